Background: an optimization exercise with open tools, aiming at a short achievable clock period and few clock cycles per item. Do not read the settings as production practice. In this exercise RTL edits were held to simulation tests only and were not proved equivalent to the original. Runs are listed by start time; runs that overlapped did not see each other's results, and the first one shown may already differ from the original design. Some runs may be left out. An edit can pass the tests and still lose a function that they never use. Power figures rest on the tool's default switching activity, not on a simulated workload.

**flow/run.sh**
```bash
#!/bin/bash
# synth_recipe.tcl (not shown) runs the flow's synth.tcl, then flattens the netlist and writes it again
# the make line also repeats each setting of config.mk as NAME=value (left out here)
make -C /OpenROAD-flow-scripts/flow DESIGN_CONFIG=/design/flow/config.mk WORK_HOME=/design/flow/orfs CLKGATE_MAP_FILE= SYNTH_SCRIPT=/design/flow/synth_recipe.tcl finish
```
**flow/config.mk**
```make
export PLATFORM = sky130hd
export DESIGN_NAME = pll_ctrl
export DESIGN_NICKNAME = pll_ctrl
export VERILOG_FILES = /design/flow/design.v
export SDC_FILE = /design/flow/constraint.sdc
export NUM_CORES = 4
export LEC_CHECK = 0
export CAP_MARGIN = 20
export CORE_MARGIN = 2
export CORE_UTILIZATION = 40
export PLACE_DENSITY = 0.6
export SLEW_MARGIN = 20
```
**flow/constraint.sdc**
```tcl
create_clock -name core_clock -period 20.0 [get_ports {clk}]
set_input_delay 4.0000 -clock core_clock [delete_from_list [all_inputs] [get_ports {clk}]]
set_output_delay 4.0000 -clock core_clock [all_outputs]
set_load 0.01 [all_outputs]
```
**flow/design.v**
```verilog
module pll_divu #(
    parameter NW = 34,    
    parameter DW = 33     
) (
    input               clk,
    input               rst,
    input               start,
    input  [NW-1:0]     num,
    input  [DW-1:0]     den,
    output reg          busy,
    output [NW-1:0]     quo,
    output [DW-1:0]     rem
);
    localparam CW = $clog2(NW + 1);
    reg [DW-1:0] r;        
    reg [NW-1:0] q;        
    reg [DW-1:0] d;
    reg [CW-1:0] cnt;
    wire [DW:0] shifted = {r, q[NW-1]};
    wire [DW:0] trial   = shifted - {1'b0, d};
    wire        fits    = ~trial[DW];
    always @(posedge clk) begin
        if (rst) begin
            busy <= 1'b0;
            cnt  <= {CW{1'b0}};
        end else if (start) begin
            busy <= 1'b1;
            cnt  <= NW[CW-1:0];
            r    <= {DW{1'b0}};
            q    <= num;
            d    <= den;
        end else if (busy) begin
            r    <= fits ? trial[DW-1:0] : shifted[DW-1:0];
            q    <= {q[NW-2:0], fits};
            cnt  <= cnt - 1'b1;
            if (cnt == 1)
                busy <= 1'b0;
        end
    end
    assign quo = q;
    assign rem = r;
endmodule
module pll_ctrl (
    input             clk,
    input             rst,           
    input             in_valid,
    output            in_ready,
    input      [63:0] in_word,
    output            out_valid,
    input             out_ready,
    output     [63:0] out_word,
    output            synth_valid,
    output     [31:0] synth_reg
);
    localparam [33:0] TWO_TICK_CS   = 34'd9600000000;   
    localparam [3:0]  FRAC_INIT     = 4'd8;             
    localparam [3:0]  FRAC_MAX      = 4'd15;
    localparam signed [31:0] I_MAX  = 32'sh7FFFFFFF;
    localparam        KP_SHIFT      = 3;                
    localparam        GAIN_SHIFT    = 4;
    localparam signed [33:0] MAX_STEP = 34'sd4;
    localparam [16:0] LOCK_THRESHOLD   = 17'd4;
    localparam [16:0] UNLOCK_THRESHOLD = 17'd16;
    localparam [3:0]  MIN_DWELL     = 4'd8;
    localparam [1:0] SRC_INTERNAL = 2'd0;
    localparam [1:0] UNLOCKED  = 2'd0;
    localparam [1:0] ACQUIRING = 2'd1;
    localparam [1:0] LOCKED    = 2'd2;
    localparam F_UNSUP    = 0;
    localparam F_STALL    = 3;
    localparam F_HARDFAIL = 4;
    localparam F_LOS      = 5;
    localparam F_BADCMD   = 6;
    localparam F_FALLBACK = 7;
    reg  [1:0]         active_src;
    reg  [31:0]        current_rate;
    reg                rate_valid;
    reg  [7:0]         flags;
    reg  [15:0]        adder;
    reg  [3:0]         frac_index;
    reg                first_update;
    reg  [15:0]        prev_count;
    reg                prev_valid;
    reg  signed [31:0] integ;
    reg  [1:0]         lock;
    reg  [3:0]         dwell;
    localparam [1:0] S_IDLE = 2'd0;
    localparam [1:0] S_CALC = 2'd1;
    localparam [1:0] S_RESP = 2'd2;
    reg  [1:0]  state;
    reg         calc_for_rate;    
    reg  [31:0] calc_freq;
    reg  [63:0] resp;
    assign in_ready  = (state == S_IDLE);
    assign out_valid = (state == S_RESP);
    assign out_word  = resp;
    wire accept = in_valid & in_ready;
    wire [63:0] w = in_word;
    wire [1:0]  w_src   = w[33:32];
    wire [31:0] w_freq  = w[31:0];
    wire [15:0] w_count = w[15:0];
    wire [7:0]  w_mask  = w[7:0];
    wire is_selsrc  = (w[63:34] == {8'h10, 22'd0}) && (w[31:0] == 32'd0);
    wire is_setrate = (w[63:32] == 32'h11000000);
    wire is_getstat = (w == 64'h1200000000000000);
    wire is_clrflag = (w[63:8] == 56'h13000000000000);
    wire is_synget  = (w[63:32] == 32'h14000000);
    wire is_refev   = (w[63:35] == {8'h20, 21'd0}) && (w[31:16] == 16'd0);
    wire is_los     = (w[63:34] == {8'h21, 22'd0}) && (w[31:0] == 32'd0);
    wire is_rateirq = (w[63:32] == 32'h30000000);
    wire is_audmsg  = (w[63:32] == 32'h40000000);
    wire is_pinport = (w[63:60] == 4'h6) || (w[63:60] == 4'h7);   
    wire is_legal   = is_selsrc | is_setrate | is_getstat | is_clrflag | is_synget |
                      is_refev | is_los | is_rateirq | is_audmsg;
    wire        calc_start = accept & ((is_synget) |
                             ((is_setrate | is_rateirq) & ~(rate_valid & (w_freq == current_rate))));
    wire        div_busy, m48_busy, m441_busy;
    wire [33:0] div_quo;
    wire [32:0] div_rem;
    wire [31:0] m48_quo, m441_quo;
    wire [15:0] m48_rem, m441_rem;
    pll_divu #(.NW(34), .DW(33)) u_div (
        .clk(clk), .rst(rst), .start(calc_start),
        .num(TWO_TICK_CS + {2'b00, w_freq}), .den({w_freq, 1'b0}),
        .busy(div_busy), .quo(div_quo), .rem(div_rem)
    );
    pll_divu #(.NW(32), .DW(16)) u_mod48 (
        .clk(clk), .rst(rst), .start(calc_start),
        .num(w_freq), .den(16'd48000),
        .busy(m48_busy), .quo(m48_quo), .rem(m48_rem)
    );
    pll_divu #(.NW(32), .DW(16)) u_mod441 (
        .clk(clk), .rst(rst), .start(calc_start),
        .num(w_freq), .den(16'd44100),
        .busy(m441_busy), .quo(m441_quo), .rem(m441_rem)
    );
    wire        calc_done = (state == S_CALC) & ~div_busy & ~m48_busy & ~m441_busy;
    wire        supported = (calc_freq != 32'd0) && ((m48_rem == 16'd0) || (m441_rem == 16'd0));
    wire [15:0] calc_adder = div_quo[15:0];
    wire [15:0]        adv   = w_count - prev_count;           
    wire [15:0]        resid = adv - adder;                    
    wire signed [15:0] e     = resid;                          
    wire signed [32:0] isum  = integ + e;
    wire signed [31:0] integ_new = (isum >  I_MAX) ?  I_MAX :
                                   (isum < -I_MAX) ? -I_MAX : isum[31:0];
    wire signed [33:0] pi_sum = (e <<< KP_SHIFT) + integ_new;   
    wire signed [33:0] u      = pi_sum >>> GAIN_SHIFT;          
    wire signed [33:0] c      = (u >  MAX_STEP) ?  MAX_STEP :
                                (u < -MAX_STEP) ? -MAX_STEP : u;
    wire signed [33:0] step   = first_update ? c :
                                (c > 0) ? 34'sd1 : (c < 0) ? -34'sd1 : 34'sd0;
    wire signed [33:0] fsum   = $signed({30'd0, frac_index}) + step;
    wire [3:0]         frac_new = (fsum < 0) ? 4'd0 :
                                  (fsum > $signed({30'd0, FRAC_MAX})) ? FRAC_MAX : fsum[3:0];
    wire [16:0]        abs_e  = e[15] ? -{e[15], e} : {1'b0, e};
    wire forwarded = (w_src == active_src) & rate_valid;
    always @(posedge clk) begin
        if (rst) begin
            state        <= S_IDLE;
            calc_for_rate<= 1'b0;
            calc_freq    <= 32'd0;
            resp         <= 64'd0;
            active_src   <= SRC_INTERNAL;
            current_rate <= 32'd0;
            rate_valid   <= 1'b0;
            flags        <= 8'd0;
            adder        <= 16'd0;
            frac_index   <= FRAC_INIT;
            first_update <= 1'b1;
            prev_count   <= 16'd0;
            prev_valid   <= 1'b0;
            integ        <= 32'sd0;
            lock         <= UNLOCKED;
            dwell        <= 4'd0;
        end else begin
            case (state)
            S_IDLE: if (accept) begin
                if (calc_start) begin
                    state         <= S_CALC;
                    calc_for_rate <= ~is_synget;
                    calc_freq     <= w_freq;
                end else if (is_getstat) begin
                    resp  <= {8'h92, 8'h00, flags, 3'b000, rate_valid, lock, active_src, current_rate};
                    state <= S_RESP;
                end else if (is_selsrc) begin
                    if (flags[F_HARDFAIL] && w_src != SRC_INTERNAL)
                        flags[F_BADCMD] <= 1'b1;
                    else if (w_src != active_src) begin
                        active_src   <= w_src;
                        integ        <= 32'sd0;
                        lock         <= UNLOCKED;
                        dwell        <= 4'd0;
                        prev_valid   <= 1'b0;
                        first_update <= 1'b1;
                        if (rate_valid)
                            frac_index <= FRAC_INIT;    
                    end
                end else if (is_clrflag) begin
                    flags <= flags & ~(w_mask & 8'hEF);
                end else if (is_los) begin
                    if (w_src == active_src && w_src != SRC_INTERNAL) begin
                        flags[F_LOS]      <= 1'b1;
                        flags[F_FALLBACK] <= 1'b1;
                        active_src   <= SRC_INTERNAL;
                        integ        <= 32'sd0;
                        lock         <= UNLOCKED;
                        dwell        <= 4'd0;
                        prev_valid   <= 1'b0;
                        first_update <= 1'b1;
                        if (rate_valid)
                            frac_index <= FRAC_INIT;
                    end
                end else if (is_refev) begin
                    if (forwarded) begin
                        if (!prev_valid) begin
                            prev_count <= w_count;             
                            prev_valid <= 1'b1;
                        end else if (w_count == prev_count) begin
                            flags[F_STALL] <= 1'b1;            
                        end else begin
                            prev_count   <= w_count;
                            integ        <= integ_new;
                            frac_index   <= frac_new;
                            first_update <= 1'b0;
                            case (lock)
                            UNLOCKED: begin
                                lock  <= ACQUIRING;
                                dwell <= 4'd0;
                            end
                            ACQUIRING: begin
                                if (abs_e < LOCK_THRESHOLD) begin
                                    if (dwell + 4'd1 >= MIN_DWELL) begin
                                        dwell <= MIN_DWELL;
                                        lock  <= LOCKED;
                                    end else
                                        dwell <= dwell + 4'd1;
                                end else
                                    dwell <= 4'd0;
                            end
                            default: begin
                                if (abs_e > UNLOCK_THRESHOLD) begin
                                    lock  <= ACQUIRING;
                                    dwell <= 4'd0;
                                end
                            end
                            endcase
                        end
                    end
                end else if (is_pinport || is_legal) begin
                end else begin
                    flags[F_BADCMD] <= 1'b1;
                end
            end
            S_CALC: if (calc_done) begin
                if (calc_for_rate) begin
                    if (supported) begin
                        current_rate <= calc_freq;
                        rate_valid   <= 1'b1;
                        adder        <= calc_adder;
                        frac_index   <= FRAC_INIT;
                        first_update <= 1'b1;
                        integ        <= 32'sd0;
                        lock         <= UNLOCKED;
                        dwell        <= 4'd0;
                        prev_valid   <= 1'b0;
                    end else
                        flags[F_UNSUP] <= 1'b1;
                    state <= S_IDLE;
                end else begin
                    if (supported)
                        resp <= {8'h94, 6'd0, 1'b0, 1'b1, 12'd0, FRAC_INIT, 16'd0, calc_adder};
                    else
                        resp <= {8'h94, 24'h020000, 32'd0};
                    state <= S_RESP;
                end
            end
            S_RESP: if (out_ready)
                state <= S_IDLE;
            default: state <= S_IDLE;
            endcase
        end
    end
    reg [31:0] frac_table;
    always @(*) begin
        case (frac_index)
            4'd0:  frac_table = 32'h3F9DB22D;
            4'd1:  frac_table = 32'h3FDFE131;
            4'd2:  frac_table = 32'h4021B7A4;
            4'd3:  frac_table = 32'h40640B01;
            4'd4:  frac_table = 32'h40A5ACF0;
            4'd5:  frac_table = 32'h40E75B3D;
            4'd6:  frac_table = 32'h412914A5;
            4'd7:  frac_table = 32'h416B5917;
            4'd8:  frac_table = 32'h41AD0000;
            4'd9:  frac_table = 32'h41EEF723;
            4'd10: frac_table = 32'h4230938C;
            4'd11: frac_table = 32'h427248C4;
            4'd12: frac_table = 32'h42B4B001;
            4'd13: frac_table = 32'h42F70F52;
            4'd14: frac_table = 32'h4338BC4D;
            default: frac_table = 32'h437AC0BC;
        endcase
    end
    assign synth_valid = rate_valid;
    assign synth_reg   = frac_table;
endmodule
```
==> impl_metrics.tcl, run 1 <==
set metrics [dict create \
    status "timing/DRC/antenna clean" \
    drv_cap 0 \
    drt-total-wl_um 80890 \
    setup_viol_count_final 0 \
    hold_violations 0 \
    synth_warnings 3 \
    io_buffer_count 151 \
    synth-xor-area-share 0.05946 \
    wl_per_cell_um 19.17 \
    synth.avg_cell_area_um2 8.577 \
    start_kind "primary input" \
    placedCellCount 4114 \
    regMostFlops "resp" \
    p_clk_frac 0.376 \
    synthToLayoutAreaGrowth_pct 16.46 \
    crit_fanout 24 \
    period_needed_ns 18.99 \
    grt_usage 0.2247 \
    vias 23520 \
    layout.cells.most_common "nand2_1" \
    clkSinkCount 443 \
    ys_seq_elements 443 \
    required_ns 20.51 \
    dieArea_um2 70230 \
    fillers 6548 \
    ios 167 \
    slew_headroom 0.3171 \
    drive_gt1_frac 0.07952 \
    ys_types 105 \
    via_per_inst 5.573 \
    die_y_um 265 \
    ir_drop_v 0.00006287 \
    fin_skew_ns 0.05625 \
    combPwrFrac 0.248 \
    tightest_slew_ns 1.024 \
    p_leak_nw 12.10 \
    largest_reg_flops 49 \
    synth_comb_area_leader "simple AND/OR/NAND/NOR gates" \
    drt-pass1-iter-count 5 \
    multiInputGateArea_um2 15380 \
    grt_antenna_before_repair 3 \
    gp_congestion 0.9375 \
    seq_area_um2 10820 \
    slowest_delay_ns 0.49 \
    synthFlopType "dfxtp_1" \
    synth.area.mux_share 0.03159 \
    cts-root-buf "clkbuf_16" \
    synthArstFlopShare 0 \
    seqPwrFrac 0.376 \
    fin_util 0.4717 \
    nNetsFinal 3528 \
    clkLatencyLatePin_ns 0.64 \
    finalNonFillerCells 4220 \
    whs_path_depth 2 \
    overflow 0 \
    cpMostUsedCell "o21ai_0" \
    min_path_type "reg -> reg" \
    final_cell_mix "493 x nand2_1, 320 x nor2_1, 248 x dfxtp_1" \
    grt_max_degree 96 \
    p_sw_frac 0.3184 \
    clk_path_buf_depth 3 \
    largest_registers "resp (49), u_div.q (34), u_div.r (33)" \
    report.final.slew_viol_count 0 \
    synth_edf_count 195 \
    fp.coreArea_um2 67280 \
    fmax_ghz 0.05267 \
    rows 95 \
    ys_seq_area_frac 0.3971 \
    place_hpwl_um 58510 \
    intPower_mw 1.701 \
    ctsHtreeMaxLevel 2 \
    drtIter0Drc 2248 \
    end_kind "register" \
    powerDensity_nw_per_um2 78.62 \
    grt_pass1_wl_um 125800 \
    synth_compound_area_frac 0.1719 \
    reg2regPathDepth 77 \
    crit_arrival_ns 19.50 \
    start_util 0.4050 \
    tns_ns 0 \
    synthCells 3177 \
    drc 0 \
    ant_nets 0 \
    synthAdderAreaFrac 0.07880 \
    cts_buffers 50 \
    grt_pass1_vias 21810 \
    fin_crit_sh 0.9493 \
    die_w_um 265 \
    clk_pin_slew_ns 0.06 \
    ff2ff_setup_slack_ns 4.48 \
    cts_tree "built" \
    crit_type "in -> reg" \
    synth-simple-area-share 0.2110 \
    power.switching_mw 0.7945 \
    worst_path_max_delay_cell "clkdlybuf4s50_1" \
    syn_area_um2 27250 \
]
-- power groups by stage --
| stage | combinational (mW) | sequential [mW] | clock (mW) |
|---|---|---|---|
| after global placement | 0.592 | 0.957 | 0 |
| after detailed placement | 0.583 | 0.958 | 0 |
| after global routing | 0.669 | 0.937 | 0.993 |
| after floorplan | 0.400 | 0.957 | 0 |
| after CTS | 0.587 | 0.938 | 0.959 |
| final | 0.618 | 0.938 | 0.939 |
-- per-stage QoR --
| step | hold slack [ns] | area (um^2) | worst slack [ns] | total power, mW |
|---|---|---|---|---|
| after floorplan | 0.4273 | 27300 | 0.4197 | 1.358 |
| after global placement | 0.4448 | 29790 | 0.1042 | 1.549 |
| after detailed placement | 0.4501 | 29790 | -0.1897 | 1.541 |
| after CTS | 0.4366 | 31470 | 0.3784 | 2.484 |
| after global routing | 0.4737 | 31730 | -0.05150 | 2.600 |
| final | 0.4437 | 31730 | 1.013 | 2.495 |
-- metal layers --
metal / track usage / vias to the layer above / wire, um
met5: 0 / - / 8
met4: 0.06154 / 2 / 1826
met3: 0.02945 / 113 / 5229
met2: 0.3391 / 750 / 34980
met1: 0.3352 / 11180 / 38850
li1: - / 11470 / -
-- synthesized netlist by cell type, types with 63 or more instances --
cell | n | share of area
dfxtp_1 | 248 | 0.18
mux2i_1 | 77 | 0.028
inv_1 | 156 | 0.021
xnor2_1 | 122 | 0.039
nor3_1 | 67 | 0.012
a21oi_1 | 223 | 0.041
clkbuf_1 | 136 | 0.019
nand2_1 | 493 | 0.068
o21ai_0 | 150 | 0.028
nor2_1 | 329 | 0.045
xor2_1 | 63 | 0.020
ha_1 | 138 | 0.063
edfxtp_1 | 195 | 0.21
-- timing repair --
item / 4_1_cts / 5_1_grt
hold buffers: 0 / 0
setup endpoints to repair: 0 / 28
setup buffers: 0 / 9
gates resized for setup: 0 / 38
-- worst paths after layout --
check | to | startpoint
min reg2reg | current_rate[11] | calc_freq[11]
max reg2reg | synth_reg[12] | prev_count[0]
min | current_rate[11] | calc_freq[11]
max | synth_reg[12] | in_word[0]
-- critical path: cells and delay by family --
kind	cells	cell delay [ns]
AO/OA/AOI/OAI	37	6.84
XOR/XNOR	1	0.18
adder cells (fa/ha/maj)	7	2.51
buffers and inverters	8	1.60
multiplexers	1	0.32
AND/OR/NAND/NOR	23	4.09
-- layout make-up --
type	count	share of cell area
Multi-Input combinational cell	2416	0.4846
Sequential cell	443	0.3410
Timing Repair Buffer	235	0.06825
Clock buffer	62	0.04246
Tap cell	873	0.03442
Inverter	157	0.01865
Clock inverter	32	0.01053
Antenna cell	2	0.0001577
-- logic make-up after synthesis --
kind of cell / Yosys count
AOI/OAI and AO/OA: 721
xor gates and xnor gates: 185
adders and majority gates: 161
buffers and inverters: 333
DFF: 443
muxes: 85
other: 1
and+or+nand+nor: 1248
Testbench counts, summed over its fixed seeds: cycles 89,263, messages 24,000.
==> inputs of run 2 (changes only) <==
==> flow/design.v (replaced) <==
module pll_divu #(
    parameter HI = 16,
    parameter LO = 0
) (
    input      [33:0] r,
    input      [32:0] d,
    output     [33:0] r_o,
    output [HI-LO:0]  q
);
    wire [33:0] rr [HI+1:LO];
    assign rr[HI+1] = r;
    genvar i;
    generate
        for (i = HI; i >= LO; i = i - 1) begin : g_step
            wire [50:0] sh   = {18'd0, d} << i;
            wire [50:0] cur  = {17'd0, rr[i+1]};
            wire        fits = (cur >= sh);
            wire [50:0] diff = cur - sh;
            assign rr[i]     = fits ? diff[33:0] : rr[i+1];
            assign q[i-LO]   = fits;
        end
    endgenerate
    assign r_o = rr[LO];
endmodule
module pll_ctrl (
    input             clk,
    input             rst,           
    input             in_valid,
    output            in_ready,
    input      [63:0] in_word,
    output            out_valid,
    input             out_ready,
    output     [63:0] out_word,
    output            synth_valid,
    output     [31:0] synth_reg
);
    localparam [33:0] TWO_TICK_CS = 34'd9600000000;   
    localparam [3:0]  FRAC_INIT   = 4'd8;
    localparam [31:0] I_MAX       = 32'h7FFFFFFF;
    localparam [31:0] I_MIN       = 32'h80000001;     
    reg  [1:0]  active_src;
    reg  [31:0] current_rate;
    reg         rate_valid;
    reg         fl_unsup, fl_stall, fl_los, fl_badcmd, fl_fallback;
    reg  [15:0] adder;
    reg  [3:0]  frac_index;
    reg         first_update;
    reg  [15:0] prev_count;
    reg         prev_valid;
    reg  [31:0] integ;           
    reg  [1:0]  lock;
    reg  [3:0]  dwell;
    wire [7:0]  flags = {fl_fallback, fl_badcmd, fl_los, 1'b0, fl_stall, 2'b00, fl_unsup};
    reg         in_ready_r;
    assign in_ready = in_ready_r;
    wire        acc = in_valid & in_ready_r;
    wire [63:0] w     = in_word;
    wire [1:0]  w_src = w[33:32];
    wire [31:0] w_freq = w[31:0];
    wire [15:0] cnt   = w[15:0];
    wire is_selsrc  = (w[63:34] == {8'h10, 22'd0}) && (w[31:0] == 32'd0);
    wire is_setrate = (w[63:32] == 32'h11000000);
    wire is_getstat = (w == 64'h1200000000000000);
    wire is_clrflag = (w[63:8] == 56'h13000000000000);
    wire is_synget  = (w[63:32] == 32'h14000000);
    wire is_refev   = (w[63:35] == {8'h20, 21'd0}) && (w[31:16] == 16'd0);
    wire is_los     = (w[63:34] == {8'h21, 22'd0}) && (w[31:0] == 32'd0);
    wire is_rateirq = (w[63:32] == 32'h30000000);
    wire is_audmsg  = (w[63:32] == 32'h40000000);
    wire is_pinport = (w[63:61] == 3'b011);
    wire is_illegal = ~(is_selsrc | is_setrate | is_getstat | is_clrflag | is_synget |
                        is_refev | is_los | is_rateirq | is_audmsg | is_pinport);
    wire rate_any    = is_setrate | is_rateirq;
    wire same_rate   = rate_valid & (w_freq == current_rate);
    wire quick_unsup = (w_freq[1:0] != 2'd0) | (w_freq[31:2] == 30'd0);   
    wire rate_req    = acc & rate_any & ~same_rate & ~quick_unsup;        
    wire rate_bad    = acc & rate_any & ~same_rate &  quick_unsup;
    wire [15:0] kn   = 16'd0 - (prev_count + adder);           
    wire [35:0] ix   = {{4{integ[31]}}, integ};
    wire [35:0] wv   = ix + {20'd0, kn} + {17'd0, kn, 3'd0};   
    wire [35:0] pm0  = wv;
    wire [35:0] pm1  = wv - 36'd589824;
    wire [35:0] pm2  = wv - 36'd1179648;
    wire [33:0] g0   = ix[33:0] + {18'd0, kn};
    wire [33:0] g1   = g0 - 34'h10000;
    wire [33:0] g2   = g0 - 34'h20000;
    wire [15:0] kn3  = kn + 16'd3;
    wire [15:0] kn16 = kn + 16'd16;
    function [3:0] fclamp(input [3:0] f, input integer s);
        integer v;
        begin
            v = f + s;
            fclamp = (v < 0) ? 4'd0 : (v > 15) ? 4'd15 : v[3:0];
        end
    endfunction
    wire [3:0] fr_m4 = fclamp(frac_index, -4);
    wire [3:0] fr_m3 = fclamp(frac_index, -3);
    wire [3:0] fr_m2 = fclamp(frac_index, -2);
    wire [3:0] fr_m1 = fclamp(frac_index, -1);
    wire [3:0] fr_p1 = fclamp(frac_index,  1);
    wire [3:0] fr_p2 = fclamp(frac_index,  2);
    wire [3:0] fr_p3 = fclamp(frac_index,  3);
    wire [3:0] fr_p4 = fclamp(frac_index,  4);
    wire [16:0] d17 = {1'b0, cnt} + {1'b0, kn};
    wire        sel0 = ~d17[16] & ~d17[15];
    wire        sel1 = d17[16] ^ d17[15];
    function [7:0] thermo(input [35:0] pm, input [15:0] c);
        reg [20:0] s;
        reg [15:0] hi;
        reg        gpos, z, m1, m2;
        integer    j;
        begin
            s    = {1'b0, pm[19:0]} + {5'd0, c} + {2'd0, c, 3'd0};
            hi   = pm[35:20];
            gpos = ~hi[15] & (hi != 16'd0);
            z    = (hi == 16'd0);
            m1   = (hi == 16'hFFFF);
            m2   = (hi == 16'hFFFE);
            for (j = -3; j <= 4; j = j + 1)
                thermo[j+3] = gpos
                            | (z  & ((j <= 0) || (s >= 16*j)))
                            | (m1 & (s >= (1 << 20) + 16*j))
                            | (m2 & (j < 0) && (s >= (1 << 21) + 16*j));
        end
    endfunction
    wire [7:0] th0 = thermo(pm0, cnt);
    wire [7:0] th1 = thermo(pm1, cnt);
    wire [7:0] th2 = thermo(pm2, cnt);
    wire [7:0] th  = sel0 ? th0 : sel1 ? th1 : th2;
    reg [3:0] frac_calc;
    always @(*) begin
        if (first_update) begin
            if (!th[0])                 frac_calc = fr_m4;
            else if (!th[1])            frac_calc = fr_m3;
            else if (!th[2])            frac_calc = fr_m2;
            else if (!th[3])            frac_calc = fr_m1;
            else if (!th[4])            frac_calc = frac_index;
            else if (!th[5])            frac_calc = fr_p1;
            else if (!th[6])            frac_calc = fr_p2;
            else if (!th[7])            frac_calc = fr_p3;
            else                        frac_calc = fr_p4;
        end else begin
            if (!th[3])                 frac_calc = fr_m1;
            else if (th[4])             frac_calc = fr_p1;
            else                        frac_calc = frac_index;
        end
    end
    function [31:0] isat(input [33:0] g, input [15:0] c);
        reg [16:0] lo;
        reg [17:0] hi;
        begin
            lo = {1'b0, g[15:0]} + {1'b0, c};
            hi = g[33:16] + {17'd0, lo[16]};
            if (!hi[17] && (hi[16] | hi[15]))
                isat = I_MAX;
            else if (hi[17] && (!(hi[16] & hi[15]) || (hi[14:0] == 15'd0 && lo[15:0] == 16'd0)))
                isat = I_MIN;
            else
                isat = {hi[15:0], lo[15:0]};
        end
    endfunction
    wire [31:0] is0 = isat(g0, cnt);
    wire [31:0] is1 = isat(g1, cnt);
    wire [31:0] is2 = isat(g2, cnt);
    wire [31:0] integ_calc = sel0 ? is0 : sel1 ? is1 : is2;
    wire [15:0] v3  = cnt + kn3;
    wire [15:0] v16 = cnt + kn16;
    wire        e_small = (v3 <= 16'd6);
    wire        e_big   = (v16 > 16'd32);
    reg [1:0] lock_calc;
    reg [3:0] dwell_calc;
    always @(*) begin
        lock_calc  = lock;
        dwell_calc = dwell;
        case (lock)
        2'd0: begin
            lock_calc  = 2'd1;
            dwell_calc = 4'd0;
        end
        2'd1: begin
            if (e_small) begin
                if (dwell >= 4'd7) begin
                    dwell_calc = 4'd8;
                    lock_calc  = 2'd2;
                end else
                    dwell_calc = dwell + 4'd1;
            end else
                dwell_calc = 4'd0;
        end
        default: begin
            if (e_big) begin
                lock_calc  = 2'd1;
                dwell_calc = 4'd0;
            end
        end
        endcase
    end
    wire forwarded = (w_src == active_src) & rate_valid;
    wire ev_prime  = acc & is_refev & forwarded & ~prev_valid;
    wire ev_same   = (cnt == prev_count);
    wire ev_stall  = acc & is_refev & forwarded & prev_valid & ev_same;
    wire ev_calc   = acc & is_refev & forwarded & prev_valid & ~ev_same;
    reg  [31:0] s0_f;
    reg         s0_rate, s0_syn, s0_gs;
    reg  [44:0] s0_stat;
    function supported(input [31:0] f);
        reg [24:0] p48;
        reg [29:0] p441;
        begin
            p48  = f[31:7] * 25'h1A32847;        
            p441 = f[31:2] * 30'h13BE25F1;       
            supported = (f != 32'd0) &&
                        (((f[6:0] == 7'd0) && (p48 <= 25'd89478)) ||
                         ((f[1:0] == 2'd0) && (p441 <= 30'd97391)));
        end
    endfunction
    wire sup0 = supported(s0_f);
    wire [33:0] r1_o;
    wire [5:0]  q1;
    pll_divu #(.HI(16), .LO(11)) u_div1 (
        .r(TWO_TICK_CS + {2'b00, s0_f}), .d({s0_f, 1'b0}), .r_o(r1_o), .q(q1));
    reg  [33:0] s1_r;
    reg  [32:0] s1_d;
    reg  [5:0]  s1_q;
    reg         s1_ans, s1_syn, s1_sup, s1_apply;
    reg  [44:0] s1_stat;
    wire [33:0] r2_o;
    wire [5:0]  q2;
    pll_divu #(.HI(10), .LO(5)) u_div2 (.r(s1_r), .d(s1_d), .r_o(r2_o), .q(q2));
    reg  [33:0] s2_r;
    reg  [32:0] s2_d;
    reg  [11:0] s2_q;
    reg         s2_ans, s2_syn, s2_sup, s2_apply;
    reg  [44:0] s2_stat;
    wire [33:0] r3_o;
    wire [4:0]  q3;
    pll_divu #(.HI(4), .LO(0)) u_div3 (.r(s2_r), .d(s2_d), .r_o(r3_o), .q(q3));
    wire [16:0] quo = {s2_q, q3};
    wire        pv = s2_ans;
    wire [63:0] pw = !s2_syn ? {8'h92, 8'h00, s2_stat[44:37], 3'b000, s2_stat[36:0]} :
                     s2_sup  ? {8'h94, 24'h010008, 16'h0000, quo[15:0]} :
                               {8'h94, 24'h020000, 32'h0};
    reg  [63:0] fifo [0:7];
    reg  [2:0]  f_rd, f_wr;
    reg  [3:0]  f_cnt;
    reg         ov;
    reg  [63:0] ow;
    reg  [3:0]  n_ans;           
    assign out_valid = ov;
    assign out_word  = ow;
    wire pop      = ov & out_ready;
    wire load     = ~ov | pop;
    wire from_mem = load & (f_cnt != 4'd0);
    wire bypass   = load & (f_cnt == 4'd0) & pv;
    wire push     = pv & ~bypass;
    always @(posedge clk) begin
        if (push)
            fifo[f_wr] <= pw;
        if (load)
            ow <= from_mem ? fifo[f_rd] : pw;
    end
    always @(posedge clk) begin
        if (rst) begin
            ov    <= 1'b0;
            f_rd  <= 3'd0;
            f_wr  <= 3'd0;
            f_cnt <= 4'd0;
            n_ans <= 4'd0;
        end else begin
            if (load)
                ov <= from_mem | pv;
            if (push)
                f_wr <= f_wr + 3'd1;
            if (from_mem)
                f_rd <= f_rd + 3'd1;
            f_cnt <= f_cnt + {3'd0, push} - {3'd0, from_mem};
            n_ans <= n_ans + {3'd0, acc & (is_getstat | is_synget)} - {3'd0, pop};
        end
    end
    wire sw_rate = s0_rate & sup0;
    wire sw_sel  = acc & is_selsrc & (w_src != active_src);
    wire sw_los  = acc & is_los & (w_src == active_src) & (w_src != 2'd0);
    wire sw_any  = sw_rate | sw_sel | sw_los;
    wire prev_valid_nx = sw_any ? 1'b0 : (ev_prime ? 1'b1 : prev_valid);
    wire pend_nx       = sw_rate | s1_apply;
    always @(posedge clk) begin
        if (rst)
            in_ready_r <= 1'b1;
        else
            in_ready_r <= ~rate_req & ~(pend_nx & prev_valid_nx) & (n_ans <= 4'd7);
    end
    always @(posedge clk) begin
        s0_f    <= w_freq;
        s0_stat <= {flags, rate_valid, lock, active_src, current_rate};
        s1_r    <= r1_o;
        s1_d    <= {s0_f, 1'b0};
        s1_q    <= q1;
        s1_syn  <= s0_syn;
        s1_sup  <= sup0;
        s1_stat <= s0_stat;
        s2_r    <= r2_o;
        s2_d    <= s1_d;
        s2_q    <= {s1_q, q2};
        s2_syn  <= s1_syn;
        s2_sup  <= s1_sup;
        s2_stat <= s1_stat;
        if (rst) begin
            s0_rate  <= 1'b0;
            s0_syn   <= 1'b0;
            s0_gs    <= 1'b0;
            s1_ans   <= 1'b0;
            s1_apply <= 1'b0;
            s2_ans   <= 1'b0;
            s2_apply <= 1'b0;
        end else begin
            s0_rate  <= rate_req;
            s0_syn   <= acc & is_synget;
            s0_gs    <= acc & is_getstat;
            s1_ans   <= s0_syn | s0_gs;
            s1_apply <= sw_rate;
            s2_ans   <= s1_ans;
            s2_apply <= s1_apply;
        end
    end
    always @(posedge clk) begin
        if (rst) begin
            active_src   <= 2'd0;
            current_rate <= 32'd0;
            rate_valid   <= 1'b0;
            fl_unsup     <= 1'b0;
            fl_stall     <= 1'b0;
            fl_los       <= 1'b0;
            fl_badcmd    <= 1'b0;
            fl_fallback  <= 1'b0;
            adder        <= 16'd0;
            frac_index   <= FRAC_INIT;
            first_update <= 1'b1;
            prev_count   <= 16'd0;
            prev_valid   <= 1'b0;
            integ        <= 32'd0;
            lock         <= 2'd0;
            dwell        <= 4'd0;
        end else begin
            prev_valid <= prev_valid_nx;
            if (s2_apply)
                adder <= quo[15:0];
            if (sw_any) begin
                integ        <= 32'd0;
                lock         <= 2'd0;
                dwell        <= 4'd0;
                first_update <= 1'b1;
                if (sw_rate | rate_valid)
                    frac_index <= FRAC_INIT;
            end
            if (sw_rate) begin
                current_rate <= s0_f;
                rate_valid   <= 1'b1;
            end
            if (s0_rate & ~sup0)
                fl_unsup <= 1'b1;
            if (acc) begin
                if (sw_sel)
                    active_src <= w_src;
                if (sw_los) begin
                    active_src  <= 2'd0;
                    fl_los      <= 1'b1;
                    fl_fallback <= 1'b1;
                end
                if (rate_bad)
                    fl_unsup <= 1'b1;
                if (is_clrflag) begin
                    if (w[0]) fl_unsup    <= 1'b0;
                    if (w[3]) fl_stall    <= 1'b0;
                    if (w[5]) fl_los      <= 1'b0;
                    if (w[6]) fl_badcmd   <= 1'b0;
                    if (w[7]) fl_fallback <= 1'b0;
                end
                if (is_illegal)
                    fl_badcmd <= 1'b1;
                if (ev_prime)
                    prev_count <= cnt;
                if (ev_stall)
                    fl_stall <= 1'b1;
                if (ev_calc) begin
                    prev_count   <= cnt;
                    integ        <= integ_calc;
                    frac_index   <= frac_calc;
                    first_update <= 1'b0;
                    lock         <= lock_calc;
                    dwell        <= dwell_calc;
                end
            end
        end
    end
    reg [31:0] frac_table;
    always @(*) begin
        case (frac_index)
            4'd0:  frac_table = 32'h3F9DB22D;
            4'd1:  frac_table = 32'h3FDFE131;
            4'd2:  frac_table = 32'h4021B7A4;
            4'd3:  frac_table = 32'h40640B01;
            4'd4:  frac_table = 32'h40A5ACF0;
            4'd5:  frac_table = 32'h40E75B3D;
            4'd6:  frac_table = 32'h412914A5;
            4'd7:  frac_table = 32'h416B5917;
            4'd8:  frac_table = 32'h41AD0000;
            4'd9:  frac_table = 32'h41EEF723;
            4'd10: frac_table = 32'h4230938C;
            4'd11: frac_table = 32'h427248C4;
            4'd12: frac_table = 32'h42B4B001;
            4'd13: frac_table = 32'h42F70F52;
            4'd14: frac_table = 32'h4338BC4D;
            default: frac_table = 32'h437AC0BC;
        endcase
    end
    assign synth_valid = rate_valid;
    assign synth_reg   = frac_table;
endmodule
==> impl_metrics.tcl, run 2 <==
set metrics [dict create \
    start_kind "register" \
    largest_registers "fifo (368), ow (46)" \
    fmax_ghz 0.05328 \
    slew_headroom 0.2565 \
    grt_usage 0.2475 \
    nNetsFinal 10030 \
    syn_area_um2 77950 \
    ios 167 \
    wl_per_cell_um 22.15 \
    cts_hold_buf 0 \
    overflow 0 \
    grt_max_degree 69 \
    crit_type "reg -> reg" \
    worst_path_max_delay_cell "o41a_1" \
    powerDensity_nw_per_um2 124.8 \
    fp.coreArea_um2 194400 \
    die_w_um 445.4 \
    layout.cells.most_common "ha_1" \
    clkSinkCount 873 \
    dieArea_um2 198400 \
    ir_drop_v 0.0003179 \
    cts_buffers 91 \
    tightest_slew_ns 1.105 \
    critical-path-top-delay-family "compound AO/OA/AOI/OAI gates" \
    hold_violations 0 \
    synthCells 8417 \
    placedCellCount 11170 \
    grt_util_met1 0.3452 \
    synthToLayoutAreaGrowth_pct 12.34 \
    drc 0 \
    report.final.slew_viol_count 0 \
    via_per_inst 5.656 \
    fin_crit_sh 0.9384 \
    grt_pass1_wl_um 382200 \
    period_needed_ns 18.77 \
    yosysMostFrequentCell "ha_1" \
    ys_seq_area_frac 0.2774 \
    synth_common_cells "956 x ha_1, 821 x inv_1, 670 x nor2_1" \
    io_buffer_count 147 \
    die_y_um 445.4 \
    final_cell_mix "952 x ha_1, 817 x inv_1, 663 x nor2_1" \
    fin_skew_ns 0.06060 \
    ant_nets 0 \
    crit_fanout 21 \
    seq_area_um2 21650 \
    grt-busiest-layer "met2" \
    vias 64210 \
    drt-total-wl_um 251400 \
    fillers 18680 \
    synthArstFlopShare 0 \
    gp_congestion 0.9500 \
    required_ns 20.54 \
    synth.avg_cell_area_um2 9.261 \
    slowest_delay_ns 0.54 \
    rows 162 \
    start_util 0.4010 \
    ctsHtreeMaxLevel 3 \
    grt_pass1_vias 62890 \
    met2_usage 0.4089 \
    clkLatencyLatePin_ns 0.72 \
    drtIter0Drc 4678 \
    end_kind "register" \
    synthTopCellsByArea "edfxtp_1 16%, ha_1 15%, dfxtp_1 12%" \
    ys_types 113 \
    largest_reg_flops 368 \
    grt_antenna_before_repair 6 \
    drive_gt1_frac 0.1074 \
    regMostFlops "fifo" \
    synth_top_area_share 0.1595 \
    power_mw 10.92 \
    synth_edf_count 414 \
    crit_arrival_ns 19.30 \
    clk_path_buf_depth 3 \
    grt_use_met3 0.02085 \
    drt-pass1-iter-count 6 \
    cts-root-buf "clkbuf_16" \
    drv_cap 0 \
    min_path_type "reg -> reg" \
    finalNonFillerCells 11350 \
    multiInputGateArea_um2 52700 \
    cts_tree "built" \
    crit_buf_inv 14 \
    ys_seq_elements 873 \
    cpMostUsedCell "a21oi_2" \
    synth_warnings 4 \
    clk_pin_slew_ns 0.07 \
    synthFlopType "dfxtp_1" \
    fin_util 0.4505 \
    p_leak_nw 37.05 \
    status "timing/DRC/antenna clean" \
    setup_viol_count_final 0 \
    place_hpwl_um 197300 \
    yosys.area.top_type "edfxtp_1" \
]
[run 2: cell types whose count changed after synthesis, sizes merged, moves of 114 or more]
cell    delta
nor2     +340
a21o     +135
edfxtp   +219
ha       +818
mux2     +186
nor3     +114
fa       +261
dfxtp    +211
o21ai    +230
a21oi    +352
nand3    +157
inv      +667
xnor2    +290
[run 2: power by group]
part | internal [mW] | switching (mW)
Combinational | 3.01 | 4.10
Clock | 1.01 | 0.759
Sequential | 1.97 | 0.0781
[run 2: layout make-up]
class	count	area share
diodes	4	0.0001143
clock inverters	46	0.006615
flip-flops and latches	873	0.2472
clock buffers	125	0.02933
inverters	830	0.03572
multi-input cells	6490	0.6018
well taps	2542	0.03632
repair buffers	441	0.04288
repair inverters	1	0.00007144
[run 2: timing repair]
item                                    CTS  global route
setup buffers                             0             6
endpoints found under the setup margin   38            62
pin swaps                                 1            31
gates resized for setup                  10           134
cloned                                    0             2
[run 2: logic make-up (layout without fill, tap and decap cells)]
family	Yosys count	in the layout	synth area share
other	2	23	0.00009635
XOR/XNOR	582	582	0.06559
adder cells (fa/ha/maj)	1238	1238	0.2256
buffers and inverters	1071	1443	0.05349
AND/OR/NAND/NOR	2304	2304	0.1456
multiplexers	444	444	0.07495
flip-flops	873	873	0.2774
AO/OA/AOI/OAI	1903	1903	0.1572
[run 2: stage by stage]
step / hold WS [ns] / area, um^2 / setup slack [ns] / setup TNS (ns)
final: 0.3019 / 87570 / 1.232 / 0
after global routing: 0.3063 / 87560 / -0.07484 / -1.039
after CTS: 0.2994 / 87120 / 0.01969 / 0
after detailed placement: 0.3121 / 83960 / -0.2667 / -4.033
after global placement: 0.3110 / 83950 / 0.09510 / 0
after floorplan: 0.3096 / 78090 / 0.01194 / 0
[run 2: metal layers]
metal	part of all wire	wire, um
met4	0.028	7034
met2	0.46	116600
met3	0.044	10940
met1	0.46	116800
met5	0.000048	12
[run 2: path summary, 6_finish.rpt]
check | startpoint | depth (start not counted) | slack (ns) | endpoint
max reg2reg | s1_r[11] | 102 | 1.23 | s2_r[30]
max | s1_r[11] | 102 | 1.23 | s2_r[30]
min | s0_stat[1] | 0 | 0.30 | s1_stat[1]
min reg2reg | s0_stat[1] | 0 | 0.30 | s1_stat[1]
Testbench counts for the RTL of run 2, summed over its fixed seeds: cycles 24,817, messages 24,000.
==> inputs of run 3 (changes only) <==
--- a/flow/config.mk
+++ b/flow/config.mk
@@ -5,6 +5,7 @@
 export SDC_FILE = /design/flow/constraint.sdc
 export NUM_CORES = 4
 export LEC_CHECK = 0
+export ABC_CLOCK_PERIOD_IN_PS = 2000
 export CAP_MARGIN = 20
 export CORE_MARGIN = 2
 export CORE_UTILIZATION = 40
==> impl_metrics.tcl, run 3 <==
set metrics [dict create \
    start_util 0.4010 \
    reg2regPathDepth 102 \
    finalNonFillerCells 11350 \
    drv_cap 0 \
    die_y_um 445.4 \
    synthArstFlopShare 0 \
    status "timing/DRC/antenna clean" \
    cts-root-buf "clkbuf_16" \
    grt_antenna_before_repair 6 \
    ff2ff_setup_slack_ns 1.23 \
    drive_gt1_frac 0.1074 \
    r2r-end "s2_r[30]" \
    drt-pass1-iter-count 6 \
    worst_path_max_delay_cell "o41a_1" \
    layout.cells.most_common "ha_1" \
    fin_util 0.4505 \
    vias 64210 \
    p_leak_nw 37.05 \
    synth_edf_count 414 \
    synth.avg_cell_area_um2 9.261 \
    fmax_ghz 0.05328 \
    synthToLayoutAreaGrowth_pct 12.34 \
    grt_pass1_vias 62890 \
    place_hpwl_um 197300 \
    io_buffer_count 147 \
    dieArea_um2 198400 \
    yosysMostFrequentCell "ha_1" \
    ir_drop_v 0.0003179 \
    drtIter0Drc 4678 \
    synthFlopType "dfxtp_1" \
    via_per_inst 5.656 \
    drc 0 \
    clk_pin_slew_ns 0.07 \
    setup_viol_count_final 0 \
    grt_max_degree 69 \
    worstHoldEndpoint "s1_stat[1]" \
    fp.coreArea_um2 194400 \
    final_cell_mix "952 x ha_1, 817 x inv_1, 663 x nor2_1" \
    synth_common_cells "956 x ha_1, 821 x inv_1, 670 x nor2_1" \
    synth_warnings 4 \
    gp_congestion 0.9500 \
    ant_nets 0 \
    crit_arrival_ns 19.30 \
    period_needed_ns 18.77 \
    synthCells 8417 \
    clk_path_buf_depth 3 \
    fin_skew_ns 0.06060 \
    grt_pass1_wl_um 382200 \
    ctsHtreeMaxLevel 3 \
    crit_fanout 21 \
    whs_path_depth 0 \
    slowest_delay_ns 0.54 \
    ys_types 113 \
    yosys.area.top_type "edfxtp_1" \
    largest_reg_flops 368 \
    tightest_slew_ns 1.105 \
    start_kind "register" \
    min_path_type "reg -> reg" \
    cts_buffers 91 \
    cpMostUsedCell "a21oi_2" \
    ys_seq_elements 873 \
    fillers 18680 \
    r2r_start "s1_r[11]" \
    synth_top_area_share 0.1595 \
    slew_headroom 0.2565 \
    required_ns 20.54 \
    placedCellCount 11170 \
    crit_type "reg -> reg" \
    fin_crit_sh 0.9384 \
    synthTopCellsByArea "edfxtp_1 16%, ha_1 15%, dfxtp_1 12%" \
    cts_tree "built" \
    die_w_um 445.4 \
    end_kind "register" \
    powerDensity_nw_per_um2 124.8 \
    clkLatencyLatePin_ns 0.72 \
    syn_area_um2 77950 \
    report.final.slew_viol_count 0 \
    hold_start "s0_stat[1]" \
    grt_usage 0.2475 \
    regMostFlops "fifo" \
    wl_per_cell_um 22.15 \
    rows 162 \
    drt-total-wl_um 251400 \
    largest_registers "fifo (368), ow (46)" \
    hold_violations 0 \
    ios 167 \
    nNetsFinal 10030 \
    ys_seq_area_frac 0.2774 \
    overflow 0 \
    clkSinkCount 873 \
]
-- run 3: per-stage QoR --
step,power [mW],hold slack [ns],TNS [ns],worst slack (ns),cell area (um^2)
CTS,10.91,0.2994,0,0.01969,87120
global placement,9.017,0.3110,0,0.09510,83950
finish,10.92,0.3019,0,1.232,87570
floorplan,7.326,0.3096,0,0.01194,78090
global route,11.90,0.3063,-1.039,-0.07484,87560
detailed placement,9.087,0.3121,-4.033,-0.2667,83960
-- run 3: cell type report --
type / instances / area (um^2) / area share
multi-input combinational: 6490 / 52700 / 0.6018
sequential: 873 / 21650 / 0.2472
timing repair buffer: 441 / 3755 / 0.04288
tap: 2542 / 3181 / 0.03632
inverter: 830 / 3128 / 0.03572
clock buffer: 125 / 2569 / 0.02933
clock inverter: 46 / 579.3 / 0.006615
antenna: 4 / 10.01 / 0.0001143
timing repair inverter: 1 / 6.256 / 0.00007144
-- run 3: layer usage --
layer  part of all wire  routed length (um)  GRT usage
met2               0.46              116600     0.4089
met3              0.044               10940    0.02085
met4              0.028                7034    0.07103
met1               0.46              116800     0.3452
met5           0.000048                  12          0
-- run 3: worst max-delay path by stage --
stage                  start  endpoint  slack (ns)  depth (start not counted)
floorplan           s1_r[11]  s2_r[10]        0.01                        106
global placement    s1_r[11]   s2_r[9]         0.1                        100
detailed placement  s0_f[14]  s1_r[18]       -0.27                        104
CTS                 s1_r[11]  s2_r[30]        0.02                         99
global route        s1_r[11]  s2_r[24]       -0.07                        103
finish              s1_r[11]  s2_r[30]        1.23                        102
-- run 3: kinds of logic (layout without fill, tap and decap cells) --
| kind of cell | after synthesis | in the layout | synth area share |
|---|---|---|---|
| AO/OA/AOI/OAI | 1903 | 1903 | 0.1572 |
| flip-flops | 873 | 873 | 0.2774 |
| AND/OR/NAND/NOR | 2304 | 2304 | 0.1456 |
| other | 2 | 23 | 0.00009635 |
| adder cells (fa/ha/maj) | 1238 | 1238 | 0.2256 |
| buffers and inverters | 1071 | 1443 | 0.05349 |
| XOR/XNOR | 582 | 582 | 0.06559 |
| multiplexers | 444 | 444 | 0.07495 |
-- run 3: repair_timing --
| action | in CTS | in global routing |
|---|---|---|
| setup buffers | 0 | 6 |
| setup endpoints to repair | 38 | 62 |
| hold buffers | 0 | 0 |
| pin swaps | 1 | 31 |
| cloned | 0 | 2 |
| resized for setup | 10 | 134 |
-- run 3: critical path: cells and delay by family (launching register included) --
kind | cells | cell delay [ns]
compound gates | 67 | 11.25
simple gates | 10 | 1.53
mux | 4 | 1.47
buf+inv | 14 | 1.72
fa+ha+maj | 7 | 2.29
flops | 1 | 0.32
-- run 3: power by group --
| group | switching, mW | total, mW | internal (mW) |
|---|---|---|---|
| sequential | 0.0781 | 2.05 | 1.97 |
| combinational | 4.10 | 7.11 | 3.01 |
| clock | 0.759 | 1.77 | 1.01 |
| total | 4.94 | 10.9 | 5.99 |
==> inputs of run 4 (changes only) <==
==> flow/design.v (replaced) <==
module pll_divu #(
    parameter B = 3,
    parameter S = 0
) (
    input  [33:0]          r,
    input  [36*7-1:0]      m,
    output [33:0]          r_o,
    output [B-1:0]         q
);
    localparam N = (1 << B) - 1;
    wire [N:0]  fit;
    wire [33:0] dif [0:N];
    assign fit[0] = 1'b1;
    assign dif[0] = r;
    genvar i;
    generate
        for (i = 1; i <= N; i = i + 1) begin : g_i
            wire [69:0] sh  = {34'd0, m[(i-1)*36 +: 36]} << S;
            wire [34:0] sub = {1'b0, r} - {1'b0, sh[33:0]};
            assign fit[i] = (sh[69:34] == 36'd0) & ~sub[34];
            assign dif[i] = sub[33:0];
        end
    endgenerate
    reg [33:0]  ro;
    reg [B-1:0] qq;
    integer k;
    always @(*) begin
        ro = r;
        qq = {B{1'b0}};
        for (k = 1; k <= N; k = k + 1)
            if (fit[k]) begin
                ro = dif[k];
                qq = k;
            end
    end
    assign r_o = ro;
    assign q   = qq;
endmodule
module pll_sup_a (
    input  [31:0]  f,
    output [319:0] v        
);
    function [63:0] csa(input [31:0] a, input [31:0] b, input [31:0] c);
        csa = {((a & b) | (a & c) | (b & c)) << 1, a ^ b ^ c};
    endfunction
    wire [31:0] x  = {7'd0, f[31:7]};
    wire [31:0] a0 = x << 3,  a1 = x << 6,  a2 = x << 11, a3 = x << 13,
                a4 = x << 18, a5 = x << 21, a6 = ~x, a7 = ~(x << 16), a8 = ~(x << 23),
                a9 = 32'd3;
    wire [63:0] l1a = csa(a0, a1, a2), l1b = csa(a3, a4, a5), l1c = csa(a6, a7, a9);
    wire [63:0] l2a = csa(l1a[31:0], l1a[63:32], l1b[31:0]), l2b = csa(l1b[63:32], l1c[31:0], l1c[63:32]);
    wire [31:0] y  = {2'd0, f[31:2]};
    wire [31:0] b0 = y, b1 = y << 11, b2 = y << 13, b3 = y << 26, b4 = y << 28,
                b5 = ~(y << 4), b6 = ~(y << 9), b7 = ~(y << 17), b8 = ~(y << 22),
                b9 = 32'd4;
    wire [63:0] m1a = csa(b0, b1, b2), m1b = csa(b3, b4, b5), m1c = csa(b6, b7, b9);
    wire [63:0] m2a = csa(m1a[31:0], m1a[63:32], m1b[31:0]), m2b = csa(m1b[63:32], m1c[31:0], m1c[63:32]);
    assign v = {m2a, m2b, b8, l2a, l2b, a8};
endmodule
module pll_sup_b (
    input  [31:0]  f,
    input  [319:0] v,
    output         sup
);
    function [31:0] ks(input [31:0] a, input [31:0] b);    
        reg [31:0] g, p, gg, pp;
        integer l, i;
        begin
            g = a & b; p = a ^ b; gg = g; pp = p;
            for (l = 1; l < 32; l = l * 2)
                for (i = 31; i >= l; i = i - 1) begin
                    gg[i] = gg[i] | (pp[i] & gg[i-l]);
                    pp[i] = pp[i] & pp[i-l];
                end
            ks = p ^ {gg[30:0], 1'b0};
        end
    endfunction
    function [63:0] csa(input [31:0] a, input [31:0] b, input [31:0] c);
        csa = {((a & b) | (a & c) | (b & c)) << 1, a ^ b ^ c};
    endfunction
    function [31:0] sum5(input [159:0] t);
        reg [63:0] u1, u2, u3;
        begin
            u1 = csa(t[31:0], t[63:32], t[95:64]);
            u2 = csa(u1[31:0], u1[63:32], t[127:96]);
            u3 = csa(u2[31:0], u2[63:32], t[159:128]);
            sum5 = ks(u3[31:0], u3[63:32]);
        end
    endfunction
    wire [31:0] p48  = sum5(v[159:0]);
    wire [31:0] p441 = sum5(v[319:160]);
    assign sup = (f != 32'd0) &&
                 (((f[6:0] == 7'd0) && (p48[24:0] <= 25'd89478)) ||
                  ((f[1:0] == 2'd0) && (p441[29:0] <= 30'd97391)));
endmodule
module pll_mult (
    input  [31:0]     f,
    output [36*7-1:0] m
);
    wire [35:0] d1 = {3'd0, f, 1'b0};
    wire [35:0] d2 = {2'd0, f, 2'b0};
    wire [35:0] d4 = {1'd0, f, 3'b0};
    wire [35:0] d3 = d1 + d2;
    wire [35:0] d5 = d1 + d4;
    wire [35:0] d7 = {f, 4'b0} - d1;
    assign m = {d7, {d3[34:0], 1'b0}, d5, d4, d3, d2, d1};
endmodule
module pll_ctrl (
    input             clk,
    input             rst,           
    input             in_valid,
    output            in_ready,
    input      [63:0] in_word,
    output            out_valid,
    input             out_ready,
    output     [63:0] out_word,
    output            synth_valid,
    output     [31:0] synth_reg
);
    localparam [33:0] TWO_TICK_CS = 34'd9600000000;   
    localparam [3:0]  FRAC_INIT   = 4'd8;
    reg  [1:0]  active_src;
    reg  [31:0] current_rate;
    reg         rate_valid;
    reg         fl_unsup, fl_stall, fl_los, fl_badcmd, fl_fallback;
    reg  [15:0] adder;
    reg  [3:0]  frac_index;
    reg         first_update;
    reg  [15:0] prev_count;
    reg         prev_valid;
    reg  [31:0] integ;           
    reg  [1:0]  lock;
    reg  [3:0]  dwell;
    wire [7:0]  flags = {fl_fallback, fl_badcmd, fl_los, 1'b0, fl_stall, 2'b00, fl_unsup};
    reg         in_ready_r;
    assign in_ready = in_ready_r;
    wire        acc = in_valid & in_ready_r;
    wire [63:0] w      = in_word;
    wire [1:0]  w_src  = w[33:32];
    wire [31:0] w_freq = w[31:0];
    wire [15:0] cnt    = w[15:0];
    wire is_selsrc  = (w[63:34] == {8'h10, 22'd0}) && (w[31:0] == 32'd0);
    wire is_setrate = (w[63:32] == 32'h11000000);
    wire is_getstat = (w == 64'h1200000000000000);
    wire is_clrflag = (w[63:8] == 56'h13000000000000);
    wire is_synget  = (w[63:32] == 32'h14000000);
    wire is_refev   = (w[63:35] == {8'h20, 21'd0}) && (w[31:16] == 16'd0);
    wire is_los     = (w[63:34] == {8'h21, 22'd0}) && (w[31:0] == 32'd0);
    wire is_rateirq = (w[63:32] == 32'h30000000);
    wire is_audmsg  = (w[63:32] == 32'h40000000);
    wire is_pinport = (w[63:61] == 3'b011);
    wire is_illegal = ~(is_selsrc | is_setrate | is_getstat | is_clrflag | is_synget |
                        is_refev | is_los | is_rateirq | is_audmsg | is_pinport);
    wire rate_any    = is_setrate | is_rateirq;
    wire same_rate   = rate_valid & (w_freq == current_rate);
    wire quick_unsup = (w_freq[1:0] != 2'd0) | (w_freq[31:2] == 30'd0);   
    wire rate_req    = acc & rate_any & ~same_rate & ~quick_unsup;        
    wire rate_bad    = acc & rate_any & ~same_rate &  quick_unsup;
    wire sw_rate, sw_sel, sw_los, sw_any;
    wire [703:0] th_lo;
    wire [31:0]  th_f1, th_v;
    wire [47:0]  ms_th;
    wire [5:0]   ms_f;
    wire [63:0]  i_lo, i_h0, i_h1;
    wire [11:0]  i_c0, i_c1;
    wire [15:0]  k3, k16;
    wire [35:0]  fr;
    pll_pre u_pre (
        .prev_count(prev_count), .adder(adder), .integ(integ), .frac_index(frac_index),
        .th_lo(th_lo), .th_f1(th_f1), .th_v(th_v), .ms_th(ms_th), .ms_f(ms_f),
        .i_lo(i_lo), .i_h0(i_h0), .i_h1(i_h1), .i_c0(i_c0), .i_c1(i_c1),
        .k3(k3), .k16(k16), .fr(fr));
    wire [3:0]  frac_nx;
    wire [31:0] integ_nx;
    wire        e_small, e_big;
    pll_post u_post (
        .cnt(cnt), .first_update(first_update), .frac_index(frac_index), .integ(integ),
        .th_lo(th_lo), .th_f1(th_f1), .th_v(th_v), .ms_th(ms_th), .ms_f(ms_f),
        .i_lo(i_lo), .i_h0(i_h0), .i_h1(i_h1), .i_c0(i_c0), .i_c1(i_c1),
        .k3(k3), .k16(k16), .fr(fr),
        .c_init(rst | (sw_any & (sw_rate | rate_valid))), .c_zero(rst | sw_any), .c_calc(ev_calc),
        .frac_nx(frac_nx), .integ_nx(integ_nx), .e_small(e_small), .e_big(e_big));
    reg [1:0] lock_calc;
    reg [3:0] dwell_calc;
    always @(*) begin
        lock_calc  = lock;
        dwell_calc = dwell;
        case (lock)
        2'd0: begin
            lock_calc  = 2'd1;
            dwell_calc = 4'd0;
        end
        2'd1: begin
            if (e_small) begin
                if (dwell >= 4'd7) begin
                    dwell_calc = 4'd8;
                    lock_calc  = 2'd2;
                end else
                    dwell_calc = dwell + 4'd1;
            end else
                dwell_calc = 4'd0;
        end
        default: begin
            if (e_big) begin
                lock_calc  = 2'd1;
                dwell_calc = 4'd0;
            end
        end
        endcase
    end
    wire forwarded = (w_src == active_src) & rate_valid;
    wire ev_prime  = acc & is_refev & forwarded & ~prev_valid;
    wire ev_same   = (cnt == prev_count);
    wire ev_stall  = acc & is_refev & forwarded & prev_valid & ev_same;
    wire ev_calc   = acc & is_refev & forwarded & prev_valid & ~ev_same;
    wire [36*7-1:0] mul_in;
    pll_mult u_mult (.f(w_freq), .m(mul_in));
    wire [319:0] sup_v;
    pll_sup_a u_supa (.f(w_freq), .v(sup_v));
    reg  [31:0]     s0_f;
    reg  [319:0]    s0_sv;
    reg  [36*7-1:0] s0_m;
    reg             s0_rate, s0_syn, s0_gs;
    reg  [44:0]     s0_stat;
    wire sup0;
    pll_sup_b u_supb (.f(s0_f), .v(s0_sv), .sup(sup0));
    wire [33:0] ra, rb;
    wire [1:0]  qa;
    wire [2:0]  qb;
    pll_divu #(.B(2), .S(15)) u_da (.r(TWO_TICK_CS + {2'b00, s0_f}), .m(s0_m), .r_o(ra), .q(qa));
    pll_divu #(.B(3), .S(12)) u_db (.r(ra), .m(s0_m), .r_o(rb), .q(qb));
    reg  [33:0]     s1_r;
    reg  [36*7-1:0] s1_m;
    reg  [4:0]      s1_q;
    reg             s1_ans, s1_syn, s1_sup, s1_apply;
    reg  [44:0]     s1_stat;
    wire [33:0] rc, rd;
    wire [2:0]  qc, qd;
    pll_divu #(.B(3), .S(9)) u_dc (.r(s1_r), .m(s1_m), .r_o(rc), .q(qc));
    pll_divu #(.B(3), .S(6)) u_dd (.r(rc),   .m(s1_m), .r_o(rd), .q(qd));
    reg  [33:0]     s2_r;
    reg  [36*7-1:0] s2_m;
    reg  [10:0]     s2_q;
    reg             s2_ans, s2_syn, s2_sup, s2_apply;
    reg  [44:0]     s2_stat;
    wire [33:0] re, rf;
    wire [2:0]  qe, qf;
    pll_divu #(.B(3), .S(3)) u_de (.r(s2_r), .m(s2_m), .r_o(re), .q(qe));
    pll_divu #(.B(3), .S(0)) u_df (.r(re),   .m(s2_m), .r_o(rf), .q(qf));
    wire [16:0] quo = {s2_q, qe, qf};
    wire        pv = s2_ans;
    wire [63:0] pw = !s2_syn ? {8'h92, 8'h00, s2_stat[44:37], 3'b000, s2_stat[36:0]} :
                     s2_sup  ? {8'h94, 24'h010008, 16'h0000, quo[15:0]} :
                               {8'h94, 24'h020000, 32'h0};
    reg  [63:0] fifo [0:7];
    reg  [2:0]  f_rd, f_wr;
    reg  [3:0]  f_cnt;
    reg         ov;
    reg  [63:0] ow;
    reg  [3:0]  n_ans;           
    assign out_valid = ov;
    assign out_word  = ow;
    wire pop      = ov & out_ready;
    wire load     = ~ov | pop;
    wire mem_any  = (f_cnt != 4'd0);
    wire take     = load & (mem_any | pv);
    always @(posedge clk) begin
        if (pv)
            fifo[f_wr] <= pw;
        if (load)
            ow <= mem_any ? fifo[f_rd] : pw;
    end
    always @(posedge clk) begin
        if (rst) begin
            ov    <= 1'b0;
            f_rd  <= 3'd0;
            f_wr  <= 3'd0;
            f_cnt <= 4'd0;
            n_ans <= 4'd0;
        end else begin
            if (load)
                ov <= mem_any | pv;
            if (pv)
                f_wr <= f_wr + 3'd1;
            if (take)
                f_rd <= f_rd + 3'd1;
            f_cnt <= f_cnt + {3'd0, pv} - {3'd0, take};
            n_ans <= n_ans + {3'd0, acc & (is_getstat | is_synget)} - {3'd0, pop};
        end
    end
    assign sw_rate = s0_rate & sup0;
    assign sw_sel  = acc & is_selsrc & (w_src != active_src);
    assign sw_los  = acc & is_los & (w_src == active_src) & (w_src != 2'd0);
    assign sw_any  = sw_rate | sw_sel | sw_los;
    wire prev_valid_nx = sw_any ? 1'b0 : (ev_prime ? 1'b1 : prev_valid);
    wire pend_nx       = sw_rate | s1_apply;
    always @(posedge clk) begin
        if (rst)
            in_ready_r <= 1'b1;
        else
            in_ready_r <= ~rate_req & ~(pend_nx & prev_valid_nx) & (n_ans <= 4'd7);
    end
    always @(posedge clk) begin
        s0_f    <= w_freq;
        s0_sv   <= sup_v;
        s0_m    <= mul_in;
        s0_stat <= {flags, rate_valid, lock, active_src, current_rate};
        s1_r    <= rb;
        s1_m    <= s0_m;
        s1_q    <= {qa, qb};
        s1_syn  <= s0_syn;
        s1_sup  <= sup0;
        s1_stat <= s0_stat;
        s2_r    <= rd;
        s2_m    <= s1_m;
        s2_q    <= {s1_q, qc, qd};
        s2_syn  <= s1_syn;
        s2_sup  <= s1_sup;
        s2_stat <= s1_stat;
        if (rst) begin
            s0_rate  <= 1'b0;
            s0_syn   <= 1'b0;
            s0_gs    <= 1'b0;
            s1_ans   <= 1'b0;
            s1_apply <= 1'b0;
            s2_ans   <= 1'b0;
            s2_apply <= 1'b0;
        end else begin
            s0_rate  <= rate_req;
            s0_syn   <= acc & is_synget;
            s0_gs    <= acc & is_getstat;
            s1_ans   <= s0_syn | s0_gs;
            s1_apply <= sw_rate;
            s2_ans   <= s1_ans;
            s2_apply <= s1_apply;
        end
    end
    always @(posedge clk) begin
        frac_index <= frac_nx;
        integ      <= integ_nx;
    end
    always @(posedge clk) begin
        if (rst) begin
            active_src   <= 2'd0;
            current_rate <= 32'd0;
            rate_valid   <= 1'b0;
            fl_unsup     <= 1'b0;
            fl_stall     <= 1'b0;
            fl_los       <= 1'b0;
            fl_badcmd    <= 1'b0;
            fl_fallback  <= 1'b0;
            adder        <= 16'd0;
            first_update <= 1'b1;
            prev_count   <= 16'd0;
            prev_valid   <= 1'b0;
            lock         <= 2'd0;
            dwell        <= 4'd0;
        end else begin
            prev_valid <= prev_valid_nx;
            if (s2_apply)
                adder <= quo[15:0];
            if (sw_any) begin
                lock         <= 2'd0;
                dwell        <= 4'd0;
                first_update <= 1'b1;
            end
            if (sw_rate) begin
                current_rate <= s0_f;
                rate_valid   <= 1'b1;
            end
            if (s0_rate & ~sup0)
                fl_unsup <= 1'b1;
            if (acc) begin
                if (sw_sel)
                    active_src <= w_src;
                if (sw_los) begin
                    active_src  <= 2'd0;
                    fl_los      <= 1'b1;
                    fl_fallback <= 1'b1;
                end
                if (rate_bad)
                    fl_unsup <= 1'b1;
                if (is_clrflag) begin
                    if (w[0]) fl_unsup    <= 1'b0;
                    if (w[3]) fl_stall    <= 1'b0;
                    if (w[5]) fl_los      <= 1'b0;
                    if (w[6]) fl_badcmd   <= 1'b0;
                    if (w[7]) fl_fallback <= 1'b0;
                end
                if (is_illegal)
                    fl_badcmd <= 1'b1;
                if (ev_prime)
                    prev_count <= cnt;
                if (ev_stall)
                    fl_stall <= 1'b1;
                if (ev_calc) begin
                    prev_count   <= cnt;
                    first_update <= 1'b0;
                    lock         <= lock_calc;
                    dwell        <= dwell_calc;
                end
            end
        end
    end
    wire [31:0] frac_table;
    pll_table u_table (.idx(frac_index), .val(frac_table));
    assign synth_valid = rate_valid;
    assign synth_reg   = frac_table;
endmodule
module pll_pre (
    input  [15:0]  prev_count,
    input  [15:0]  adder,
    input  [31:0]  integ,
    input  [3:0]   frac_index,
    output [703:0] th_lo,     
    output [31:0]  th_f1,     
    output [31:0]  th_v,      
    output [47:0]  ms_th,     
    output [5:0]   ms_f,      
    output [63:0]  i_lo,      
    output [63:0]  i_h0,      
    output [63:0]  i_h1,      
    output [11:0]  i_c0,      
    output [11:0]  i_c1,      
    output [15:0]  k3,        
    output [15:0]  k16,       
    output [35:0]  fr         
);
    function [39:0] ks(input [39:0] a, input [39:0] b);    
        reg [39:0] g, p, gg, pp;
        integer l, i;
        begin
            g = a & b; p = a ^ b; gg = g; pp = p;
            for (l = 1; l < 40; l = l * 2)
                for (i = 39; i >= l; i = i - 1) begin
                    gg[i] = gg[i] | (pp[i] & gg[i-l]);
                    pp[i] = pp[i] & pp[i-l];
                end
            ks = p ^ {gg[38:0], 1'b0};
        end
    endfunction
    function [79:0] csa(input [39:0] a, input [39:0] b, input [39:0] c);
        csa = {((a & b) | (a & c) | (b & c)) << 1, a ^ b ^ c};
    endfunction
    wire [39:0] ix  = {{8{integ[31]}}, integ};
    wire [39:0] nP  = ~{24'd0, prev_count};
    wire [39:0] nP8 = ~{21'd0, prev_count, 3'd0};
    wire [39:0] nA  = ~{24'd0, adder};
    wire [39:0] nA8 = ~{21'd0, adder, 3'd0};
    wire [79:0] r1 = csa(ix, nP, nP8);
    wire [79:0] r2 = csa(nA, nA8, r1[39:0]);
    wire [79:0] r3 = csa(r1[79:40], r2[39:0], r2[79:40]);
    wire [79:0] q1 = csa(ix, nP, nA);
    genvar m, j;
    generate
        for (m = -1; m <= 2; m = m + 1) begin : g_m
            for (j = -3; j <= 4; j = j + 1) begin : g_j
                localparam integer IDX = (m + 1) * 8 + j + 3;
                wire [39:0] k  = 4 + 589824 * m - 16 * j;
                wire [79:0] r4 = csa(r3[39:0], r3[79:40], k);
                wire [39:0] wv = ks(r4[39:0], r4[79:40]);
                assign th_lo[IDX*22 +: 22] = {2'b00, wv[19:0]};
                assign th_f1[IDX] = ~wv[39];
                assign th_v[IDX]  = &wv[39:20];
            end
            wire [39:0] kg = 2 + 65536 * m;
            wire [79:0] q2 = csa(q1[39:0], q1[79:40], kg);
            wire [39:0] g  = ks(q2[39:0], q2[79:40]);
            wire [17:0] h0 = g[33:16];
            wire [17:0] h1 = g[33:16] + 18'd1;
            assign i_lo[(m+1)*16 +: 16] = g[15:0];
            assign i_h0[(m+1)*16 +: 16] = h0[15:0];
            assign i_h1[(m+1)*16 +: 16] = h1[15:0];
            assign i_c0[(m+1)*3 +: 3] = {~h0[17] & (h0[16] | h0[15]),
                                         h0[17] & ~(h0[16] & h0[15]),
                                         h0[17:15] == 3'b111 && h0[14:0] == 15'd0};
            assign i_c1[(m+1)*3 +: 3] = {~h1[17] & (h1[16] | h1[15]),
                                         h1[17] & ~(h1[16] & h1[15]),
                                         h1[17:15] == 3'b111 && h1[14:0] == 15'd0};
        end
        for (j = -4; j <= 4; j = j + 1) begin : g_fr
            wire signed [5:0] v = $signed({2'b00, frac_index}) + j;
            assign fr[(j+4)*4 +: 4] = v[5] ? 4'd0 : (v > 6'sd15) ? 4'd15 : v[3:0];
        end
    endgenerate
    wire [39:0] pz = {24'd0, prev_count};
    wire [39:0] az = {24'd0, adder};
    wire [79:0] ua = csa(pz, az, 40'd32768);
    wire [79:0] ub = csa(pz, az, -40'd32768);
    wire [79:0] uc = csa(pz, az, -40'd98304);
    wire [39:0] ta = ks(ua[39:0], ua[79:40]);
    wire [39:0] tb = ks(ub[39:0], ub[79:40]);
    wire [39:0] tc = ks(uc[39:0], uc[79:40]);
    assign ms_th = {tc[15:0], tb[15:0], ta[15:0]};
    assign ms_f  = {tc[39], ~tc[39] & (tc[18:16] != 3'd0),
                    tb[39], ~tb[39] & (tb[18:16] != 3'd0),
                    ta[39], ~ta[39] & (ta[18:16] != 3'd0)};
    wire [79:0] v3  = csa(~pz, ~az, 40'd5);
    wire [79:0] v16 = csa(~pz, ~az, 40'd18);
    wire [39:0] s3  = ks(v3[39:0], v3[79:40]);
    wire [39:0] s16 = ks(v16[39:0], v16[79:40]);
    assign k3  = s3[15:0];
    assign k16 = s16[15:0];
endmodule
module pll_c9 (
    input  [15:0] cnt,
    output [19:0] x,
    output [19:0] o,
    output [19:0] a
);
    wire [19:0] c1 = {4'd0, cnt};
    wire [19:0] c8 = {1'b0, cnt, 3'd0};
    assign x = c1 ^ c8;
    assign o = c1 | c8;
    assign a = c1 & c8;
endmodule
module pll_cmp (
    input  [19:0] lo,
    input  [19:0] x,
    input  [19:0] o,
    input  [19:0] a,
    output        c
);
    wire [19:0] s  = lo ^ x;                        
    wire [20:0] cy = {(lo & o) | (~lo & a), 1'b0};  
    wire [19:0] g0 = s & cy[19:0];
    wire [19:0] p0 = s ^ cy[19:0];
    wire [19:0] G [0:5];
    wire [19:0] P [0:5];
    assign G[0] = g0;
    assign P[0] = p0;
    genvar l, i;
    generate
        for (l = 0; l < 5; l = l + 1) begin : g_l
            for (i = 0; i < 20; i = i + 1) begin : g_b
                if (i >= (1 << l)) begin
                    assign G[l+1][i] = G[l][i] | (P[l][i] & G[l][i - (1 << l)]);
                    assign P[l+1][i] = P[l][i] & P[l][i - (1 << l)];
                end else begin
                    assign G[l+1][i] = G[l][i];
                    assign P[l+1][i] = P[l][i];
                end
            end
        end
    endgenerate
    assign c = G[5][19] | cy[20];
endmodule
module pll_ge16 (
    input  [15:0] a,
    input  [15:0] b,
    output        ge
);
    wire [15:0] nb = ~b;
    wire [15:0] G [0:4];
    wire [15:0] P [0:4];
    assign G[0] = {a[15:1] & nb[15:1], (a[0] & nb[0]) | (a[0] ^ nb[0])};
    assign P[0] = a ^ nb;
    genvar l, i;
    generate
        for (l = 0; l < 4; l = l + 1) begin : g_l
            for (i = 0; i < 16; i = i + 1) begin : g_b
                if (i >= (1 << l)) begin
                    assign G[l+1][i] = G[l][i] | (P[l][i] & G[l][i - (1 << l)]);
                    assign P[l+1][i] = P[l][i] & P[l][i - (1 << l)];
                end else begin
                    assign G[l+1][i] = G[l][i];
                    assign P[l+1][i] = P[l][i];
                end
            end
        end
    endgenerate
    assign ge = G[4][15];
endmodule
module pll_add16 (
    input  [15:0] a,
    input  [15:0] b,
    output [15:0] s,
    output        co
);
    wire [15:0] G [0:4];
    wire [15:0] P [0:4];
    assign G[0] = a & b;
    assign P[0] = a ^ b;
    genvar l, i;
    generate
        for (l = 0; l < 4; l = l + 1) begin : g_l
            for (i = 0; i < 16; i = i + 1) begin : g_b
                if (i >= (1 << l)) begin
                    assign G[l+1][i] = G[l][i] | (P[l][i] & G[l][i - (1 << l)]);
                    assign P[l+1][i] = P[l][i] & P[l][i - (1 << l)];
                end else begin
                    assign G[l+1][i] = G[l][i];
                    assign P[l+1][i] = P[l][i];
                end
            end
        end
    endgenerate
    assign s  = P[0] ^ {G[4][14:0], 1'b0};
    assign co = G[4][15];
endmodule
module pll_post (
    input  [15:0]  cnt,
    input          first_update,
    input  [3:0]   frac_index,
    input  [31:0]  integ,
    input  [703:0] th_lo,
    input  [31:0]  th_f1,
    input  [31:0]  th_v,
    input  [47:0]  ms_th,
    input  [5:0]   ms_f,
    input  [63:0]  i_lo,
    input  [63:0]  i_h0,
    input  [63:0]  i_h1,
    input  [11:0]  i_c0,
    input  [11:0]  i_c1,
    input  [15:0]  k3,
    input  [15:0]  k16,
    input  [35:0]  fr,
    input          c_init,    
    input          c_zero,    
    input          c_calc,    
    output [3:0]   frac_nx,
    output [31:0]  integ_nx,
    output         e_small,
    output         e_big
);
    localparam [31:0] I_MAX = 32'h7FFFFFFF;
    localparam [31:0] I_MIN = 32'h80000001;
    wire [19:0] cx, co, ca;
    pll_c9 u_c9 (.cnt(cnt), .x(cx), .o(co), .a(ca));
    wire [2:0] ge;
    genvar k;
    generate
        for (k = 0; k < 3; k = k + 1) begin : g_ms
            pll_ge16 u_ge (.a(cnt), .b(ms_th[k*16 +: 16]), .ge(ge[k]));
        end
    endgenerate
    wire le_m1 = ms_f[1] | (~ms_f[0] & ge[0]);    
    wire le_0  = ms_f[3] | (~ms_f[2] & ge[1]);    
    wire le_1  = ms_f[5] | (~ms_f[4] & ge[2]);    
    wire [3:0] sel = {~le_1, le_1 & ~le_0, le_0 & ~le_m1, le_m1};    
    wire [31:0] cy;
    wire [31:0] t;
    generate
        for (k = 0; k < 32; k = k + 1) begin : g_t
            pll_cmp u_cmp (.lo(th_lo[k*22 +: 20]), .x(cx), .o(co), .a(ca), .c(cy[k]));
            assign t[k] = th_f1[k] | (th_v[k] & cy[k]);
        end
    endgenerate
    wire [7:0] th = ({8{sel[0]}} & t[7:0])   | ({8{sel[1]}} & t[15:8]) |
                    ({8{sel[2]}} & t[23:16]) | ({8{sel[3]}} & t[31:24]);
    reg [3:0] fc;
    always @(*) begin
        if (first_update) begin
            if (!th[0])      fc = fr[0 +: 4];
            else if (!th[1]) fc = fr[4 +: 4];
            else if (!th[2]) fc = fr[8 +: 4];
            else if (!th[3]) fc = fr[12 +: 4];
            else if (!th[4]) fc = fr[16 +: 4];
            else if (!th[5]) fc = fr[20 +: 4];
            else if (!th[6]) fc = fr[24 +: 4];
            else if (!th[7]) fc = fr[28 +: 4];
            else             fc = fr[32 +: 4];
        end else begin
            if (!th[3])      fc = fr[12 +: 4];
            else if (th[4])  fc = fr[20 +: 4];
            else             fc = frac_index;
        end
    end
    assign frac_nx = c_init ? 4'd8 : c_calc ? fc : frac_index;
    wire [31:0] isat [0:3];
    generate
        for (k = 0; k < 4; k = k + 1) begin : g_i
            wire [15:0] lo;
            wire        c;
            pll_add16 u_add (.a(i_lo[k*16 +: 16]), .b(cnt), .s(lo), .co(c));
            wire [15:0] hi = c ? i_h1[k*16 +: 16] : i_h0[k*16 +: 16];
            wire [2:0]  cl = c ? i_c1[k*3 +: 3] : i_c0[k*3 +: 3];
            assign isat[k] = cl[2] ? I_MAX :
                             (cl[1] | (cl[0] & (lo == 16'd0))) ? I_MIN :
                             {hi, lo};
        end
    endgenerate
    wire [31:0] integ_calc = ({32{sel[0]}} & isat[0]) | ({32{sel[1]}} & isat[1]) |
                             ({32{sel[2]}} & isat[2]) | ({32{sel[3]}} & isat[3]);
    assign integ_nx = c_zero ? 32'd0 : c_calc ? integ_calc : integ;
    wire [15:0] v3, v16;
    wire        c3, c16;
    pll_add16 u_a3  (.a(cnt), .b(k3),  .s(v3),  .co(c3));
    pll_add16 u_a16 (.a(cnt), .b(k16), .s(v16), .co(c16));
    assign e_small = (v3 <= 16'd6);
    assign e_big   = (v16 > 16'd32);
endmodule
module pll_table (
    input      [3:0]  idx,
    output reg [31:0] val
);
    always @(*) begin
        case (idx)
            4'd0:  val = 32'h3F9DB22D;
            4'd1:  val = 32'h3FDFE131;
            4'd2:  val = 32'h4021B7A4;
            4'd3:  val = 32'h40640B01;
            4'd4:  val = 32'h40A5ACF0;
            4'd5:  val = 32'h40E75B3D;
            4'd6:  val = 32'h412914A5;
            4'd7:  val = 32'h416B5917;
            4'd8:  val = 32'h41AD0000;
            4'd9:  val = 32'h41EEF723;
            4'd10: val = 32'h4230938C;
            4'd11: val = 32'h427248C4;
            4'd12: val = 32'h42B4B001;
            4'd13: val = 32'h42F70F52;
            4'd14: val = 32'h4338BC4D;
            default: val = 32'h437AC0BC;
        endcase
    end
endmodule
--- a/flow/config.mk
+++ b/flow/config.mk
@@ -5,9 +5,10 @@
 export SDC_FILE = /design/flow/constraint.sdc
 export NUM_CORES = 4
 export LEC_CHECK = 0
-export ABC_CLOCK_PERIOD_IN_PS = 2000
 export CAP_MARGIN = 20
 export CORE_MARGIN = 2
 export CORE_UTILIZATION = 40
 export PLACE_DENSITY = 0.6
 export SLEW_MARGIN = 20
+export SYNTH_HIERARCHICAL = 1
+export SYNTH_MINIMUM_KEEP_SIZE = 0
==> impl_metrics.tcl, run 4 <==
set metrics [dict create \
    status "timing/DRC/antenna clean" \
    slew_headroom 0.09252 \
    cts_resized 0 \
    cts_buffers 203 \
    rows 250 \
    start_kind "register" \
    io_buffer_count 147 \
    fmax_ghz 0.1004 \
    clk_path_buf_depth 4 \
    tns_ns 0 \
    nNetsFinal 24120 \
    grt_pass1_vias 166200 \
    ant_nets 0 \
    end_kind "register" \
    synth.avg_cell_area_um2 8.560 \
    cts_hold_buf 0 \
    clkLatencyLatePin_ns 1.00 \
    gp_congestion 1.093 \
    clkSinkCount 1831 \
    largest_reg_flops 368 \
    synthToLayoutAreaGrowth_pct 6.991 \
    worst_slack_ns 10.04 \
    p_leak_nw 86.42 \
    overflow 0 \
    whs_path_depth 0 \
    report.final.slew_viol_count 0 \
    grt_antenna_before_repair 73 \
    dieArea_um2 471800 \
    place_hpwl_um 722800 \
    crit_fanout 14 \
    period_needed_ns 9.964 \
    fin_crit_sh 0.4982 \
    die_y_um 686.9 \
    finalNonFillerCells 27830 \
    drtIter0Drc 16120 \
    ctsHtreeMaxLevel 4 \
    powerDensity_nw_per_um2 80.78 \
    clk_pin_slew_ns 0.07 \
    required_ns 20.87 \
    regMostFlops "fifo" \
    largest_registers "fifo (368), s0_sv (275)" \
    whs_ns 0.2927 \
    die_w_um 686.9 \
    via_per_inst 6.094 \
    grt_usage 0.3675 \
    cts-root-buf "clkbuf_16" \
    fp.coreArea_um2 463900 \
    grt_pass1_wl_um 1241000 \
    placedCellCount 27400 \
    cts_setup_buffers 0 \
    final_cell_mix "2244 x ha_1, 1860 x a21oi_1, 1856 x inv_1" \
    crit_type "reg -> reg" \
    synthCells 21790 \
    drt-pass1-iter-count 9 \
    fin_skew_ns 0.1422 \
    grt_max_degree 72 \
    place_ws_ns 10.10 \
    wl_per_cell_um 32.27 \
    tightest_slew_ns 1.361 \
    crit_arrival_ns 10.84 \
    drt-total-wl_um 898200 \
    vias 169600 \
    hold_violations 0 \
    drv_cap 0 \
    power_mw 16.12 \
    layout.cells.most_common "ha_1" \
    syn_area_um2 186500 \
    ios 167 \
    min_path_type "reg -> reg" \
    start_util 0.4021 \
    rsz0062_at_grt "false" \
    drc 0 \
    drive_gt1_frac 0.1045 \
    synth_warnings 21 \
    reg2regPathDepth 23 \
    ir_drop_v 0.00008697 \
    cts_tree "built" \
    setup_viol_count_final 0 \
]
run 4: changes by cell type in the layout (fill, tap and decap cells not counted), moves of 819 or more:
| cell | before | now |
|---|---|---|
| a21oi_1 | 551 | 1860 |
| dfxtp_1 | 449 | 1413 |
| ha_1 | 952 | 2244 |
| inv_1 | 817 | 1856 |
| nand2_1 | 493 | 1357 |
| o21ai_0 | 337 | 1219 |
| xor2_1 | 170 | 989 |
run 4: layer usage:
layer / GRT usage / up-vias / part of all wire
li1: - / 76640 / -
met5: 0 / - / 0.000095
met1: 0.4190 / 82800 / 0.37
met4: 0.3221 / 14 / 0.11
met3: 0.05922 / 2610 / 0.069
met2: 0.5979 / 7527 / 0.45
run 4: final timing paths:
path	startpoint	to	slack, ns
max	prev_count[13]	frac_index[1]	10.04
min	s0_stat[13]	s1_stat[13]	0.29
max reg2reg	prev_count[13]	frac_index[1]	10.04
min reg2reg	s0_stat[13]	s1_stat[13]	0.29
run 4: layout make-up:
| cell class | instances | area, um^2 |
|---|---|---|
| Fill cell | 46340 | 264300 |
| Multi-Input combinational cell | 16800 | 131100 |
| Clock inverter | 119 | 1423 |
| Clock buffer | 257 | 5627 |
| Tap cell | 6174 | 7725 |
| Sequential cell | 1831 | 40810 |
| Inverter | 1897 | 7169 |
| Antenna cell | 56 | 140.1 |
| Timing Repair Buffer | 694 | 5559 |
run 4: critical path, cell delays in order (launching register included):
cell,delay (ns)
dfxtp_1,0.56
fa_1,0.53
fa_1,0.51
inv_1,0.06
fa_1,0.50
ha_1,0.73
xor2_2,0.82
nand4_1,0.63
o21ai_1,0.98
a21oi_1,0.34
xnor2_1,0.56
buf_4,0.33
mux2_2,0.36
ha_1,0.29
nand4_2,0.10
nor4_2,0.33
a211oi_1,0.12
o211ai_1,0.25
a21oi_1,0.13
a2111oi_0,0.42
a2111o_1,0.62
nand2_1,0.19
a221oi_1,0.34
o31ai_1,0.13
run 4: through the flow:
| stage | instance area, um^2 | util |
|---|---|---|
| floorplan | 187000 | - |
| global placement | 192300 | 0.4144 |
| detailed placement | 192300 | 0.4146 |
| CTS | 199400 | 0.4298 |
| global route | 199500 | 0.4300 |
| finish | 199600 | 0.4302 |
run 4: power breakdown:
| part | internal [mW] | switching, mW |
|---|---|---|
| logic | 2.94 | 4.56 |
| clock network | 2.29 | 1.71 |
| registers | 4.15 | 0.487 |
| total | 9.37 | 6.75 |
Testbench counts for the RTL of run 4, summed over its fixed seeds: cycles 24,817, messages 24,000.
==> inputs of run 5 (changes only) <==
--- a/flow/design.v
+++ b/flow/design.v
@@ -157,19 +157,19 @@
     wire rate_req    = acc & rate_any & ~same_rate & ~quick_unsup;        
     wire rate_bad    = acc & rate_any & ~same_rate &  quick_unsup;
     wire sw_rate, sw_sel, sw_los, sw_any;
+    reg  [16:0] u_r;
+    reg  [47:0] ms_th;
+    reg  [5:0]  ms_f;
+    reg  [15:0] k3, k16;
     wire [703:0] th_lo;
     wire [31:0]  th_f1, th_v;
-    wire [47:0]  ms_th;
-    wire [5:0]   ms_f;
     wire [63:0]  i_lo, i_h0, i_h1;
     wire [11:0]  i_c0, i_c1;
-    wire [15:0]  k3, k16;
     wire [35:0]  fr;
     pll_pre u_pre (
-        .prev_count(prev_count), .adder(adder), .integ(integ), .frac_index(frac_index),
-        .th_lo(th_lo), .th_f1(th_f1), .th_v(th_v), .ms_th(ms_th), .ms_f(ms_f),
-        .i_lo(i_lo), .i_h0(i_h0), .i_h1(i_h1), .i_c0(i_c0), .i_c1(i_c1),
-        .k3(k3), .k16(k16), .fr(fr));
+        .u(u_r), .integ(integ), .frac_index(frac_index),
+        .th_lo(th_lo), .th_f1(th_f1), .th_v(th_v),
+        .i_lo(i_lo), .i_h0(i_h0), .i_h1(i_h1), .i_c0(i_c0), .i_c1(i_c1), .fr(fr));
     wire [3:0]  frac_nx;
     wire [31:0] integ_nx;
     wire        e_small, e_big;
@@ -215,11 +215,15 @@
     wire ev_calc   = acc & is_refev & forwarded & prev_valid & ~ev_same;
     wire [36*7-1:0] mul_in;
     pll_mult u_mult (.f(w_freq), .m(mul_in));
+    function [36*7-1:0] mfull(input [36*4-1:0] o);
+        mfull = {o[143:108], {o[70:36], 1'b0}, o[107:72], {o[33:0], 2'b00}, o[71:36], {o[34:0], 1'b0}, o[35:0]};
+    endfunction
+    wire [36*4-1:0] mul_odd = {mul_in[36*6 +: 36], mul_in[36*4 +: 36], mul_in[36*2 +: 36], mul_in[0 +: 36]};
     wire [319:0] sup_v;
     pll_sup_a u_supa (.f(w_freq), .v(sup_v));
     reg  [31:0]     s0_f;
     reg  [319:0]    s0_sv;
-    reg  [36*7-1:0] s0_m;
+    reg  [36*4-1:0] s0_m;
     reg             s0_rate, s0_syn, s0_gs;
     reg  [44:0]     s0_stat;
     wire sup0;
@@ -227,26 +231,26 @@
     wire [33:0] ra, rb;
     wire [1:0]  qa;
     wire [2:0]  qb;
-    pll_divu #(.B(2), .S(15)) u_da (.r(TWO_TICK_CS + {2'b00, s0_f}), .m(s0_m), .r_o(ra), .q(qa));
-    pll_divu #(.B(3), .S(12)) u_db (.r(ra), .m(s0_m), .r_o(rb), .q(qb));
+    pll_divu #(.B(2), .S(15)) u_da (.r(TWO_TICK_CS + {2'b00, s0_f}), .m(mfull(s0_m)), .r_o(ra), .q(qa));
+    pll_divu #(.B(3), .S(12)) u_db (.r(ra), .m(mfull(s0_m)), .r_o(rb), .q(qb));
     reg  [33:0]     s1_r;
-    reg  [36*7-1:0] s1_m;
+    reg  [36*4-1:0] s1_m;
     reg  [4:0]      s1_q;
     reg             s1_ans, s1_syn, s1_sup, s1_apply;
     reg  [44:0]     s1_stat;
     wire [33:0] rc, rd;
     wire [2:0]  qc, qd;
-    pll_divu #(.B(3), .S(9)) u_dc (.r(s1_r), .m(s1_m), .r_o(rc), .q(qc));
-    pll_divu #(.B(3), .S(6)) u_dd (.r(rc),   .m(s1_m), .r_o(rd), .q(qd));
+    pll_divu #(.B(3), .S(9)) u_dc (.r(s1_r), .m(mfull(s1_m)), .r_o(rc), .q(qc));
+    pll_divu #(.B(3), .S(6)) u_dd (.r(rc),   .m(mfull(s1_m)), .r_o(rd), .q(qd));
     reg  [33:0]     s2_r;
-    reg  [36*7-1:0] s2_m;
+    reg  [36*4-1:0] s2_m;
     reg  [10:0]     s2_q;
     reg             s2_ans, s2_syn, s2_sup, s2_apply;
     reg  [44:0]     s2_stat;
     wire [33:0] re, rf;
     wire [2:0]  qe, qf;
-    pll_divu #(.B(3), .S(3)) u_de (.r(s2_r), .m(s2_m), .r_o(re), .q(qe));
-    pll_divu #(.B(3), .S(0)) u_df (.r(re),   .m(s2_m), .r_o(rf), .q(qf));
+    pll_divu #(.B(3), .S(3)) u_de (.r(s2_r), .m(mfull(s2_m)), .r_o(re), .q(qe));
+    pll_divu #(.B(3), .S(0)) u_df (.r(re),   .m(mfull(s2_m)), .r_o(rf), .q(qf));
     wire [16:0] quo = {s2_q, qe, qf};
     wire        pv = s2_ans;
     wire [63:0] pw = !s2_syn ? {8'h92, 8'h00, s2_stat[44:37], 3'b000, s2_stat[36:0]} :
@@ -293,7 +297,23 @@
     assign sw_los  = acc & is_los & (w_src == active_src) & (w_src != 2'd0);
     assign sw_any  = sw_rate | sw_sel | sw_los;
     wire prev_valid_nx = sw_any ? 1'b0 : (ev_prime ? 1'b1 : prev_valid);
-    wire pend_nx       = sw_rate | s1_apply;
+    wire pend_nx       = sw_rate | s1_apply | s2_apply;    
+    wire [15:0] p_nx = rst ? 16'd0 : (ev_prime | ev_calc) ? cnt : prev_count;
+    wire [15:0] a_cu = rst ? 16'd0 : adder;
+    wire [16:0] dv_u;
+    wire [18:0] dv_ta, dv_tb, dv_tc;
+    wire [15:0] dv_k3, dv_k16;
+    pll_der u_der (.p(p_nx), .a(a_cu), .u(dv_u), .ta(dv_ta), .tb(dv_tb), .tc(dv_tc),
+                   .k3(dv_k3), .k16(dv_k16));
+    always @(posedge clk) begin
+        u_r   <= dv_u;
+        ms_th <= {dv_tc[15:0], dv_tb[15:0], dv_ta[15:0]};
+        ms_f  <= {dv_tc[18], ~dv_tc[18] & (dv_tc[17:16] != 2'd0),
+                  dv_tb[18], ~dv_tb[18] & (dv_tb[17:16] != 2'd0),
+                  dv_ta[18], ~dv_ta[18] & (dv_ta[17:16] != 2'd0)};
+        k3    <= dv_k3;
+        k16   <= dv_k16;
+    end
     always @(posedge clk) begin
         if (rst)
             in_ready_r <= 1'b1;
@@ -303,7 +323,7 @@
     always @(posedge clk) begin
         s0_f    <= w_freq;
         s0_sv   <= sup_v;
-        s0_m    <= mul_in;
+        s0_m    <= mul_odd;
         s0_stat <= {flags, rate_valid, lock, active_src, current_rate};
         s1_r    <= rb;
         s1_m    <= s0_m;
@@ -408,22 +428,17 @@
     assign synth_reg   = frac_table;
 endmodule
 module pll_pre (
-    input  [15:0]  prev_count,
-    input  [15:0]  adder,
+    input  [16:0]  u,         
     input  [31:0]  integ,
     input  [3:0]   frac_index,
     output [703:0] th_lo,     
     output [31:0]  th_f1,     
     output [31:0]  th_v,      
-    output [47:0]  ms_th,     
-    output [5:0]   ms_f,      
     output [63:0]  i_lo,      
     output [63:0]  i_h0,      
     output [63:0]  i_h1,      
     output [11:0]  i_c0,      
     output [11:0]  i_c1,      
-    output [15:0]  k3,        
-    output [15:0]  k16,       
     output [35:0]  fr         
 );
     function [39:0] ks(input [39:0] a, input [39:0] b);    
@@ -443,28 +458,23 @@
         csa = {((a & b) | (a & c) | (b & c)) << 1, a ^ b ^ c};
     endfunction
     wire [39:0] ix  = {{8{integ[31]}}, integ};
-    wire [39:0] nP  = ~{24'd0, prev_count};
-    wire [39:0] nP8 = ~{21'd0, prev_count, 3'd0};
-    wire [39:0] nA  = ~{24'd0, adder};
-    wire [39:0] nA8 = ~{21'd0, adder, 3'd0};
-    wire [79:0] r1 = csa(ix, nP, nP8);
-    wire [79:0] r2 = csa(nA, nA8, r1[39:0]);
-    wire [79:0] r3 = csa(r1[79:40], r2[39:0], r2[79:40]);
-    wire [79:0] q1 = csa(ix, nP, nA);
+    wire [39:0] nu  = ~{23'd0, u};
+    wire [39:0] nu8 = ~{20'd0, u, 3'd0};
+    wire [79:0] r1  = csa(ix, nu, nu8);
     genvar m, j;
     generate
         for (m = -1; m <= 2; m = m + 1) begin : g_m
             for (j = -3; j <= 4; j = j + 1) begin : g_j
                 localparam integer IDX = (m + 1) * 8 + j + 3;
-                wire [39:0] k  = 4 + 589824 * m - 16 * j;
-                wire [79:0] r4 = csa(r3[39:0], r3[79:40], k);
-                wire [39:0] wv = ks(r4[39:0], r4[79:40]);
+                wire [39:0] k  = 2 + 589824 * m - 16 * j;
+                wire [79:0] r2 = csa(r1[39:0], r1[79:40], k);
+                wire [39:0] wv = ks(r2[39:0], r2[79:40]);
                 assign th_lo[IDX*22 +: 22] = {2'b00, wv[19:0]};
                 assign th_f1[IDX] = ~wv[39];
                 assign th_v[IDX]  = &wv[39:20];
             end
-            wire [39:0] kg = 2 + 65536 * m;
-            wire [79:0] q2 = csa(q1[39:0], q1[79:40], kg);
+            wire [39:0] kg = 1 + 65536 * m;
+            wire [79:0] q2 = csa(ix, nu, kg);
             wire [39:0] g  = ks(q2[39:0], q2[79:40]);
             wire [17:0] h0 = g[33:16];
             wire [17:0] h1 = g[33:16] + 18'd1;
@@ -483,22 +493,47 @@
             assign fr[(j+4)*4 +: 4] = v[5] ? 4'd0 : (v > 6'sd15) ? 4'd15 : v[3:0];
         end
     endgenerate
-    wire [39:0] pz = {24'd0, prev_count};
-    wire [39:0] az = {24'd0, adder};
-    wire [79:0] ua = csa(pz, az, 40'd32768);
-    wire [79:0] ub = csa(pz, az, -40'd32768);
-    wire [79:0] uc = csa(pz, az, -40'd98304);
-    wire [39:0] ta = ks(ua[39:0], ua[79:40]);
-    wire [39:0] tb = ks(ub[39:0], ub[79:40]);
-    wire [39:0] tc = ks(uc[39:0], uc[79:40]);
-    assign ms_th = {tc[15:0], tb[15:0], ta[15:0]};
-    assign ms_f  = {tc[39], ~tc[39] & (tc[18:16] != 3'd0),
-                    tb[39], ~tb[39] & (tb[18:16] != 3'd0),
-                    ta[39], ~ta[39] & (ta[18:16] != 3'd0)};
-    wire [79:0] v3  = csa(~pz, ~az, 40'd5);
-    wire [79:0] v16 = csa(~pz, ~az, 40'd18);
-    wire [39:0] s3  = ks(v3[39:0], v3[79:40]);
-    wire [39:0] s16 = ks(v16[39:0], v16[79:40]);
+endmodule
+module pll_der (
+    input  [15:0] p,
+    input  [15:0] a,
+    output [16:0] u,
+    output [18:0] ta,
+    output [18:0] tb,
+    output [18:0] tc,
+    output [15:0] k3,
+    output [15:0] k16
+);
+    function [18:0] ks(input [18:0] x, input [18:0] y);    
+        reg [18:0] g, q, gg, pp;
+        integer l, i;
+        begin
+            g = x & y; q = x ^ y; gg = g; pp = q;
+            for (l = 1; l < 19; l = l * 2)
+                for (i = 18; i >= l; i = i - 1) begin
+                    gg[i] = gg[i] | (pp[i] & gg[i-l]);
+                    pp[i] = pp[i] & pp[i-l];
+                end
+            ks = q ^ {gg[17:0], 1'b0};
+        end
+    endfunction
+    function [37:0] csa(input [18:0] x, input [18:0] y, input [18:0] z);
+        csa = {((x & y) | (x & z) | (y & z)) << 1, x ^ y ^ z};
+    endfunction
+    wire [18:0] pz = {3'd0, p};
+    wire [18:0] az = {3'd0, a};
+    wire [18:0] s0 = ks(pz, az);
+    wire [37:0] ca = csa(pz, az, 19'd32768);
+    wire [37:0] cb = csa(pz, az, -19'd32768);
+    wire [37:0] cc = csa(pz, az, -19'd98304);
+    wire [37:0] c3 = csa(~pz, ~az, 19'd5);      
+    wire [37:0] c16 = csa(~pz, ~az, 19'd18);
+    wire [18:0] s3  = ks(c3[18:0], c3[37:19]);
+    wire [18:0] s16 = ks(c16[18:0], c16[37:19]);
+    assign u   = s0[16:0];
+    assign ta  = ks(ca[18:0], ca[37:19]);
+    assign tb  = ks(cb[18:0], cb[37:19]);
+    assign tc  = ks(cc[18:0], cc[37:19]);
     assign k3  = s3[15:0];
     assign k16 = s16[15:0];
 endmodule
==> flow/flow/run.sh (new file) <==
#!/bin/bash
# The standard layout, with the port buffers made of sky130_fd_sc_hd__buf_4
# instead of the delay buffer that buffer_ports picks by default.
set -euo pipefail
export BUFFER_PORTS_ARGS="-buffer_cell sky130_fd_sc_hd__buf_4"
bash standard.sh > standard.log 2>&1
==> flow/standard.sh (new file) <==
#!/bin/bash
# synth_recipe.tcl (not shown) runs the flow's synth.tcl, then flattens the netlist and writes it again
# the make line also repeats each setting of config.mk as NAME=value (left out here)
make -C /OpenROAD-flow-scripts/flow DESIGN_CONFIG=/design/flow/config.mk WORK_HOME=/design/flow/orfs CLKGATE_MAP_FILE= SYNTH_SCRIPT=/design/flow/synth_recipe.tcl "${@:-finish}"
--- a/flow/config.mk
+++ b/flow/config.mk
@@ -5,10 +5,10 @@
 export SDC_FILE = /design/flow/constraint.sdc
 export NUM_CORES = 4
 export LEC_CHECK = 0
-export CAP_MARGIN = 20
+export CAP_MARGIN = 50
 export CORE_MARGIN = 2
 export CORE_UTILIZATION = 40
 export PLACE_DENSITY = 0.6
-export SLEW_MARGIN = 20
+export SLEW_MARGIN = 70
 export SYNTH_HIERARCHICAL = 1
 export SYNTH_MINIMUM_KEEP_SIZE = 0
removed: flow/run.sh
==> impl_metrics.tcl, run 5 <==
set metrics [dict create \
    crit_type "reg -> reg" \
    setup_viol_count_final 0 \
    fin_crit_sh 0.4212 \
    cts-root-buf "clkbuf_16" \
    power.switching_mw 6.400 \
    drtIter0Drc 16780 \
    place_area_um2 195100 \
    die_y_um 677.1 \
    ir_drop_v 0.00008404 \
    crit_arrival_ns 9.17 \
    die_w_um 677.1 \
    clkSinkCount 1610 \
    via_per_inst 6.052 \
    finalNonFillerCells 27720 \
    dieArea_um2 458400 \
    synth.avg_cell_area_um2 8.404 \
    clk_path_buf_depth 4 \
    p_clk_frac 0.234 \
    grt_pass1_vias 160700 \
    p_sw_frac 0.4231 \
    grt_max_degree 61 \
    nNetsFinal 24210 \
    fillers 44580 \
    synthToLayoutAreaGrowth_pct 11.95 \
    min_path_type "reg -> reg" \
    status "timing/DRC/antenna clean" \
    cts_tree "built" \
    grt_pass1_wl_um 1129000 \
    cts_resized 0 \
    fp.coreArea_um2 451800 \
    overflow 0 \
    period_needed_ns 8.425 \
    slowest_delay_ns 0.50 \
    combPwrFrac 0.494 \
    vias 167800 \
    worst_path_max_delay_cell "dfxtp_2" \
    largest_registers "fifo (368), s0_sv (275)" \
    seqPwrFrac 0.271 \
    drt-pass1-iter-count 8 \
    ios 167 \
    p_leak_nw 87.36 \
    start_kind "register" \
    place_ws_ns 10.60 \
    drt-total-wl_um 794500 \
    cpMostUsedCell "buf_4" \
    clkLatencyLatePin_ns 1.01 \
    synth_warnings 22 \
    final_cell_mix "2224 x ha_1, 1862 x a21oi_1, 1799 x inv_1" \
    syn_area_um2 181200 \
    gp_congestion 1.054 \
    critical-path-top-delay-family "compound AO/OA/AOI/OAI gates" \
    report.final.slew_viol_count 0 \
    slew_headroom 0.6224 \
    fin_skew_ns 0.1593 \
    powerDensity_nw_per_um2 74.56 \
    fin_util 0.4490 \
    tns_ns 0 \
    cts_setup_buffers 0 \
    grt_antenna_before_repair 77 \
    multiInputGateArea_um2 136900 \
    cts_buffers 185 \
    layout.cells.most_common "ha_1" \
    required_ns 20.74 \
    regMostFlops "fifo" \
    drc 0 \
    drive_gt1_frac 0.1634 \
    wl_per_cell_um 28.66 \
    drv_cap 0 \
    crit_fanout 28 \
    ctsHtreeMaxLevel 4 \
    worst_slack_ns 11.58 \
    fmax_ghz 0.1187 \
    synthCells 21560 \
    cts_hold_buf 0 \
    final_area_um2 202900 \
    rsz0062_at_grt "false" \
    io_buffer_count 147 \
    largest_reg_flops 368 \
    grt_usage 0.3321 \
    tightest_slew_ns 0.5644 \
    placedCellCount 27320 \
    seq_area_um2 36640 \
    hold_violations 0 \
    start_util 0.4010 \
    clk_pin_slew_ns 0.07 \
    end_kind "register" \
    rows 247 \
    place_hpwl_um 630600 \
    intPower_mw 8.726 \
    ant_nets 0 \
    crit_buf_inv 8 \
]
[run 5: stage by stage]
step	total power, mW	hold slack (ns)
3_5_place_dp	11.42	0.3121
2_1_floorplan	9.133	0.3096
6_report	15.13	0.2610
3_3_place_gp	11.14	0.3112
4_1_cts	15.00	0.2485
5_1_grt	16.03	0.2757
[run 5: final timing paths]
check	start	end	slack (ns)	depth (start not counted)
worst max register to register	s1_r[9]	s2_r[6]	11.58	31
worst min-delay path	s0_stat[0]	s1_stat[0]	0.26	0
worst min register to register	s0_stat[0]	s1_stat[0]	0.26	0
worst max-delay path	s1_r[9]	s2_r[6]	11.58	31
[run 5: cell type report]
class	instances	area share
Timing Repair Buffer	975	0.04063
Multi-Input combinational cell	16890	0.6749
Inverter	1889	0.03562
Clock inverter	96	0.005736
Sequential cell	1610	0.1806
Tap cell	5976	0.03686
Clock buffer	246	0.02518
Antenna cell	40	0.0004934
[run 5: power by group through the flow]
stage	Combinational [mW]	Sequential [mW]	Clock [mW]
finish	7.48	4.10	3.55
global route	8.21	4.10	3.72
CTS	7.33	4.08	3.60
detailed placement	7.27	4.15	0
global placement	7.00	4.15	0
floorplan	5.25	3.89	0
[run 5: routing by layer]
metal  wire (um)  track usage  part of all wire  vias up
li1            -            -                 -    76940
met1      333800       0.4381              0.42    81560
met2      339600       0.5091              0.43     7411
met3       66290      0.05832             0.083     1834
met4       54650       0.1926             0.069       26
met5         184            0           0.00023        -
Testbench counts for the RTL of run 5, summed over its fixed seeds: cycles 25,213, messages 24,000.
==> inputs of run 6 (changes only) <==
--- a/flow/design.v
+++ b/flow/design.v
@@ -298,21 +298,38 @@
     assign sw_any  = sw_rate | sw_sel | sw_los;
     wire prev_valid_nx = sw_any ? 1'b0 : (ev_prime ? 1'b1 : prev_valid);
     wire pend_nx       = sw_rate | s1_apply | s2_apply;    
-    wire [15:0] p_nx = rst ? 16'd0 : (ev_prime | ev_calc) ? cnt : prev_count;
-    wire [15:0] a_cu = rst ? 16'd0 : adder;
-    wire [16:0] dv_u;
-    wire [18:0] dv_ta, dv_tb, dv_tc;
-    wire [15:0] dv_k3, dv_k16;
-    pll_der u_der (.p(p_nx), .a(a_cu), .u(dv_u), .ta(dv_ta), .tb(dv_tb), .tc(dv_tc),
-                   .k3(dv_k3), .k16(dv_k16));
+    wire [15:0] a_nx = adder;
+    wire [15:0] p_kp = prev_count;
+    wire [16:0] dc_u,  dh_u;
+    wire [18:0] dc_ta, dc_tb, dc_tc, dh_ta, dh_tb, dh_tc;
+    wire [15:0] dc_k3, dc_k16, dh_k3, dh_k16;
+    pll_der u_der_c (.p(cnt),  .a(a_nx), .u(dc_u), .ta(dc_ta), .tb(dc_tb), .tc(dc_tc),
+                     .k3(dc_k3), .k16(dc_k16));
+    pll_der u_der_h (.p(p_kp), .a(a_nx), .u(dh_u), .ta(dh_ta), .tb(dh_tb), .tc(dh_tc),
+                     .k3(dh_k3), .k16(dh_k16));
+    wire        use_c  = ev_prime | ev_calc;
+    wire [16:0] dv_u   = use_c ? dc_u   : dh_u;
+    wire [18:0] dv_ta  = use_c ? dc_ta  : dh_ta;
+    wire [18:0] dv_tb  = use_c ? dc_tb  : dh_tb;
+    wire [18:0] dv_tc  = use_c ? dc_tc  : dh_tc;
+    wire [15:0] dv_k3  = use_c ? dc_k3  : dh_k3;
+    wire [15:0] dv_k16 = use_c ? dc_k16 : dh_k16;
     always @(posedge clk) begin
-        u_r   <= dv_u;
-        ms_th <= {dv_tc[15:0], dv_tb[15:0], dv_ta[15:0]};
-        ms_f  <= {dv_tc[18], ~dv_tc[18] & (dv_tc[17:16] != 2'd0),
-                  dv_tb[18], ~dv_tb[18] & (dv_tb[17:16] != 2'd0),
-                  dv_ta[18], ~dv_ta[18] & (dv_ta[17:16] != 2'd0)};
-        k3    <= dv_k3;
-        k16   <= dv_k16;
+        if (rst) begin
+            u_r   <= 17'd0;
+            ms_th <= {16'h8000, 16'h8000, 16'h8000};    
+            ms_f  <= 6'b10_10_00;
+            k3    <= 16'd3;
+            k16   <= 16'd16;
+        end else begin
+            u_r   <= dv_u;
+            ms_th <= {dv_tc[15:0], dv_tb[15:0], dv_ta[15:0]};
+            ms_f  <= {dv_tc[18], ~dv_tc[18] & (dv_tc[17:16] != 2'd0),
+                      dv_tb[18], ~dv_tb[18] & (dv_tb[17:16] != 2'd0),
+                      dv_ta[18], ~dv_ta[18] & (dv_ta[17:16] != 2'd0)};
+            k3    <= dv_k3;
+            k16   <= dv_k16;
+        end
     end
     always @(posedge clk) begin
         if (rst)
@@ -441,41 +458,41 @@
     output [11:0]  i_c1,      
     output [35:0]  fr         
 );
-    function [39:0] ks(input [39:0] a, input [39:0] b);    
-        reg [39:0] g, p, gg, pp;
+    function [35:0] ks(input [35:0] a, input [35:0] b);    
+        reg [35:0] g, p, gg, pp;
         integer l, i;
         begin
             g = a & b; p = a ^ b; gg = g; pp = p;
-            for (l = 1; l < 40; l = l * 2)
-                for (i = 39; i >= l; i = i - 1) begin
+            for (l = 1; l < 36; l = l * 2)
+                for (i = 35; i >= l; i = i - 1) begin
                     gg[i] = gg[i] | (pp[i] & gg[i-l]);
                     pp[i] = pp[i] & pp[i-l];
                 end
-            ks = p ^ {gg[38:0], 1'b0};
+            ks = p ^ {gg[34:0], 1'b0};
         end
     endfunction
-    function [79:0] csa(input [39:0] a, input [39:0] b, input [39:0] c);
+    function [71:0] csa(input [35:0] a, input [35:0] b, input [35:0] c);
         csa = {((a & b) | (a & c) | (b & c)) << 1, a ^ b ^ c};
     endfunction
-    wire [39:0] ix  = {{8{integ[31]}}, integ};
-    wire [39:0] nu  = ~{23'd0, u};
-    wire [39:0] nu8 = ~{20'd0, u, 3'd0};
-    wire [79:0] r1  = csa(ix, nu, nu8);
+    wire [35:0] ix  = {{4{integ[31]}}, integ};
+    wire [35:0] nu  = ~{19'd0, u};
+    wire [35:0] nu8 = ~{16'd0, u, 3'd0};
+    wire [71:0] r1  = csa(ix, nu, nu8);
     genvar m, j;
     generate
         for (m = -1; m <= 2; m = m + 1) begin : g_m
             for (j = -3; j <= 4; j = j + 1) begin : g_j
                 localparam integer IDX = (m + 1) * 8 + j + 3;
-                wire [39:0] k  = 2 + 589824 * m - 16 * j;
-                wire [79:0] r2 = csa(r1[39:0], r1[79:40], k);
-                wire [39:0] wv = ks(r2[39:0], r2[79:40]);
+                wire [35:0] k  = 2 + 589824 * m - 16 * j;
+                wire [71:0] r2 = csa(r1[35:0], r1[71:36], k);
+                wire [35:0] wv = ks(r2[35:0], r2[71:36]);
                 assign th_lo[IDX*22 +: 22] = {2'b00, wv[19:0]};
-                assign th_f1[IDX] = ~wv[39];
-                assign th_v[IDX]  = &wv[39:20];
+                assign th_f1[IDX] = ~wv[35];
+                assign th_v[IDX]  = &wv[35:20];
             end
-            wire [39:0] kg = 1 + 65536 * m;
-            wire [79:0] q2 = csa(ix, nu, kg);
-            wire [39:0] g  = ks(q2[39:0], q2[79:40]);
+            wire [35:0] kg = 1 + 65536 * m;
+            wire [71:0] q2 = csa(ix, nu, kg);
+            wire [35:0] g  = ks(q2[35:0], q2[71:36]);
             wire [17:0] h0 = g[33:16];
             wire [17:0] h1 = g[33:16] + 18'd1;
             assign i_lo[(m+1)*16 +: 16] = g[15:0];
@@ -661,8 +678,15 @@
 );
     localparam [31:0] I_MAX = 32'h7FFFFFFF;
     localparam [31:0] I_MIN = 32'h80000001;
-    wire [19:0] cx, co, ca;
-    pll_c9 u_c9 (.cnt(cnt), .x(cx), .o(co), .a(ca));
+    wire [19:0] cx [0:3];
+    wire [19:0] co [0:3];
+    wire [19:0] ca [0:3];
+    genvar r;
+    generate
+        for (r = 0; r < 4; r = r + 1) begin : g_c9
+            pll_c9 u_c9 (.cnt(cnt), .x(cx[r]), .o(co[r]), .a(ca[r]));
+        end
+    endgenerate
     wire [2:0] ge;
     genvar k;
     generate
@@ -678,7 +702,7 @@
     wire [31:0] t;
     generate
         for (k = 0; k < 32; k = k + 1) begin : g_t
-            pll_cmp u_cmp (.lo(th_lo[k*22 +: 20]), .x(cx), .o(co), .a(ca), .c(cy[k]));
+            pll_cmp u_cmp (.lo(th_lo[k*22 +: 20]), .x(cx[k/8]), .o(co[k/8]), .a(ca[k/8]), .c(cy[k]));
             assign t[k] = th_f1[k] | (th_v[k] & cy[k]);
         end
     endgenerate
==> flow/run.sh (new file) <==
#!/bin/bash
# synth_recipe.tcl (not shown) runs the flow's synth.tcl, then flattens the netlist and writes it again
# the make line also repeats each setting of config.mk as NAME=value (left out here)
make -C /OpenROAD-flow-scripts/flow DESIGN_CONFIG=/design/flow/config.mk WORK_HOME=/design/flow/orfs CLKGATE_MAP_FILE= SYNTH_SCRIPT=/design/flow/synth_recipe.tcl finish
removed: flow/flow/run.sh
removed: flow/standard.sh
==> impl_metrics.tcl, run 6 <==
set metrics [dict create \
    drt-total-wl_um 815200 \
    cts_tree "built" \
    cts_resized 0 \
    tightest_slew_ns 0.5243 \
    reg2regPathDepth 27 \
    powerDensity_nw_per_um2 73.29 \
    rsz0062_at_grt "false" \
    r2r-end "s2_r[32]" \
    largest_reg_flops 368 \
    min_path_type "reg -> reg" \
    fmax_ghz 0.1167 \
    layout.cells.most_common "ha_1" \
    clkLatencyLatePin_ns 0.95 \
    seqPwrFrac 0.271 \
    start_util 0.4023 \
    finalNonFillerCells 28620 \
    required_ns 20.82 \
    start_kind "primary input" \
    regMostFlops "fifo" \
    drtIter0Drc 17380 \
    report.final.slew_viol_count 0 \
    p_clk_frac 0.232 \
    fp.coreArea_um2 467900 \
    crit_fanout 38 \
    via_per_inst 6.027 \
    power.switching_mw 6.463 \
    syn_area_um2 188300 \
    fin_skew_ns 0.1089 \
    die_y_um 690.0 \
    synthToLayoutAreaGrowth_pct 10.33 \
    grt_max_degree 72 \
    overflow 0 \
    clkSinkCount 1610 \
    place_area_um2 200100 \
    final_cell_mix "2323 x ha_1, 1981 x inv_1, 1902 x a21oi_1" \
    grt_pass1_wl_um 1156000 \
    crit_arrival_ns 9.38 \
    drv_cap 0 \
    io_buffer_count 147 \
    rows 251 \
    drt-pass1-iter-count 9 \
    end_kind "register" \
    critPathCapture "frac_index[2]" \
    cts_setup_buffers 0 \
    intPower_mw 8.759 \
    ir_drop_v 0.00007188 \
    ctsHtreeMaxLevel 4 \
    largest_registers "fifo (368), s0_sv (275)" \
    dieArea_um2 476200 \
    worst_path_max_delay_cell "ha_2" \
    fin_crit_sh 0.4283 \
    ff2ff_setup_slack_ns 11.58 \
    grt_antenna_before_repair 47 \
    slew_headroom 0.6468 \
    critical-path-top-delay-family "buffers and inverters" \
    die_w_um 690.0 \
    ant_nets 0 \
    synth_warnings 22 \
    drive_gt1_frac 0.1513 \
    crit_start "in_word[15]" \
    gp_congestion 1.058 \
    status "timing/DRC/antenna clean" \
    cts_hold_buf 0 \
    synth.avg_cell_area_um2 8.380 \
    cts-root-buf "clkbuf_16" \
    crit_chain "buf_6, buf_4, buf_6, buf_12, buf_6, inv_1, ha_2, xor2_1, ha_1, nand2_1, nor4_2, a211oi_1, o211ai_1, buf_2, a21oi_1, a21oi_1, a2111oi_4, buf_2, buf_2, mux2i_1, a2111oi_2, a211oi_1, o31ai_1" \
    combPwrFrac 0.496 \
    power_mw 15.22 \
    cts_buffers 179 \
    clk_pin_slew_ns 0.06 \
    placedCellCount 28240 \
    synthCells 22470 \
    crit_buf_inv 9 \
    clk_path_buf_depth 4 \
    wl_per_cell_um 28.48 \
    crit_cells 23 \
    tns_ns 0 \
    nNetsFinal 25070 \
    vias 172500 \
    hold_violations 0 \
    period_needed_ns 8.567 \
    drc 0 \
    crit_type "in -> reg" \
    r2r_start "s1_m[76]" \
    p_sw_frac 0.4246 \
    slowest_delay_ns 0.53 \
    grt_usage 0.3265 \
    setup_viol_count_final 0 \
    final_area_um2 207700 \
    p_leak_nw 91.03 \
    place_hpwl_um 655000 \
    grt_pass1_vias 164200 \
    ios 167 \
]
==> run 6: per-stage QoR <==
stage,util,setup WS [ns],hold slack (ns)
after floorplan,-,12.86,0.3096
after global placement,0.4117,10.25,0.3104
after detailed placement,0.4276,10.71,0.3121
after CTS,0.4410,11.61,0.2709
after global routing,0.4438,11.31,0.2739
final,0.4439,11.43,0.2719
==> run 6: power groups by stage <==
| stage | clock network (mW) | registers (mW) | logic, mW |
|---|---|---|---|
| after detailed placement | 0 | 4.19 | 7.36 |
| final | 3.54 | 4.13 | 7.55 |
| after global placement | 0 | 4.19 | 7.07 |
| after floorplan | 0 | 3.89 | 5.30 |
| after global routing | 3.71 | 4.14 | 8.29 |
| after CTS | 3.60 | 4.12 | 7.41 |
==> run 6: worst reg2reg max path: stages (launching register included) <==
cell             delay [ns]
dfxtp_1                0.61
inv_1                  0.09
ha_1                   0.36
o21ai_0                0.11
a21oi_1                0.23
o311ai_2               0.21
o22ai_2                0.40
a31oi_4                0.24
a211oi_4               0.43
o21a_1                 0.31
buf_4                  0.32
nor3_1                 0.08
or4_1                  0.50
o211ai_1               0.13
buf_4                  0.26
ha_1                   0.32
a21oi_1                0.20
o211ai_1               0.14
a221oi_1               0.27
clkdlybuf4s50_1        0.61
nand3_1                0.34
a211oi_2               0.42
buf_4                  0.35
and2_2                 0.48
a21boi_1               0.30
a2111oi_2              0.07
o31a_1                 0.15
a211oi_2               0.31
==> run 6: final cells by class <==
class	instances	area, um^2
Antenna cell	20	50.05
Clock buffer	230	5105
Sequential cell	1610	36650
Clock inverter	100	1169
Fill cell	46380	260200
Multi-Input combinational cell	17500	141400
Tap cell	6198	7755
Timing Repair Buffer	901	7741
Inverter	2056	7810
==> run 6: layer usage <==
layer,share of wire,track usage
met1,0.42,0.4329
met2,0.43,0.5052
met3,0.086,0.05563
met4,0.065,0.1763
met5,0.00017,0
==> run 6: worst min path at each step <==
stage                 from           to  slack, ns  depth (start not counted)
3_5_place_dp   s1_stat[10]  s2_stat[10]       0.31                          0
6_report       s0_stat[31]  s1_stat[31]       0.27                          0
4_1_cts        s1_stat[26]  s2_stat[26]       0.27                          0
2_1_floorplan   s0_stat[0]   s1_stat[0]       0.31                          0
3_3_place_gp    s1_stat[0]   s2_stat[0]       0.31                          0
5_1_grt        s1_stat[26]  s2_stat[26]       0.27                          0
Testbench counts for the RTL of run 6, summed over its fixed seeds: cycles 25,213, messages 24,000.
==> inputs of run 7 (changes only) <==
--- a/flow/config.mk
+++ b/flow/config.mk
@@ -7,8 +7,8 @@
 export LEC_CHECK = 0
 export CAP_MARGIN = 50
 export CORE_MARGIN = 2
-export CORE_UTILIZATION = 40
-export PLACE_DENSITY = 0.6
+export CORE_UTILIZATION = 55
+export PLACE_DENSITY = 0.72
 export SLEW_MARGIN = 70
 export SYNTH_HIERARCHICAL = 1
 export SYNTH_MINIMUM_KEEP_SIZE = 0
==> impl_metrics.tcl, run 7 <==
set metrics [dict create \
    status "timing/DRC/antenna clean" \
    final_area_um2 206400 \
    clkSinkCount 1610 \
    synthCells 22470 \
    io_buffer_count 147 \
    crit_type "reg -> reg" \
    ir_drop_v 0.0001320 \
    ant_nets 0 \
    place_area_um2 198900 \
    place_hpwl_um 672400 \
    critical-path-top-delay-family "compound AO/OA/AOI/OAI gates" \
    drive_gt1_frac 0.1549 \
    cts_buffers 174 \
    cts_tree "built" \
    regMostFlops "fifo" \
    final_cell_mix "2312 x ha_1, 1982 x inv_1, 1880 x a21oi_1" \
    finalNonFillerCells 27010 \
    crit_start "u_r[3]" \
    synth_warnings 22 \
    grt_pass1_wl_um 1199000 \
    end_kind "register" \
    slowest_delay_ns 0.56 \
    whs_path_depth 0 \
    grt_pass1_vias 171800 \
    cts_hold_buf 0 \
    grt_antenna_before_repair 66 \
    setup_viol_count_final 0 \
    syn_area_um2 188300 \
    whs_ns 0.3028 \
    crit_buf_inv 9 \
    seq_area_um2 36600 \
    clkLatencyLatePin_ns 0.98 \
    report.final.slew_viol_count 0 \
    period_needed_ns 8.600 \
    rsz0062_at_grt "false" \
    worst_path_max_delay_cell "fa_1" \
    drv_cap 0 \
    tns_ns 0 \
    multiInputGateArea_um2 142100 \
    p_leak_nw 91.36 \
    clk_path_buf_depth 4 \
    die_w_um 589.1 \
    fin_crit_sh 0.4300 \
    dieArea_um2 347000 \
    synthToLayoutAreaGrowth_pct 9.634 \
    hold_violations 0 \
    min_path_type "reg -> reg" \
    rows 214 \
    drt-total-wl_um 856200 \
    die_y_um 589.1 \
    powerDensity_nw_per_um2 74.48 \
    drtIter0Drc 21910 \
    ff2ff_setup_slack_ns 11.40 \
    cts_resized 0 \
    nNetsFinal 25110 \
    clk_pin_slew_ns 0.07 \
    vias 179600 \
    slew_headroom 0.6431 \
    fillers 28990 \
    grt_max_degree 54 \
    start_kind "register" \
    overflow 0 \
    ctsHtreeMaxLevel 4 \
    ios 167 \
    gp_congestion 1.092 \
    layout.cells.most_common "ha_1" \
    drt-pass1-iter-count 9 \
    wl_per_cell_um 31.70 \
    start_util 0.5532 \
    fmax_ghz 0.1163 \
    r2r_start "u_r[3]" \
    r2r-end "frac_index[1]" \
    hold_start "s1_stat[10]" \
    power_mw 15.37 \
    fin_skew_ns 0.1215 \
    grt_usage 0.4710 \
    cts-root-buf "clkbuf_16" \
    drc 0 \
    worstHoldEndpoint "s2_stat[10]" \
    synth.avg_cell_area_um2 8.380 \
    tightest_slew_ns 0.5354 \
    fp.coreArea_um2 340300 \
    placedCellCount 26640 \
    crit_fanout 8 \
    largest_reg_flops 368 \
    cts_setup_buffers 0 \
    reg2regPathDepth 30 \
    required_ns 20.83 \
    via_per_inst 6.651 \
    largest_registers "fifo (368), s0_sv (275)" \
    crit_arrival_ns 9.43 \
]
run 7: cell count changes in the layout (fill, tap and decap cells not counted), moves of 13 or more:
cell,previous run,this run
buf_4,429,481
dfxtp_2,187,155
ha_2,83,98
a21oi_2,89,103
dfxtp_1,999,1033
a21boi_0,65,52
buf_6,64,77
a21oi_1,1902,1880
o21ai_2,69,82
run 7: area by class of cell:
class,count,share of cell area
Clock inverter,105,0.005977
Clock buffer,214,0.02334
Tap cell,4536,0.02750
Timing Repair Buffer,950,0.03940
Antenna cell,32,0.0003880
Inverter,2056,0.03784
Sequential cell,1610,0.1773
Multi-Input combinational cell,17500,0.6882
run 7: layer usage:
layer / vias up / track usage / part of all wire
met4: 24 / 0.3366 / 0.088
met3: 3067 / 0.1149 / 0.11
met2: 11100 / 0.7178 / 0.42
met1: 86300 / 0.5821 / 0.38
met5: - / 0 / 0.00019
li1: 79140 / - / -
run 7: metrics by stage:
stage / util / worst slack, ns
after floorplan: - / 12.86
after global routing: 0.6063 / 11.21
after global placement: 0.5621 / 10.09
after detailed placement: 0.5844 / 10.63
after CTS: 0.6022 / 11.56
final: 0.6065 / 11.40
run 7: power by group:
group / switching, mW / leakage, nW / internal, mW
registers: 0.461 / 13.8 / 3.64
clock network: 1.56 / 2.95 / 1.95
logic: 4.64 / 74.6 / 3.11
run 7: how the worst max path moves through the flow:
stage | cells past startpoint | to
final | 30 | frac_index[1]
after global routing | 32 | frac_index[2]
after CTS | 32 | frac_index[1]
after detailed placement | 22 | frac_index[1]
after global placement | 17 | frac_index[1]
after floorplan | 14 | integ[24]
run 7: worst register-to-register path: cells and delay by family, from the launching register on:
kind,cells,cell delay (ns)
adder cells (fa/ha/maj),4,1.82
AND/OR/NAND/NOR,4,0.81
XOR/XNOR,1,0.13
multiplexers,1,0.41
flip-flops,1,0.55
AO/OA/AOI/OAI,11,2.53
buffers and inverters,9,2.21
==> inputs of run 8 (changes only) <==
==> flow/flow/run.sh (new file) <==
#!/bin/bash
# The standard layout, with the port buffers made of sky130_fd_sc_hd__buf_4
# instead of the delay buffer that buffer_ports picks by default.
set -euo pipefail
export BUFFER_PORTS_ARGS="-buffer_cell sky130_fd_sc_hd__buf_4"
bash standard.sh > standard.log 2>&1
==> flow/standard.sh (new file) <==
#!/bin/bash
# synth_recipe.tcl (not shown) runs the flow's synth.tcl, then flattens the netlist and writes it again
# the make line also repeats each setting of config.mk as NAME=value (left out here)
make -C /OpenROAD-flow-scripts/flow DESIGN_CONFIG=/design/flow/config.mk WORK_HOME=/design/flow/orfs CLKGATE_MAP_FILE= SYNTH_SCRIPT=/design/flow/synth_recipe.tcl "${@:-finish}"
removed: flow/run.sh
==> impl_metrics.tcl, run 8 <==
set metrics [dict create \
    ant_nets 0 \
    p_leak_nw 91.55 \
    place_ws_ns 10.82 \
    synthCells 22470 \
    clk_pin_slew_ns 0.07 \
    synth.avg_cell_area_um2 8.380 \
    fillers 29370 \
    tns_ns 0 \
    drc 0 \
    slew_headroom 0.6310 \
    grt_antenna_before_repair 58 \
    cts_hold_buf 0 \
    start_kind "primary input" \
    min_path_type "reg -> reg" \
    vias 178600 \
    whs_path_depth 0 \
    clkSinkCount 1610 \
    multiInputGateArea_um2 142000 \
    layout.cells.most_common "ha_1" \
    powerDensity_nw_per_um2 74.21 \
    cts_tree "built" \
    rows 214 \
    largest_registers "fifo (368), s0_sv (275)" \
    largest_reg_flops 368 \
    synthToLayoutAreaGrowth_pct 9.486 \
    tightest_slew_ns 0.5515 \
    overflow 0 \
    io_buffer_count 147 \
    slowest_delay_ns 0.56 \
    drt-total-wl_um 841800 \
    crit_type "in -> reg" \
    fmax_ghz 0.1188 \
    ios 167 \
    worst_slack_ns 11.58 \
    crit_chain "buf_4, buf_4, buf_6, inv_1, ha_1, xor2_1, ha_1, a21oi_1, o21ai_0, a211oi_1, o211ai_1, a21o_1, a2111oi_4, clkdlybuf4s15_2, buf_2, nor2b_1, a2111oi_2, a211oi_1, o31ai_1" \
    drive_gt1_frac 0.1574 \
    synth_warnings 22 \
    grt_usage 0.4641 \
    required_ns 20.82 \
    cts-root-buf "clkbuf_16" \
    ctsHtreeMaxLevel 4 \
    place_area_um2 198400 \
    power_mw 15.30 \
    cts_resized 0 \
    period_needed_ns 8.419 \
    drv_cap 0 \
    hold_violations 0 \
    status "timing/DRC/antenna clean" \
    fin_util 0.6057 \
    crit_arrival_ns 9.24 \
    via_per_inst 6.617 \
    die_w_um 589.1 \
    fp.coreArea_um2 340300 \
    die_y_um 589.1 \
    drt-pass1-iter-count 12 \
    place_hpwl_um 667100 \
    report.final.slew_viol_count 0 \
    rsz0062_at_grt "false" \
    wl_per_cell_um 31.18 \
    crit_fanout 17 \
    grt_max_degree 67 \
    gp_congestion 1.108 \
    clk_path_buf_depth 4 \
    final_area_um2 206100 \
    nNetsFinal 25090 \
    fin_crit_sh 0.4210 \
    dieArea_um2 347000 \
    drtIter0Drc 20860 \
    clkLatencyLatePin_ns 0.98 \
    regMostFlops "fifo" \
    fin_skew_ns 0.1233 \
    seq_area_um2 36590 \
    grt_pass1_wl_um 1182000 \
    syn_area_um2 188300 \
    cts_setup_buffers 0 \
    end_kind "register" \
    ir_drop_v 0.0001149 \
    cts_buffers 177 \
    start_util 0.5532 \
    grt_pass1_vias 170600 \
    setup_viol_count_final 0 \
    worst_path_max_delay_cell "ha_1" \
    reg2regPathDepth 29 \
    final_cell_mix "2318 x ha_1, 1974 x inv_1, 1886 x a21oi_1" \
]
## run 8: final timing paths
kind                            slack [ns]        from       endpoint
worst max-delay path                 11.58  in_word[7]  frac_index[2]
worst max register to register       11.60    s0_f[13]       s1_r[24]
worst min register to register        0.28  s1_stat[8]     s2_stat[8]
worst min-delay path                  0.28  s1_stat[8]     s2_stat[8]
## run 8: stage by stage
step | hold slack (ns) | cells
finish | 0.2805 | 27000
global route | 0.2814 | 26960
CTS | 0.2683 | 26930
detailed placement | 0.3121 | 26600
global placement | 0.3103 | 26330
floorplan | 0.3096 | 22620
## run 8: layout make-up
| type | instances | area share |
|---|---|---|
| antenna | 38 | 0.0004613 |
| clock inverter | 105 | 0.006483 |
| sequential | 1610 | 0.1775 |
| tap | 4536 | 0.02753 |
| clock buffer | 221 | 0.02332 |
| multi-input combinational | 17500 | 0.6888 |
| inverter | 2056 | 0.03790 |
| timing repair buffer | 927 | 0.03797 |
## run 8: metal layers
layer	track usage	vias to the layer above	part of all wire
met5	0	-	0.00021
met4	0.3233	22	0.085
met3	0.1261	2802	0.11
met2	0.7068	10860	0.42
met1	0.5689	85790	0.38
li1	-	79160	-
## run 8: power by group
part,total (mW),internal (mW),switching [mW]
clock network,3.52,2.00,1.53
logic,7.66,3.09,4.57
registers,4.12,3.65,0.471
total,15.3,8.73,6.56
## run 8: critical path, delay by kind of cell
family / cells / cell delay, ns
AOI/OAI and AO/OA: 9 / 2.32
buffers and inverters: 6 / 1.75
adders and majority gates: 2 / 0.82
xor gates and xnor gates: 1 / 0.19
and+or+nand+nor: 1 / 0.09

separate check: timing with driven ports:
No port has a modelled driver above. Below, the same layouts with a new extraction and two added sets of constraints. Step 1 assumes that a clkbuf_16 drives the clock port and a buf_2 every other input. Step 2 also shifts input and output timing later by t, the mid clock arrival at the registers, as if the neighbouring blocks saw the same clock. a / b / c = ideal / step 1 / step 2; a / b = the first two.
| run | shift t [ns] | setup WS [ns] | pins driven straight from the clock port |
|---|---|---|---|
| run 1 | 0.670 | 1.013 / 1.044 / 0.374 | 1 |
| run 2 | 0.772 | 1.232 / 1.232 / 1.232 | 1 |
| run 3 | 0.772 | 1.232 / 1.232 / 1.232 | 1 |
| run 4 | 1.054 | 10.037 / 10.037 / 10.037 | 1 |
| run 5 | 1.029 | 11.575 / 11.575 / 10.617 | 1 |
| run 6 | 1.006 | 11.433 / 11.508 / 10.502 | 1 |
| run 7 | 1.030 | 11.400 / 11.400 / 10.472 | 1 |
| run 8 | 1.030 | 11.581 / 11.598 / 10.654 | 1 |
After both steps every run listed still meets setup and hold. For run 5, which loses most, drivers alone change the setup slack by 0.000 ns; drivers and shift together by -0.958 ns.
